Context: an optimization exercise on an open-source flow, tuned for a short achievable clock period and few clock cycles. The choices shown serve that exercise and are no tape-out recipe.
Function was checked by simulation only, so behaviour that the tests miss may differ from the original.
Order is by start time. A run may have started before the one above it ended, and the first run may already hold edits.
The series may have gaps, and a smaller design here may also do less where the tests do not look.
Power and IR drop assume default switching activity.

### flow/config.mk
export PLATFORM = sky130hd
export DESIGN_NAME = svm_core
export DESIGN_NICKNAME = svm_core
export VERILOG_FILES = /design/flow/design.v
export SDC_FILE = /design/flow/constraint.sdc
export NUM_CORES = 4
export LEC_CHECK = 0
export CAP_MARGIN = 20
export CORE_MARGIN = 2
export CORE_UTILIZATION = 40
export SLEW_MARGIN = 20
### flow/run.sh
#!/bin/bash
# synth_recipe.tcl (not shown) runs the flow's synth.tcl, then flattens the netlist and writes it again
# the make line also repeats each setting of config.mk as NAME=value (left out here)
make -C /OpenROAD-flow-scripts/flow DESIGN_CONFIG=/design/flow/config.mk WORK_HOME=/design/flow/orfs CLKGATE_MAP_FILE= SYNTH_SCRIPT=/design/flow/synth_recipe.tcl finish
### flow/design.v
module svm_core (
    input  wire        clk,
    input  wire        rst,           
    input  wire [31:0] plen,          
    output reg         if_req,
    output reg  [30:0] if_addr,
    input  wire        if_ready,
    input  wire [31:0] if_rdata,      
    output reg         dm_req,
    output reg         dm_we,
    output reg         dm_word,       
    output reg  [15:0] dm_addr,
    output reg  [31:0] dm_wdata,
    input  wire        dm_ready,
    input  wire [31:0] dm_rdata,      
    output reg         st_req,
    output reg         st_we,
    output reg  [7:0]  st_addr,
    output reg  [31:0] st_wdata,
    input  wire        st_ready,
    input  wire [31:0] st_rdata,      
    output wire        sys_req,
    output wire [2:0]  sys_id,
    output wire [15:0] sys_slen,
    input  wire        sys_resp,
    input  wire        sys_fail,
    input  wire [31:0] sys_word,
    output wire [15:0] sys_lidx,
    input  wire [7:0]  sys_lbyte,
    output reg  [1:0]  status,        
    output reg  [3:0]  fault_cause,
    output reg  [31:0] fault_info,
    output wire [4:0]  flags,         
    output wire [7:0]  stack_depth,
    input  wire [3:0]  dbg_sel,
    output reg  [31:0] dbg_data
);
    localparam ST_RUN = 2'd0, ST_BLK = 2'd1, ST_HLT = 2'd2, ST_FLT = 2'd3;
    localparam F_ILLEGAL = 4'd1, F_FETCH = 4'd2, F_REGIDX = 4'd3, F_MEM = 4'd4,
               F_BYTE = 4'd5, F_SOVF = 4'd6, F_SUNF = 4'd7, F_DIV0 = 4'd8,
               F_SYSID = 4'd9, F_SYSIO = 4'd10;
    localparam OP_MOVD = 6'd1,  OP_MOVR = 6'd2,  OP_ADDD = 6'd3,  OP_ADDR = 6'd4,
               OP_SUBD = 6'd5,  OP_SUBR = 6'd6,  OP_MULD = 6'd7,  OP_MULR = 6'd8,
               OP_DIVD = 6'd9,  OP_DIVR = 6'd10, OP_XORD = 6'd11, OP_XORR = 6'd12,
               OP_ORD  = 6'd13, OP_ORR  = 6'd14, OP_ANDD = 6'd15, OP_ANDR = 6'd16,
               OP_NOTD = 6'd17, OP_NOTR = 6'd18, OP_INC  = 6'd19, OP_DEC  = 6'd20,
               OP_CMPD = 6'd21, OP_CMPR = 6'd22, OP_LABEL= 6'd23, OP_JMP  = 6'd24,
               OP_JE   = 6'd25, OP_JNE  = 6'd26, OP_JG   = 6'd27, OP_JB   = 6'd28,
               OP_CALL = 6'd29, OP_RETN = 6'd30, OP_WBD  = 6'd31, OP_WBR  = 6'd32,
               OP_WWD  = 6'd33, OP_WWR  = 6'd34, OP_RBD  = 6'd35, OP_RBR  = 6'd36,
               OP_RWD  = 6'd37, OP_RWR  = 6'd38, OP_PUSH = 6'd39, OP_POP  = 6'd40,
               OP_HALT = 6'd41, OP_INT  = 6'd42;
    localparam S_BOUND = 5'd0,  S_OPW   = 5'd1,  S_F1    = 5'd2,  S_F1W   = 5'd3,
               S_F2    = 5'd4,  S_F2W   = 5'd5,  S_EXEC  = 5'd6,  S_MEM   = 5'd7,
               S_MEMW  = 5'd8,  S_STK   = 5'd9,  S_STKW  = 5'd10, S_DIV   = 5'd11,
               S_DIVF  = 5'd12, S_STR   = 5'd13, S_STRW  = 5'd14, S_SYS   = 5'd15,
               S_LINE  = 5'd16, S_HALT  = 5'd17, S_FAULT = 5'd18;
    reg  [31:0] regs [0:7];    
    reg  [31:0] ip;            
    reg         f_of, f_uf, f_gt, f_lt, f_eq;
    reg  [7:0]  sp;
    reg  [4:0]  state;
    reg  [31:0] ip0;
    reg  [5:0]  op;
    reg  [1:0]  nops;          
    reg  [31:0] o1, o2;
    reg  [3:0]  wb_reg;        
    reg  [31:0] div_a, div_b;
    reg  [31:0] div_q, div_r;
    reg  [5:0]  div_cnt;
    reg  [31:0] str_ptr;
    reg  [15:0] str_len;
    reg  [31:0] line_len;
    reg  [15:0] line_idx;
    assign flags       = {f_eq, f_lt, f_gt, f_uf, f_of};
    assign stack_depth = sp;
    assign sys_req     = (state == S_SYS);
    assign sys_id      = o1[2:0];
    assign sys_slen    = str_len;
    assign sys_lidx    = line_idx;
    function [31:0] rdreg;
        input [31:0] idx;
        begin
            if (idx[3:0] == 4'd8) rdreg = ip;
            else                  rdreg = regs[idx[2:0]];
        end
    endfunction
    always @(*) begin
        if (dbg_sel == 4'd8)      dbg_data = ip;
        else if (dbg_sel < 4'd8)  dbg_data = regs[dbg_sel[2:0]];
        else                      dbg_data = 32'd0;
    end
    wire        fetched_legal = (if_rdata >= 32'd1) && (if_rdata <= 32'd42);
    reg  [1:0]  fetched_nops;
    always @(*) begin
        case (if_rdata[5:0])
            OP_INC, OP_DEC, OP_LABEL, OP_JMP, OP_JE, OP_JNE, OP_JG, OP_JB,
            OP_CALL, OP_PUSH, OP_POP, OP_INT: fetched_nops = 2'd1;
            OP_RETN, OP_HALT:                 fetched_nops = 2'd0;
            default:                          fetched_nops = 2'd2;
        endcase
    end
    wire        o1_isreg = (op <= OP_CMPR && op != OP_LABEL) || op == OP_WBR || op == OP_WWR ||
                           (op >= OP_RBD && op <= OP_RWR) || op == OP_PUSH || op == OP_POP;
    wire        o2_isreg = ((op <= OP_NOTR) && !op[0]) || op == OP_CMPR || op == OP_WBR ||
                           op == OP_WWR || op == OP_RBR || op == OP_RWR;
    wire        o1_bad   = o1_isreg && (o1 > 32'd8);
    wire        o2_bad   = o2_isreg && (o2 > 32'd8);
    wire [31:0] va = rdreg(o1);
    wire [31:0] vb = o2_isreg ? rdreg(o2) : o2;
    wire [32:0] add_s = {va[31], va} + {vb[31], vb};
    wire [32:0] sub_s = {va[31], va} - {vb[31], vb};
    wire [63:0] mul_p = $signed(va) * $signed(vb);
    wire        add_of = (add_s[32:31] == 2'b01);
    wire        add_uf = (add_s[32:31] == 2'b10);
    wire        sub_of = (sub_s[32:31] == 2'b01);
    wire        sub_uf = (sub_s[32:31] == 2'b10);
    wire        mul_of = !((&mul_p[63:31]) || !(|mul_p[63:31]));
    wire        cmp_eq = (va == vb);
    wire        cmp_agtb = ($signed(va) > $signed(vb));
    wire [31:0] ipd_next = ip + 32'd1;
    wire [31:0] jmp_dest = ip + o1;
    wire [31:0] mem_a = (op == OP_WBD || op == OP_WWD) ? o1 :
                        (op == OP_RBD || op == OP_RWD) ? o2 :
                        (op == OP_WBR || op == OP_WWR) ? va : vb;
    wire [31:0] mem_v = (op == OP_WBD || op == OP_WWD) ? o2 : vb;
    wire        mem_is_word = (op == OP_WWD || op == OP_WWR || op == OP_RWD || op == OP_RWR);
    wire        mem_oob = mem_is_word ? (mem_a > 32'd65532) : (mem_a > 32'd65535);
    wire        byte_bad = !((&mem_v[31:7]) || !(|mem_v[31:7]));
    wire [31:0] div_bmag  = div_b[31] ? -div_b : div_b;
    wire [32:0] div_trial = {div_r, div_q[31]} - {1'b0, div_bmag};
    wire [31:0] div_qs    = (div_a[31] ^ div_b[31]) ? -div_q : div_q;
    wire [31:0] div_rs    = div_a[31] ? -div_r : div_r;
    wire [33:0] line_end = {{2{regs[1][31]}}, regs[1]} + {2'b00, sys_word};
    wire        line_oob = regs[1][31] || ($signed(line_end) > $signed(34'd65535));
    integer i;
    always @(posedge clk) begin
        if (rst) begin
            for (i = 0; i < 8; i = i + 1) regs[i] <= 32'd0;
            ip          <= 32'd0;
            f_of <= 1'b0; f_uf <= 1'b0; f_gt <= 1'b0; f_lt <= 1'b0; f_eq <= 1'b0;
            sp          <= 8'd0;
            state       <= S_BOUND;
            status      <= ST_RUN;
            fault_cause <= 4'd0;
            fault_info  <= 32'd0;
            ip0 <= 32'd0; op <= 6'd0; nops <= 2'd0; o1 <= 32'd0; o2 <= 32'd0;
            wb_reg <= 4'd0;
            div_a <= 32'd0; div_b <= 32'd0; div_q <= 32'd0; div_r <= 32'd0; div_cnt <= 6'd0;
            str_ptr <= 32'd0; str_len <= 16'd0; line_len <= 32'd0; line_idx <= 16'd0;
            if_req <= 1'b0; if_addr <= 31'd0;
            dm_req <= 1'b0; dm_we <= 1'b0; dm_word <= 1'b0; dm_addr <= 16'd0; dm_wdata <= 32'd0;
            st_req <= 1'b0; st_we <= 1'b0; st_addr <= 8'd0; st_wdata <= 32'd0;
        end else begin
            case (state)
            S_BOUND: begin
                if ($signed(ip) >= $signed(plen)) begin
                    state  <= S_HALT;
                    status <= ST_HLT;
                end else if (ip[31]) begin
                    fault_cause <= F_FETCH;
                    fault_info  <= ip;
                    state       <= S_FAULT;
                    status      <= ST_FLT;
                end else begin
                    ip0 <= ip;
                    if (if_req && if_ready) begin
                        if_req <= 1'b0;
                        state  <= S_OPW;
                    end else begin
                        if_req  <= 1'b1;
                        if_addr <= ip[30:0];
                    end
                end
            end
            S_OPW: begin
                if (!fetched_legal) begin
                    fault_cause <= F_ILLEGAL;
                    fault_info  <= if_rdata;
                    ip          <= ip0;
                    state       <= S_FAULT;
                    status      <= ST_FLT;
                end else begin
                    op   <= if_rdata[5:0];
                    nops <= fetched_nops;
                    state <= (fetched_nops == 2'd0) ? S_EXEC : S_F1;
                end
            end
            S_F1: begin
                if (ip0 + 32'd1 >= plen) begin
                    fault_cause <= F_FETCH;
                    fault_info  <= ip0 + 32'd1;
                    ip          <= ip0;
                    state       <= S_FAULT;
                    status      <= ST_FLT;
                end else if (if_req && if_ready) begin
                    if_req <= 1'b0;
                    ip     <= ip0 + 32'd1;
                    state  <= S_F1W;
                end else begin
                    if_req  <= 1'b1;
                    if_addr <= ip0[30:0] + 31'd1;
                end
            end
            S_F1W: begin
                o1    <= if_rdata;
                state <= (nops == 2'd1) ? S_EXEC : S_F2;
            end
            S_F2: begin
                if (ip0 + 32'd2 >= plen) begin
                    fault_cause <= F_FETCH;
                    fault_info  <= ip0 + 32'd2;
                    ip          <= ip0;
                    state       <= S_FAULT;
                    status      <= ST_FLT;
                end else if (if_req && if_ready) begin
                    if_req <= 1'b0;
                    ip     <= ip0 + 32'd2;
                    state  <= S_F2W;
                end else begin
                    if_req  <= 1'b1;
                    if_addr <= ip0[30:0] + 31'd2;
                end
            end
            S_F2W: begin
                o2    <= if_rdata;
                state <= S_EXEC;
            end
            S_EXEC: begin
                if (o1_bad) begin
                    fault_cause <= F_REGIDX;
                    fault_info  <= o1;
                    ip          <= ip0;
                    state       <= S_FAULT;
                    status      <= ST_FLT;
                end else if (o2_bad) begin
                    fault_cause <= F_REGIDX;
                    fault_info  <= o2;
                    ip          <= ip0;
                    state       <= S_FAULT;
                    status      <= ST_FLT;
                end else begin
                    case (op)
                    OP_MOVD, OP_MOVR: begin
                        if (o1[3:0] == 4'd8) ip <= vb + 32'd1;
                        else begin
                            regs[o1[3:0][2:0]] <= vb;
                            ip <= ipd_next;
                        end
                        state <= S_BOUND;
                    end
                    OP_ADDD, OP_ADDR: begin
                        f_of <= add_of; f_uf <= add_uf; f_gt <= 1'b0; f_lt <= 1'b0; f_eq <= 1'b0;
                        begin
                            if (o1[3:0] == 4'd8) ip <= add_s[31:0] + 32'd1;
                            else begin
                                regs[o1[3:0][2:0]] <= add_s[31:0];
                                ip <= ipd_next;
                            end
                            state <= S_BOUND;
                        end
                    end
                    OP_SUBD, OP_SUBR: begin
                        f_of <= sub_of; f_uf <= sub_uf; f_gt <= 1'b0; f_lt <= 1'b0; f_eq <= 1'b0;
                        begin
                            if (o1[3:0] == 4'd8) ip <= sub_s[31:0] + 32'd1;
                            else begin
                                regs[o1[3:0][2:0]] <= sub_s[31:0];
                                ip <= ipd_next;
                            end
                            state <= S_BOUND;
                        end
                    end
                    OP_MULD, OP_MULR: begin
                        f_of <= mul_of; f_uf <= 1'b0; f_gt <= 1'b0; f_lt <= 1'b0; f_eq <= 1'b0;
                        begin
                            if (o1[3:0] == 4'd8) ip <= mul_p[31:0] + 32'd1;
                            else begin
                                regs[o1[3:0][2:0]] <= mul_p[31:0];
                                ip <= ipd_next;
                            end
                            state <= S_BOUND;
                        end
                    end
                    OP_DIVD, OP_DIVR: begin
                        if (vb == 32'd0) begin
                            fault_cause <= F_DIV0;
                            fault_info  <= va;
                            ip          <= ip0;
                            state       <= S_FAULT;
                            status      <= ST_FLT;
                        end else begin
                            div_a   <= va;
                            div_b   <= vb;
                            div_q   <= va[31] ? -va : va;    
                            div_r   <= 32'd0;
                            div_cnt <= 6'd0;
                            state   <= S_DIV;
                        end
                    end
                    OP_XORD, OP_XORR: begin
                        if (o1[3:0] == 4'd8) ip <= va ^ vb + 32'd1;
                        else begin
                            regs[o1[3:0][2:0]] <= va ^ vb;
                            ip <= ipd_next;
                        end
                        state <= S_BOUND;
                    end
                    OP_ORD,  OP_ORR:  begin
                        if (o1[3:0] == 4'd8) ip <= va | vb + 32'd1;
                        else begin
                            regs[o1[3:0][2:0]] <= va | vb;
                            ip <= ipd_next;
                        end
                        state <= S_BOUND;
                    end
                    OP_ANDD, OP_ANDR: begin
                        if (o1[3:0] == 4'd8) ip <= va & vb + 32'd1;
                        else begin
                            regs[o1[3:0][2:0]] <= va & vb;
                            ip <= ipd_next;
                        end
                        state <= S_BOUND;
                    end
                    OP_NOTD, OP_NOTR: begin
                        if (o1[3:0] == 4'd8) ip <= ~vb + 32'd1;
                        else begin
                            regs[o1[3:0][2:0]] <= ~vb;
                            ip <= ipd_next;
                        end
                        state <= S_BOUND;
                    end
                    OP_INC: begin
                        f_of <= (va == 32'h7fffffff);
                        begin
                            if (o1[3:0] == 4'd8) ip <= va + 32'd1 + 32'd1;
                            else begin
                                regs[o1[3:0][2:0]] <= va + 32'd1;
                                ip <= ipd_next;
                            end
                            state <= S_BOUND;
                        end
                    end
                    OP_DEC: begin
                        f_uf <= (va == 32'h80000000);
                        begin
                            if (o1[3:0] == 4'd8) ip <= va - 32'd1 + 32'd1;
                            else begin
                                regs[o1[3:0][2:0]] <= va - 32'd1;
                                ip <= ipd_next;
                            end
                            state <= S_BOUND;
                        end
                    end
                    OP_CMPD: begin
                        f_eq <= cmp_eq;
                        f_gt <= !cmp_eq && cmp_agtb;
                        f_lt <= !cmp_eq && !cmp_agtb;
                        ip <= ipd_next; state <= S_BOUND;
                    end
                    OP_CMPR: begin
                        f_eq <= cmp_eq;
                        f_gt <= !cmp_eq && !cmp_agtb;
                        f_lt <= !cmp_eq && cmp_agtb;
                        ip <= ipd_next; state <= S_BOUND;
                    end
                    OP_LABEL: begin
                        ip <= ipd_next; state <= S_BOUND;
                    end
                    OP_JMP, OP_JE, OP_JNE, OP_JG, OP_JB: begin
                        if (op == OP_JMP || (op == OP_JE && f_eq) || (op == OP_JNE && !f_eq) ||
                            (op == OP_JG && f_gt) || (op == OP_JB && f_lt))
                            ip <= jmp_dest + 32'd1;
                        else
                            ip <= ipd_next;
                        state <= S_BOUND;
                    end
                    OP_CALL, OP_PUSH: begin
                        if (sp == 8'd255) begin
                            fault_cause <= F_SOVF;
                            fault_info  <= (op == OP_CALL) ? ip0 : va;
                            ip          <= ip0;
                            state       <= S_FAULT;
                            status      <= ST_FLT;
                        end else begin
                            st_req   <= 1'b1;
                            st_we    <= 1'b1;
                            st_addr  <= sp + 8'd1;
                            st_wdata <= (op == OP_CALL) ? ip0 : va;
                            state    <= S_STK;
                        end
                    end
                    OP_RETN: begin
                        if (sp == 8'd0) begin
                            ip    <= plen + 32'd1;
                            state <= S_BOUND;
                        end else begin
                            st_req  <= 1'b1;
                            st_we   <= 1'b0;
                            st_addr <= sp;
                            state   <= S_STK;
                        end
                    end
                    OP_POP: begin
                        if (sp == 8'd0) begin
                            fault_cause <= F_SUNF;
                            fault_info  <= 32'd0;
                            ip          <= ip0;
                            state       <= S_FAULT;
                            status      <= ST_FLT;
                        end else begin
                            st_req  <= 1'b1;
                            st_we   <= 1'b0;
                            st_addr <= sp;
                            wb_reg  <= o1[3:0];
                            state   <= S_STK;
                        end
                    end
                    OP_WBD, OP_WBR, OP_WWD, OP_WWR, OP_RBD, OP_RBR, OP_RWD, OP_RWR: begin
                        if ((op == OP_WBD || op == OP_WBR) && byte_bad) begin
                            fault_cause <= F_BYTE;
                            fault_info  <= mem_v;
                            ip          <= ip0;
                            state       <= S_FAULT;
                            status      <= ST_FLT;
                        end else if (mem_oob) begin
                            fault_cause <= F_MEM;
                            fault_info  <= mem_a;
                            ip          <= ip0;
                            state       <= S_FAULT;
                            status      <= ST_FLT;
                        end else begin
                            dm_req   <= 1'b1;
                            dm_we    <= (op <= OP_WWR);
                            dm_word  <= mem_is_word;
                            dm_addr  <= mem_a[15:0];
                            dm_wdata <= mem_v;
                            wb_reg   <= o1[3:0];
                            state    <= S_MEM;
                        end
                    end
                    OP_HALT: begin
                        ip    <= plen + 32'd1;
                        state <= S_BOUND;
                    end
                    OP_INT: begin
                        if (regs[0] > 32'd65535) begin
                            fault_cause <= F_MEM;
                            fault_info  <= regs[0];
                            ip          <= ip0;
                            state       <= S_FAULT;
                            status      <= ST_FLT;
                        end else begin
                            str_ptr <= regs[0];
                            dm_req  <= 1'b1;
                            dm_we   <= 1'b0;
                            dm_word <= 1'b0;
                            dm_addr <= regs[0][15:0];
                            state   <= S_STR;
                        end
                    end
                    default: begin
                        ip <= ipd_next; state <= S_BOUND;
                    end
                    endcase
                end
            end
            S_MEM: begin
                if (dm_ready) begin
                    dm_req <= 1'b0;
                    if (dm_we) begin
                        ip    <= ipd_next;
                        state <= S_BOUND;
                    end else begin
                        state <= S_MEMW;
                    end
                end
            end
            S_MEMW: begin
                if (dm_word) begin
                    if (wb_reg == 4'd8) ip <= dm_rdata + 32'd1;
                    else begin
                        regs[wb_reg[2:0]] <= dm_rdata;
                        ip <= ipd_next;
                    end
                    state <= S_BOUND;
                end
                else         begin
                    if (wb_reg == 4'd8) ip <= {{24{dm_rdata[7]}}, dm_rdata[7:0]} + 32'd1;
                    else begin
                        regs[wb_reg[2:0]] <= {{24{dm_rdata[7]}}, dm_rdata[7:0]};
                        ip <= ipd_next;
                    end
                    state <= S_BOUND;
                end
            end
            S_STK: begin
                if (st_ready) begin
                    st_req <= 1'b0;
                    if (st_we) begin
                        sp <= sp + 8'd1;
                        if (op == OP_CALL) ip <= o1 + 32'd1;
                        else               ip <= ipd_next;
                        state <= S_BOUND;
                    end else begin
                        state <= S_STKW;
                    end
                end
            end
            S_STKW: begin
                sp <= sp - 8'd1;
                if (op == OP_RETN) begin
                    ip    <= st_rdata + 32'd2;
                    state <= S_BOUND;
                end else begin
                    begin
                        if (wb_reg == 4'd8) ip <= st_rdata + 32'd1;
                        else begin
                            regs[wb_reg[2:0]] <= st_rdata;
                            ip <= ipd_next;
                        end
                        state <= S_BOUND;
                    end
                end
            end
            S_DIV: begin
                if (div_cnt == 6'd32) begin
                    state <= S_DIVF;
                end else begin
                    if (!div_trial[32]) begin
                        div_r <= div_trial[31:0];
                        div_q <= {div_q[30:0], 1'b1};
                    end else begin
                        div_r <= {div_r[30:0], div_q[31]};
                        div_q <= {div_q[30:0], 1'b0};
                    end
                    div_cnt <= div_cnt + 6'd1;
                end
            end
            S_DIVF: begin
                if (o1[3:0] == 4'd8) ip <= div_qs + 32'd1;
                else begin
                    regs[o1[2:0]] <= div_qs;
                    ip <= ipd_next;
                end
                regs[5] <= div_rs;
                state <= S_BOUND;
            end
            S_STR: begin
                if (dm_ready) begin
                    dm_req <= 1'b0;
                    state  <= S_STRW;
                end
            end
            S_STRW: begin
                if (dm_rdata[7:0] != 8'd0) begin
                    if (str_ptr == 32'd65535) begin
                        fault_cause <= F_MEM;
                        fault_info  <= 32'd65536;
                        ip          <= ip0;
                        state       <= S_FAULT;
                        status      <= ST_FLT;
                    end else begin
                        str_ptr <= str_ptr + 32'd1;
                        dm_req  <= 1'b1;
                        dm_addr <= str_ptr[15:0] + 16'd1;
                        state   <= S_STR;
                    end
                end else begin
                    str_len <= str_ptr[15:0] - regs[0][15:0];
                    if (o1 > 32'd5) begin
                        fault_cause <= F_SYSID;
                        fault_info  <= o1;
                        ip          <= ip0;
                        state       <= S_FAULT;
                        status      <= ST_FLT;
                    end else if (o1 == 32'd5) begin
                        regs[0] <= 32'd65536;
                        ip      <= ipd_next;
                        state   <= S_BOUND;
                    end else begin
                        status <= ST_BLK;
                        state  <= S_SYS;
                    end
                end
            end
            S_SYS: begin
                if (sys_resp) begin
                    if (sys_fail) begin
                        fault_cause <= F_SYSIO;
                        fault_info  <= o1;
                        ip          <= ip0;
                        state       <= S_FAULT;
                        status      <= ST_FLT;
                    end else if (o1 == 32'd0) begin
                        if (line_oob) begin
                            fault_cause <= F_MEM;
                            fault_info  <= regs[1];
                            ip          <= ip0;
                            state       <= S_FAULT;
                            status      <= ST_FLT;
                        end else begin
                            line_len <= sys_word;
                            line_idx <= 16'd0;
                            state    <= S_LINE;
                        end
                    end else begin
                        if (o1 == 32'd2 || o1 == 32'd4) regs[0] <= sys_word;
                        ip     <= ipd_next;
                        status <= ST_RUN;
                        state  <= S_BOUND;
                    end
                end
            end
            S_LINE: begin
                if (dm_req && dm_ready) begin
                    dm_req <= 1'b0;
                    if ({16'd0, line_idx} == line_len) begin
                        regs[0] <= line_len;
                        ip      <= ipd_next;
                        status  <= ST_RUN;
                        state   <= S_BOUND;
                    end else begin
                        line_idx <= line_idx + 16'd1;
                    end
                end else begin
                    dm_req   <= 1'b1;
                    dm_we    <= 1'b1;
                    dm_word  <= 1'b0;
                    dm_addr  <= regs[1][15:0] + line_idx;
                    dm_wdata <= ({16'd0, line_idx} == line_len) ? 32'd0 : {24'd0, sys_lbyte};
                end
            end
            S_HALT, S_FAULT: ;
            default: ;
            endcase
        end
    end
endmodule
### flow/constraint.sdc
create_clock -name core_clock -period 16.0 [get_ports {clk}]
set_input_delay 3.2000 -clock core_clock [delete_from_list [all_inputs] [get_ports {clk}]]
set_output_delay 3.2000 -clock core_clock [all_outputs]
set_load 0.01 [all_outputs]
==> results.txt, run 1 <==
- Entering global routing, the biggest net connects 84 pins.
- In this design, the critical path's most frequently occurring cell is sky130_fd_sc_hd__inv_1.
- The cell with the most instances after synthesis is sky130_fd_sc_hd__nor2_1.
- The H-tree level count is 3.
- The number of clock sinks seen by CTS is 781.
- Timing would allow up to 70.61 MHz.
- The total of warnings raised by yosys is 1.
- The floorplan step set the die height to 541.8 um.
- The root buffer cell chosen for the clock tree is sky130_fd_sc_hd__clkbuf_16.
- The total placed instance area is 126000 sq um.
- The count of boundary I/O pins is 423.
- Across every metal layer, demand over resource in global routing totals 0.5035.
- In this run the tool buffered the top-level ports with 422 buffer cells.
- The total core area is between 200000 and 300000 sq um.
- Setup total negative slack on the finished layout was measured at 0 ns.
- For this block, the routed nets add up to 758700 um of wire.
- Averaged over all synthesized cells, the footprint is 7.935 sq um.
- At the end of the flow, the number of nets in the layout was ~17000.
- For this configuration, the core starts out at a cell density of 0.4019.
- Clock tree synthesis inserted a total of 100 buffers.
- The footprint of the flip-flops and latches is around 18000 sq um.
- The floorplan has 197 rows.
- The number of maximum-capacitance violations is 0.
- The number of storage elements in the synthesis netlist is 781.
- The post-synthesis async set-or-reset flop share is 0.
- The post-CTS repair timing setup buffer count is 0.
- The initial antenna violation count is 117.
- After legalization and detailed placement, the total HPWL measured around 580000 um.
- The cell with the largest stage delay on the worst path is sky130_fd_sc_hd__nor2_1.
- The DRC marker count from the first detailed-route iteration is 19796.
- For the worst flop-to-flop path, the logic depth is 36.
- The worst min-delay path category is reg2reg.
- The number of nets in the synthesized netlist is ~16000.
- The post-synthesis sequential area ratio is 0.1573.
- The maximum clock path buffer count is 3.
- After clock tree synthesis, the clock-pin slew on the worst setup and hold paths is 0.06 ns.
- Among all flip-flop cells after synthesis, the most frequent one is sky130_fd_sc_hd__dfxtp_1.
- The detailed router placed 126949 vias in this run.
- STA classifies the critical path startpoint as a register.
- The flow ran to the end and the layout has no timing, DRC or antenna violations.
- The worst hold path terminates at st_wdata[7]$_SDFFE_PP0P_.
- The TritonCTS clock tree is built.
- The depth of the worst hold-timing path is 2.
- The number of setup violations in the final report is 0.
- For the finished layout, the period the worst path requires is 14.16 ns.
- The worst setup path is of the reg2reg kind.
- The clock tree skew after final layout is 0.07182 ns.
- The final max-slew violation count is 0.
- The post-synthesis instance area is 115700 sq um.
- The total area of multi-input combinational cells is ~90000 sq um.
- Ranked by flip-flop count, first place goes to regs.
- Setup repair after global routing left no endpoint under its margin.
- Summed over all instances, the cell type with the most area after synthesis is sky130_fd_sc_hd__fa_1.
- The number of global-route vias before repair is around 120k.
- The data required time of the critical path is about 17 ns.
- The detailed-route DRC error count is 0.
- The die covers 293600 sq um.
- The number of instances in the synthesized netlist is 14582.
- The arrival time of the worst setup path is 14.83 ns.
- Counting flops with a built-in enable in the synthesized netlist gives between 200 and 300.
- The final weighted congestion in routability-driven placement is 1.135.
- The number of vias per cell is 6.820.
- The flip-flop count of the largest register, all copies and words added is 256.
- The die is 541.8 um wide.
- Fill cells in the final layout number between 20000 and 30000.
- Of the post-synthesis cell area, the dominant cell type holds 0.1884.
- The post-layout instance area is approximately 130000 sq um.
- The worst-case headroom to the max-slew limit is 0.04376.
- The endpoint type of the worst setup path is a register.
- Dividing the detail-routed wire length by the instance count gives 40.76 um.
- Buffers inserted to repair hold after CTS numbered 0.
- For the worst-skew pair, the clock arrives at the later sink with an insertion delay of 0.85 ns.
- The beginning of the worst hold path is st_wdata[7]$_SDFFE_PP0P_.
- The final number of hold-violating endpoints came to 0.
- For this run the aggregate overflow at the end of global routing stands at 0.
- The capture point of the worst reg-to-reg path is ip[29]$_SDFFE_PP0P_.
- The largest driver fanout on the critical path is 43.
- Of the cells placed in the final design, the portion with a size suffix greater than 1 is 0.08316.
- Once detail routing completed, the nets flagged for antenna violations numbered 0.
- For the pin with the worst max-slew slack, the measured transition is 1.424 ns.
- In the synthesized netlist, the cells that appear most often are sky130_fd_sc_hd__nor2_1, sky130_fd_sc_hd__inv_1, sky130_fd_sc_hd__nand2_1, sky130_fd_sc_hd__fa_1, sky130_fd_sc_hd__a21oi_1.
- The period utilization is 0.8851.
- In this run, post-CTS repair resized a total of 0 instances.
- In this design, the stage delay of the slowest critical-path cell is 1.02 ns.
- Ranked by total cell area, the synthesized netlist is headed by sky130_fd_sc_hd__fa_1, sky130_fd_sc_hd__dfxtp_1, sky130_fd_sc_hd__nor2_1, sky130_fd_sc_hd__edfxtp_1, sky130_fd_sc_hd__ha_1.
- Compared with the post-synthesis result, the final layout area differs by 12.17%.
- In this run the register-to-register setup slack is 1.84 ns.
- Yosys mapped the design onto 121 distinct sky130hd cell types.
- For this run, the detailed router's first-pass iteration total came to 12.
- The global-route wire length before repair is 1021000 um.
[stage by stage]
stage / setup WS [ns] / utilization / std cells / hold WS, ns
after floorplan: 4.084 / - / 14582 / 0.4583
after global placement: 2.658 / 0.4375 / 18315 / 0.4403
after detailed placement: 2.549 / 0.4377 / 18318 / 0.4438
after CTS: 2.489 / 0.4497 / 18508 / 0.4499
after global routing: 1.681 / 0.4502 / 18545 / 0.4707
final: 1.838 / 0.4508 / 18613 / 0.4482
[cell usage in the layout (no fill, tap or decap), types with 132 or more instances in the layout]
master,synthesis,final
sky130_fd_sc_hd__edfxtp_1,256,256
sky130_fd_sc_hd__inv_1,1362,1356
sky130_fd_sc_hd__nand2_1,1258,1251
sky130_fd_sc_hd__nand4_1,138,138
sky130_fd_sc_hd__fa_1,1089,1088
sky130_fd_sc_hd__o211ai_1,137,137
sky130_fd_sc_hd__o21ai_0,637,627
sky130_fd_sc_hd__xor2_1,307,307
sky130_fd_sc_hd__ha_1,608,608
sky130_fd_sc_hd__xnor2_1,540,534
sky130_fd_sc_hd__dfxtp_1,525,519
sky130_fd_sc_hd__buf_4,21,585
sky130_fd_sc_hd__a211oi_1,223,220
sky130_fd_sc_hd__nand3_1,293,292
sky130_fd_sc_hd__o22ai_1,145,143
sky130_fd_sc_hd__a221oi_1,181,174
sky130_fd_sc_hd__nor3_1,253,242
sky130_fd_sc_hd__clkdlybuf4s50_1,0,418
sky130_fd_sc_hd__nor4_1,142,134
sky130_fd_sc_hd__a21oi_1,923,901
sky130_fd_sc_hd__mux4_2,132,132
sky130_fd_sc_hd__nor2_1,2130,2115
sky130_fd_sc_hd__mux2i_1,327,308
[critical path: cells and delay by family (launching register included)]
kind | cells | cell delay [ns]
adders and majority gates | 9 | 4.15
and+or+nand+nor | 8 | 4.04
AOI/OAI and AO/OA | 6 | 2.12
buffers and inverters | 9 | 1.67
muxes | 3 | 1.10
DFF | 1 | 0.64
xor gates and xnor gates | 1 | 0.20
[routing by layer]
| layer | track usage | vias to the layer above | routed length (um) |
|---|---|---|---|
| li1 | - | 50785 | - |
| met1 | 0.5979 | 62568 | 269200 |
| met2 | 0.6914 | 10674 | 296900 |
| met3 | 0.2098 | 2884 | 108800 |
| met4 | 0.4433 | 38 | 82990 |
| met5 | 0.007562 | - | 832 |
[cell type report]
class | instances | area share
flip-flops and latches | 781 | 0.1403
clock buffers | 137 | 0.02222
diodes | 101 | 0.001947
inverters | 1405 | 0.04068
multi-input cells | 11338 | 0.6863
clock inverters | 53 | 0.004386
well taps | 3781 | 0.03645
repair buffers | 1017 | 0.06769
[cells by family after synthesis]
family / count (synthesis) / share of synthesized area
compound gates: 3365 / 0.1918
xor+xnor: 847 / 0.06411
fa+ha+maj: 1697 / 0.2542
buf+inv: 2463 / 0.08250
flops: 781 / 0.1573
mux: 489 / 0.05693
simple gates: 4940 / 0.1933
[how the worst max path moves through the flow]
stage | slack, ns | from | to
finish | 1.84 | register | ip[29]$_SDFFE_PP0P_
CTS | 2.49 | op[1]$_SDFFE_PP0P_ | f_of$_SDFFE_PP0P_
floorplan | 4.08 | o1[0]$_SDFFE_PP0P_ | f_of$_SDFFE_PP0P_
detailed placement | 2.55 | op[1]$_SDFFE_PP0P_ | f_of$_SDFFE_PP0P_
global placement | 2.66 | op[1]$_SDFFE_PP0P_ | f_of$_SDFFE_PP0P_
global route | 1.68 | register | ip[19]$_SDFFE_PP0P_
Testbench counts, summed over its fixed seeds: cycles 227,217.
Power of run 1 is not shown: default switching activity piles up to over one toggle a cycle in this logic, so the estimate is an artifact.
==> run 2, diff against run 1 <==
==> flow/design.v (replaced) <==
module svm_core (
    input  wire        clk,
    input  wire        rst,           
    input  wire [31:0] plen,          
    output wire        if_req,
    output wire [30:0] if_addr,
    input  wire        if_ready,
    input  wire [31:0] if_rdata,      
    output reg         dm_req,
    output reg         dm_we,
    output reg         dm_word,       
    output reg  [15:0] dm_addr,
    output reg  [31:0] dm_wdata,
    input  wire        dm_ready,
    input  wire [31:0] dm_rdata,      
    output reg         st_req,
    output reg         st_we,
    output reg  [7:0]  st_addr,
    output reg  [31:0] st_wdata,
    input  wire        st_ready,
    input  wire [31:0] st_rdata,      
    output wire        sys_req,
    output wire [2:0]  sys_id,
    output wire [15:0] sys_slen,
    input  wire        sys_resp,
    input  wire        sys_fail,
    input  wire [31:0] sys_word,
    output wire [15:0] sys_lidx,
    input  wire [7:0]  sys_lbyte,
    output reg  [1:0]  status,        
    output reg  [3:0]  fault_cause,
    output reg  [31:0] fault_info,
    output wire [4:0]  flags,         
    output wire [7:0]  stack_depth,
    input  wire [3:0]  dbg_sel,
    output reg  [31:0] dbg_data
);
    localparam ST_RUN = 2'd0, ST_BLK = 2'd1, ST_HLT = 2'd2, ST_FLT = 2'd3;
    localparam F_ILLEGAL = 4'd1, F_FETCH = 4'd2, F_REGIDX = 4'd3, F_MEM = 4'd4,
               F_BYTE = 4'd5, F_SOVF = 4'd6, F_SUNF = 4'd7, F_DIV0 = 4'd8,
               F_SYSID = 4'd9, F_SYSIO = 4'd10;
    localparam OP_MOVD = 6'd1,  OP_MOVR = 6'd2,  OP_ADDD = 6'd3,  OP_ADDR = 6'd4,
               OP_SUBD = 6'd5,  OP_SUBR = 6'd6,  OP_MULD = 6'd7,  OP_MULR = 6'd8,
               OP_DIVD = 6'd9,  OP_DIVR = 6'd10, OP_XORD = 6'd11, OP_XORR = 6'd12,
               OP_ORD  = 6'd13, OP_ORR  = 6'd14, OP_ANDD = 6'd15, OP_ANDR = 6'd16,
               OP_NOTD = 6'd17, OP_NOTR = 6'd18, OP_INC  = 6'd19, OP_DEC  = 6'd20,
               OP_CMPD = 6'd21, OP_CMPR = 6'd22, OP_LABEL= 6'd23, OP_JMP  = 6'd24,
               OP_JE   = 6'd25, OP_JNE  = 6'd26, OP_JG   = 6'd27, OP_JB   = 6'd28,
               OP_CALL = 6'd29, OP_RETN = 6'd30, OP_WBD  = 6'd31, OP_WBR  = 6'd32,
               OP_WWD  = 6'd33, OP_WWR  = 6'd34, OP_RBD  = 6'd35, OP_RBR  = 6'd36,
               OP_RWD  = 6'd37, OP_RWR  = 6'd38, OP_PUSH = 6'd39, OP_POP  = 6'd40,
               OP_HALT = 6'd41, OP_INT  = 6'd42;
    localparam OP_FAULT = 6'd0, OP_HALTB = 6'd63;
    localparam P_0 = 3'd0, P_1 = 3'd1, P_2 = 3'd2, P_3 = 3'd3, P_4 = 3'd4, P_REDIR = 3'd7;
    reg  [31:0] x [0:7];       
    reg  [31:0] ip;            
    reg         f_of, f_uf, f_gt, f_lt, f_eq;
    reg  [7:0]  sp;
    wire running = ~status[1];
    assign flags       = {f_eq, f_lt, f_gt, f_uf, f_of};
    assign stack_depth = sp;
    always @(*) begin
        if (dbg_sel == 4'd8)      dbg_data = ip;
        else if (dbg_sel < 4'd8)  dbg_data = x[dbg_sel[2:0]];
        else                      dbg_data = 32'd0;
    end
    function [1:0] nops;
        input [5:0] o;
        begin
            case (o)
                OP_INC, OP_DEC, OP_LABEL, OP_JMP, OP_JE, OP_JNE, OP_JG, OP_JB,
                OP_CALL, OP_PUSH, OP_POP, OP_INT: nops = 2'd1;
                OP_RETN, OP_HALT:                 nops = 2'd0;
                default:                          nops = 2'd2;
            endcase
        end
    endfunction
    reg  [31:0] fa;            
    reg         infl;          
    reg  [31:0] q0, q1, q2, q3;
    reg  [2:0]  qcnt;
    localparam D_AHEAD = 5'd16;
    reg         d_run;
    reg  [1:0]  d_cnt;         
    reg  [31:0] d_addr;        
    reg  [31:0] d_ip0;
    reg  [5:0]  d_op;
    reg  [31:0] d_o1;
    reg  [3:0]  d_i1;
    reg         d_b1;
    reg  [4:0]  d_ahead;       
    reg         d_flt;         
    reg  [3:0]  d_fc;
    reg  [31:0] d_finfo, d_fip0;
    reg  [31:0] a_addr;
    reg  [31:0] a_ip0;
    reg  [5:0]  a_op;
    reg  [31:0] a_o1, a_o2, a_ipd;
    reg  [3:0]  a_i1, a_i2, a_fc;
    reg         a_b1, a_b2;
    reg         a_full;        
    reg         a_stop;        
    reg         e_valid;
    reg  [5:0]  e_op;
    reg  [31:0] e_o1, e_o2, e_ip0, e_ipd;
    reg  [3:0]  e_i1, e_i2, e_fc;
    reg         e_b1, e_b2;
    reg  [2:0]  e_ph;
    reg  [31:0] e_tmp;
    assign if_req  = running & d_run & ((qcnt < 3'd3) | ((qcnt == 3'd3) & ~infl));
    assign if_addr = fa[30:0];
    wire   if_acc  = if_req & if_ready;
    wire        hd_v = (qcnt != 3'd0) | infl;
    wire [31:0] hd_w = (qcnt != 3'd0) ? q0 : if_rdata;
    wire        hd_bad = (|hd_w[31:4]) | (hd_w[3] & (|hd_w[2:0]));
    wire        hd_legal = (hd_w != 32'd0) && (hd_w <= 32'd42);
    wire [1:0]  hd_k = nops(hd_w[5:0]);
    wire [1:0]  d_k  = nops(d_op);
    wire        a_neg = a_addr[31];
    wire        a_oob = ($signed(a_addr) >= $signed(plen));
    wire        d_oob = ($signed(d_addr) >= $signed(plen));
    reg         e_fin;         
    reg         e_redir;       
    reg  [31:0] e_tgt;
    wire        e_take = ~e_valid | e_fin;
    reg         fl_ar;  reg n_of, n_uf;           
    reg         fl_cmp; reg n_eq, n_gt, n_lt;
    wire        e_wf = (e_op >= OP_ADDD && e_op <= OP_MULR) || e_op == OP_CMPD || e_op == OP_CMPR;
    wire        fstall = e_valid & e_wf & ~fl_ar & ~fl_cmp;
    wire        fw_eq = fl_cmp ? n_eq : (fl_ar ? 1'b0 : f_eq);
    wire        fw_gt = fl_cmp ? n_gt : (fl_ar ? 1'b0 : f_gt);
    wire        fw_lt = fl_cmp ? n_lt : (fl_ar ? 1'b0 : f_lt);
    function jtaken;
        input [5:0] o;
        input eq, gt, lt;
        begin
            jtaken = (o == OP_JMP) || (o == OP_JE && eq) || (o == OP_JNE && !eq) ||
                     (o == OP_JG && gt) || (o == OP_JB && lt);
        end
    endfunction
    wire        d_isjmp = (d_op >= OP_JMP) && (d_op <= OP_JB);
    wire [31:0] d_addr1 = d_addr + 32'd1;
    wire [32:0] jtgt_w  = {d_addr, 1'b1} + {hd_w, 1'b1};     
    wire [31:0] jtgt    = jtgt_w[32:1];
    wire [31:0] ctgt    = hd_w + 32'd1;
    localparam CW = 2 + 6 + 32 + 32 + 10;
    localparam NE = 32;
    localparam LW = 1 + 1 + 1 + 1 + 6 + 31;
    reg         c_we;
    reg  [5:0]  c_wp;
    reg  [30:0] f_tag;
    reg  [1:0]  f_len;         
    reg  [5:0]  f_op;
    reg  [31:0] f_o1, f_o2;
    reg  [3:0]  f_i1, f_i2;
    reg         f_b1, f_b2;
    wire [CW-1:0] f_data = {f_len, f_op, f_o1, f_o2, f_i1, f_b1, f_i2, f_b2};
    wire [NE-1:0] c_m;           
    wire [NE-1:0] c_m2;          
    wire [CW-1:0] c_d [0:NE-1];
    wire [LW-1:0] c_l [0:NE-1];
    reg         lk_v;              
    reg         lk_call;           
    reg  [NE-1:0] lk_oh;             
    reg         lk_we;
    reg         lk_j, lk_p, lk_b;
    reg  [5:0]  lk_c;
    reg  [30:0] lk_t;
    reg         pv_v;              
    reg  [NE-1:0] pv_oh;
    reg  [5:0]  pv_c;
    reg         pv_pred, pv_b;
    reg  [30:0] pv_alt;
    wire        pv_upd;
    reg         lkw_v, lkw_j, lkw_p, lkw_b;
    reg  [NE-1:0] lkw_oh;
    reg  [5:0]  lkw_c;
    reg  [30:0] lkw_t;
    reg         pvu_v, pvu_p;
    reg  [NE-1:0] pvu_oh;
    genvar gj;
    generate
        for (gj = 0; gj < NE; gj = gj + 1) begin : ce
            reg          v;
            reg [30:0]   tag;
            reg [CW-1:0] d;
            reg          lv, lj, lp, lb;
            reg [5:0]    lc;
            reg [30:0]   lt;
            wire         fill = c_we && (c_wp == gj);
            always @(posedge clk) begin
                if (rst) begin
                    v <= 1'b0; lv <= 1'b0;
                end else if (fill) begin
                    v <= 1'b1; lv <= 1'b0;
                end else if (lkw_v && lkw_oh[gj]) begin
                    lv <= 1'b1;
                end
                if (fill) begin
                    tag <= f_tag;
                    d   <= f_data;
                end
                if (lkw_v && lkw_oh[gj] && !fill) begin
                    lj <= lkw_j; lp <= lkw_p; lb <= lkw_b; lc <= lkw_c; lt <= lkw_t;
                end else if (pvu_v && pvu_oh[gj]) begin
                    lp <= pvu_p;
                end
            end
            assign c_m[gj]  = v & (tag == a_addr[30:0]);
            assign c_m2[gj] = v & (tag == d_addr[30:0]);
            assign c_d[gj] = d;
            assign c_l[gj] = {lv, lj, lp, lb, lc, lt};
        end
    endgenerate
    reg  [CW-1:0] h_d;
    reg  [LW-1:0] h_l;
    integer hj;
    always @(*) begin
        h_d = {CW{1'b0}};
        h_l = {LW{1'b0}};
        for (hj = 0; hj < NE; hj = hj + 1) begin
            h_d = h_d | ({CW{c_m[hj]}} & c_d[hj]);
            h_l = h_l | ({LW{c_m[hj]}} & c_l[hj]);
        end
    end
    wire        hit = |c_m;
    reg  [NE-1:0] fill_oh;
    integer fj;
    always @(*) for (fj = 0; fj < NE; fj = fj + 1) fill_oh[fj] = c_we && (c_wp == fj);
    wire        d_cached = |c_m2;
    wire [1:0]  h_len = h_d[CW-1:CW-2];
    wire [5:0]  h_op  = h_d[CW-3:CW-8];
    wire [31:0] h_o1  = h_d[73:42];
    wire [31:0] h_o2  = h_d[41:10];
    wire [3:0]  h_i1  = h_d[9:6];
    wire        h_b1  = h_d[5];
    wire [3:0]  h_i2  = h_d[4:1];
    wire        h_b2  = h_d[0];
    wire        h_isjmp = (h_op >= OP_JMP) && (h_op <= OP_JB);
    wire        h_lv = h_l[LW-1];
    wire        h_lj = h_l[LW-2];
    wire        h_lp = h_l[LW-3];
    wire        h_lb = h_l[LW-4];
    wire [5:0]  h_lc = h_l[LW-5:LW-10];
    wire [30:0] h_lt = h_l[30:0];
    wire [30:0] a_p1 = a_addr[30:0] + 31'd1;
    wire [30:0] a_p2 = a_addr[30:0] + 31'd2;
    wire [30:0] a_p3 = a_addr[30:0] + 31'd3;
    wire [30:0] a_p4 = a_addr[30:0] + 31'd4;
    wire [30:0] a_p5 = a_addr[30:0] + 31'd5;
    wire [30:0] h_nxt = (h_len == 2'd1) ? a_p1 : (h_len == 2'd2) ? a_p2 : a_p3;
    wire [30:0] h_lf  = (h_len == 2'd1) ? a_p3 : (h_len == 2'd2) ? a_p4 : a_p5;
    wire [31:0] h_ipd = (h_len == 2'd1) ? a_addr : (h_len == 2'd2) ? {1'b0, a_p1} : {1'b0, a_p2};
    wire        pv_chk = pv_v & ~a_full & ~fstall;
    wire        pv_bad = pv_chk & (jtaken(pv_c, fw_eq, fw_gt, fw_lt) != pv_pred);
    assign      pv_upd = pv_bad & ~pv_b;
    wire        a_hold = pv_v & ~pv_chk;
    localparam [31:0] D_WIN = 32'd40;
    wire [31:0] d_dist = d_addr - a_addr;
    wire        d_near = (d_dist < D_WIN);
    wire        d_cov = d_run & ((d_cnt == 2'd0) ? (d_addr == a_addr) : (d_ip0 == a_addr));
    wire        d_fhit = d_flt & (d_fip0 == a_addr);
    reg         p_emit;        
    reg         p_stop;
    reg         a_redir;       
    reg  [31:0] a_tgt;
    reg  [5:0]  p_op;
    reg  [31:0] p_o1, p_o2, p_ip0, p_ipd;
    reg  [3:0]  p_i1, p_i2, p_fc;
    reg         p_b1, p_b2;
    reg         lk_set, lk_clr;    
    reg         pv_set;
    reg         i_wait;        
    reg         d_rst;         
    reg         jt;
    always @(*) begin
        p_emit = 1'b0; p_stop = 1'b0; a_redir = 1'b0;
        jt = jtaken(h_op, fw_eq, fw_gt, fw_lt);
        a_tgt = {1'b0, h_nxt};
        p_op = h_op; p_o1 = h_o1; p_o2 = h_o2; p_ip0 = a_addr; p_ipd = h_ipd;
        p_i1 = h_i1; p_b1 = h_b1; p_i2 = h_i2; p_b2 = h_b2; p_fc = d_fc;
        lk_we = 1'b0; lk_j = 1'b1; lk_p = jt | h_b2; lk_b = h_b2; lk_c = h_op;
        lk_t = h_o1[30:0];
        lk_set = 1'b0; lk_clr = 1'b0;
        pv_set = 1'b0; i_wait = 1'b0; d_rst = 1'b0;
        if (running && pv_bad) begin
            a_redir = 1'b1; a_tgt = {1'b0, pv_alt}; lk_clr = 1'b1;
        end else if (running && !a_full && !a_stop && !a_hold) begin
            if (a_neg) begin
                p_emit = 1'b1; p_stop = 1'b1; p_op = OP_FAULT; p_fc = F_FETCH; p_o1 = a_addr;
                lk_clr = 1'b1;
            end else if (a_oob) begin
                p_emit = 1'b1; p_stop = 1'b1; p_op = OP_HALTB;
                lk_clr = 1'b1;
            end else if (hit) begin
                if (h_isjmp) begin
                    if (!fstall) begin
                        a_redir = 1'b1;
                        a_tgt = jt ? h_o1 : {1'b0, h_nxt};
                        lk_we = lk_v & ~lk_call; lk_j = 1'b1; lk_clr = 1'b1;
                    end
                end else if (h_op == OP_LABEL) begin
                    a_redir = 1'b1;
                    lk_we = lk_v; lk_j = 1'b0; lk_t = h_nxt; lk_clr = 1'b1;
                end else begin
                    p_emit = 1'b1;
                    a_redir = 1'b1;
                    if (h_op == OP_CALL) a_tgt = h_o1;
                    if (h_op == OP_RETN || h_op == OP_HALT) begin
                        p_stop = 1'b1; lk_clr = 1'b1;
                    end else if (h_lv) begin
                        lk_clr = 1'b1;
                        if (!h_lj) a_tgt = {1'b0, h_lt};
                        else begin
                            a_tgt = {1'b0, h_lp ? h_lt : h_lf};
                            pv_set = 1'b1;
                        end
                    end else if (h_i1 == 4'd8) begin
                        lk_clr = 1'b1;
                    end else begin
                        lk_set = 1'b1;
                    end
                end
            end else if (d_fhit) begin
                p_emit = 1'b1; p_stop = 1'b1; p_op = OP_FAULT; p_fc = d_fc; p_o1 = d_finfo;
                lk_clr = 1'b1;
            end else if (d_cov) begin
                i_wait = 1'b1;
            end else begin
                d_rst = 1'b1;
            end
        end
    end
    reg         d_cons;        
    reg         d_stop;
    reg         d_setflt;
    reg  [3:0]  d_nfc;
    reg  [31:0] d_nfinfo, d_nfip0;
    always @(*) begin
        d_cons = 1'b0; d_stop = 1'b0; d_setflt = 1'b0; c_we = 1'b0;
        d_nfc = F_FETCH; d_nfinfo = d_addr; d_nfip0 = d_ip0;
        f_tag = d_ip0[30:0]; f_len = d_k + 2'd1; f_op = d_op;
        f_o1 = (d_k == 2'd1) ? hd_w : d_o1; f_o2 = hd_w;
        f_i1 = (d_k == 2'd1) ? hd_w[3:0] : d_i1; f_b1 = (d_k == 2'd1) ? hd_bad : d_b1;
        f_i2 = hd_w[3:0]; f_b2 = hd_bad;
        if (d_isjmp) begin
            f_o1 = jtgt; f_b2 = hd_w[31];        
        end
        if (d_op == OP_CALL) f_o1 = ctgt;
        if (running && d_run && !d_rst && d_near) begin
            if (d_cnt == 2'd0) begin
                f_tag = d_addr[30:0]; f_op = hd_w[5:0]; f_len = 2'd1;
                if (d_oob || d_cached) begin
                    d_stop = 1'b1;
                end else if (hd_v) begin
                    if (!hd_legal) begin
                        d_stop = 1'b1; d_setflt = 1'b1;
                        d_nfc = F_ILLEGAL; d_nfinfo = hd_w; d_nfip0 = d_addr;
                    end else begin
                        d_cons = 1'b1;
                        if (hd_k == 2'd0) c_we = 1'b1;
                    end
                end
            end else begin
                if (d_oob) begin
                    d_stop = 1'b1; d_setflt = 1'b1;
                end else if (hd_v) begin
                    d_cons = 1'b1;
                    if (!(d_cnt == 2'd1 && d_k == 2'd2)) c_we = 1'b1;
                end
            end
        end
    end
    function [31:0] rdx;
        input [3:0] idx;
        begin
            if (idx == 4'd8) rdx = e_ipd;
            else             rdx = x[idx[2:0]];
        end
    endfunction
    wire        o1_isreg = (e_op <= OP_CMPR) || e_op == OP_WBR || e_op == OP_WWR ||
                           (e_op >= OP_RBD && e_op <= OP_RWR) || e_op == OP_PUSH || e_op == OP_POP;
    wire        o2_isreg = ((e_op <= OP_NOTR) && !e_op[0]) || e_op == OP_CMPR || e_op == OP_WBR ||
                           e_op == OP_WWR || e_op == OP_RBR || e_op == OP_RWR;
    wire        o1_bad   = o1_isreg & e_b1;
    wire        o2_bad   = o2_isreg & e_b2;
    wire [31:0] va = rdx(e_i1);
    wire [31:0] vb = o2_isreg ? rdx(e_i2) : e_o2;
    wire [32:0] add_s = {va[31], va} + {vb[31], vb};
    wire [32:0] sub_s = {va[31], va} - {vb[31], vb};
    wire        add_of = (add_s[32:31] == 2'b01);
    wire        add_uf = (add_s[32:31] == 2'b10);
    wire        sub_of = (sub_s[32:31] == 2'b01);
    wire        sub_uf = (sub_s[32:31] == 2'b10);
    wire        cmp_eq = (va == vb);
    wire        cmp_agtb = ($signed(va) > $signed(vb));
    reg         [31:0] m_a, m_b;
    reg  signed [31:0] m_hh;
    reg  signed [32:0] m_hl, m_lh;
    reg         [31:0] m_ll;
    wire signed [31:0] n_hh = $signed(m_a[31:16]) * $signed(m_b[31:16]);
    wire signed [32:0] n_hl = $signed(m_a[31:16]) * $signed({1'b0, m_b[15:0]});
    wire signed [32:0] n_lh = $signed({1'b0, m_a[15:0]}) * $signed(m_b[31:16]);
    wire        [31:0] n_ll = m_a[15:0] * m_b[15:0];
    wire        [63:0] mul_p = {m_hh, 32'd0} + {{15{m_hl[32]}}, m_hl, 16'd0} +
                               {{15{m_lh[32]}}, m_lh, 16'd0} + {32'd0, m_ll};
    wire        mul_of = !((&mul_p[63:31]) || !(|mul_p[63:31]));
    wire        mem_dw = (e_op == OP_WBD || e_op == OP_WWD);
    wire [31:0] mem_a = mem_dw ? e_o1 :
                        (e_op == OP_RBD || e_op == OP_RWD) ? e_o2 :
                        (e_op == OP_WBR || e_op == OP_WWR) ? va : vb;
    wire [31:0] mem_v = mem_dw ? e_o2 : vb;
    wire        mem_is_word = (e_op == OP_WWD || e_op == OP_WWR || e_op == OP_RWD || e_op == OP_RWR);
    wire        mem_is_wr = (e_op <= OP_WWR);
    wire        mem_oob = (|mem_a[31:16]) | (mem_is_word & (mem_a[15:2] == 14'h3fff) & (|mem_a[1:0]));
    wire        byte_bad = !((&mem_v[31:7]) || !(|mem_v[31:7]));
    wire        is_wb = (e_op == OP_WBD || e_op == OP_WBR);
    reg         d_sa, d_sb;
    reg  [31:0] d_a, d_b, d_d, d_r, d_q;
    reg  [4:0]  d_n;
    function [5:0] blen;
        input [31:0] v;
        integer k;
        begin
            blen = 6'd0;
            for (k = 0; k < 32; k = k + 1)
                if (v[k]) blen = k[5:0] + 6'd1;
        end
    endfunction
    wire [5:0]  d_la = blen(d_a);
    wire [5:0]  d_lb = blen(d_b);
    wire [5:0]  d_ndiff = d_la - d_lb;
    wire [31:0] abs_a = va[31] ? -va : va;
    wire [31:0] abs_b = vb[31] ? -vb : vb;
    wire        div_small = (abs_a < abs_b);
    wire [32:0] d_trial = {1'b0, d_r} - {1'b0, d_d};
    wire [31:0] d_qs = (d_sa ^ d_sb) ? -d_q : d_q;
    wire [31:0] d_rs = d_sa ? -d_r : d_r;
    reg  [16:0] s_p;
    reg  [15:0] s_len;
    reg  [15:0] ln_n, ln_i;
    wire [33:0] line_end = {{2{x[1][31]}}, x[1]} + {2'b00, sys_word};
    wire        line_oob = x[1][31] || ($signed(line_end) > $signed(34'd65535));
    wire        s_word = (s_p <= 17'd65532);
    wire [15:0] s_x0 = x[0][15:0];
    assign sys_req  = e_valid & (e_op == OP_INT) & (e_ph == P_3);
    assign sys_id   = e_o1[2:0];
    assign sys_slen = s_len;
    assign sys_lidx = ln_i;
    reg         w_en;  reg [2:0] w_idx; reg [31:0] w_data;
    reg         w5_en; reg [31:0] w5_data;
    reg         x0_en; reg [31:0] x0_data;
    reg         fl_inc, fl_dec;
    reg         sp_inc, sp_dec;
    reg         go_flt; reg [3:0] g_fc; reg [31:0] g_fi;
    reg         go_hlt; reg [31:0] g_ip;
    reg         go_blk, go_run;
    reg  [2:0]  n_ph;
    reg  [31:0] n_tmp;
    reg         lw_v, lw_st, lw_word, lw_set;
    reg  [2:0]  lw_idx;
    wire [31:0] lw_data = lw_st ? st_rdata : lw_word ? dm_rdata : {{24{dm_rdata[7]}}, dm_rdata[7:0]};
    wire        e_hz = lw_v & ((o1_isreg & (e_i1 == {1'b0, lw_idx})) | (o2_isreg & (e_i2 == {1'b0, lw_idx})) |
                               ((e_op == OP_DIVD || e_op == OP_DIVR) & (lw_idx == 3'd5)) |
                               ((e_op == OP_INT) & (lw_idx[2:1] == 2'd0)));
    reg  [31:0] tos;
    reg         tos_v, rf_pend;
    wire        e_stk = e_valid & (e_op == OP_CALL || e_op == OP_PUSH || e_op == OP_POP || e_op == OP_RETN);
    reg         e_st_req, e_st_we;
    reg  [7:0]  e_st_addr;
    wire        rf_go = running & ~tos_v & (sp != 8'd0) & ~rf_pend & ~e_stk;
    reg  [31:0] alu_r;
    always @(*) begin
        case (e_op)
            OP_ADDD, OP_ADDR: alu_r = add_s[31:0];
            OP_SUBD, OP_SUBR: alu_r = sub_s[31:0];
            OP_XORD, OP_XORR: alu_r = va ^ vb;
            OP_ORD,  OP_ORR:  alu_r = va | vb;
            OP_ANDD, OP_ANDR: alu_r = va & vb;
            OP_NOTD, OP_NOTR: alu_r = ~vb;
            OP_INC:           alu_r = va + 32'd1;
            OP_DEC:           alu_r = va - 32'd1;
            default:          alu_r = vb;
        endcase
    end
    always @(*) begin
        e_fin = 1'b0; e_redir = 1'b0; e_tgt = e_tmp + 32'd1;
        w_en = 1'b0; w_idx = e_i1[2:0]; w_data = alu_r;
        w5_en = 1'b0; w5_data = d_rs;
        x0_en = 1'b0; x0_data = 32'd65536;
        fl_ar = 1'b0; n_of = 1'b0; n_uf = 1'b0;
        fl_cmp = 1'b0; n_eq = 1'b0; n_gt = 1'b0; n_lt = 1'b0;
        fl_inc = 1'b0; fl_dec = 1'b0;
        sp_inc = 1'b0; sp_dec = 1'b0;
        go_flt = 1'b0; g_fc = e_fc; g_fi = e_o1;
        go_hlt = 1'b0; g_ip = plen + 32'd1;
        go_blk = 1'b0; go_run = 1'b0;
        n_ph = e_ph; n_tmp = e_tmp;
        lw_set = 1'b0;
        dm_req = 1'b0; dm_we = 1'b0; dm_word = mem_is_word; dm_addr = mem_a[15:0]; dm_wdata = mem_v;
        e_st_req = 1'b0; e_st_we = 1'b0; e_st_addr = sp; st_wdata = va;
        if (e_valid && running && !e_hz) begin
            if (e_ph == P_REDIR) begin
                e_fin = 1'b1; e_redir = 1'b1;
            end else if (e_op == OP_FAULT) begin
                go_flt = 1'b1;
            end else if (e_op == OP_HALTB) begin
                go_hlt = 1'b1; g_ip = e_ip0;
            end else if (e_ph == P_0 && o1_bad) begin
                go_flt = 1'b1; g_fc = F_REGIDX; g_fi = e_o1;
            end else if (e_ph == P_0 && o2_bad) begin
                go_flt = 1'b1; g_fc = F_REGIDX; g_fi = e_o2;
            end else begin
                case (e_op)
                OP_MOVD, OP_MOVR, OP_ADDD, OP_ADDR, OP_SUBD, OP_SUBR,
                OP_XORD, OP_XORR, OP_ORD, OP_ORR, OP_ANDD, OP_ANDR,
                OP_NOTD, OP_NOTR, OP_INC, OP_DEC: begin
                    if (e_op == OP_ADDD || e_op == OP_ADDR) begin
                        fl_ar = 1'b1; n_of = add_of; n_uf = add_uf;
                    end
                    if (e_op == OP_SUBD || e_op == OP_SUBR) begin
                        fl_ar = 1'b1; n_of = sub_of; n_uf = sub_uf;
                    end
                    fl_inc = (e_op == OP_INC);
                    fl_dec = (e_op == OP_DEC);
                    if (e_i1 == 4'd8) begin
                        n_tmp = alu_r; n_ph = P_REDIR;
                    end else begin
                        w_en = 1'b1; e_fin = 1'b1;
                    end
                end
                OP_MULD, OP_MULR: begin
                    if (e_ph == P_0) begin
                        n_ph = P_1;
                    end else if (e_ph == P_1) begin
                        n_ph = P_2;
                    end else begin
                        fl_ar = 1'b1; n_of = mul_of; n_uf = 1'b0;
                        w_data = mul_p[31:0];
                        if (e_i1 == 4'd8) begin
                            n_tmp = mul_p[31:0]; n_ph = P_REDIR;
                        end else begin
                            w_en = 1'b1; e_fin = 1'b1;
                        end
                    end
                end
                OP_DIVD, OP_DIVR: begin
                    case (e_ph)
                    P_0: begin
                        if (vb == 32'd0) begin
                            go_flt = 1'b1; g_fc = F_DIV0; g_fi = va;
                        end else if (div_small) begin
                            w5_en = 1'b1; w5_data = va;
                            w_data = 32'd0;
                            if (e_i1 == 4'd8) begin
                                n_tmp = 32'd0; n_ph = P_REDIR;
                            end else begin
                                w_en = 1'b1; e_fin = 1'b1;
                            end
                        end else n_ph = P_1;
                    end
                    P_1: n_ph = (d_a < d_b) ? P_3 : P_2;
                    P_2: n_ph = P_4;
                    P_4: if (d_n == 5'd0) n_ph = P_3;
                    default: begin       
                        w5_en = 1'b1;
                        w_data = d_qs;
                        if (e_i1 == 4'd8) begin
                            n_tmp = d_qs; n_ph = P_REDIR;
                        end else begin
                            w_en = 1'b1; e_fin = 1'b1;
                        end
                    end
                    endcase
                end
                OP_CMPD: begin
                    fl_cmp = 1'b1; n_eq = cmp_eq; n_gt = !cmp_eq && cmp_agtb; n_lt = !cmp_eq && !cmp_agtb;
                    e_fin = 1'b1;
                end
                OP_CMPR: begin
                    fl_cmp = 1'b1; n_eq = cmp_eq; n_gt = !cmp_eq && !cmp_agtb; n_lt = !cmp_eq && cmp_agtb;
                    e_fin = 1'b1;
                end
                OP_CALL, OP_PUSH: begin
                    if (sp == 8'd255) begin
                        go_flt = 1'b1; g_fc = F_SOVF; g_fi = (e_op == OP_CALL) ? e_ip0 : va;
                    end else begin
                        e_st_req = 1'b1; e_st_we = 1'b1; e_st_addr = sp + 8'd1;
                        st_wdata = (e_op == OP_CALL) ? e_ip0 : va;
                        if (st_ready) begin
                            sp_inc = 1'b1; e_fin = 1'b1;
                        end
                    end
                end
                OP_POP, OP_RETN: begin
                    if (e_ph == P_0) begin
                        if (sp == 8'd0) begin
                            if (e_op == OP_POP) begin
                                go_flt = 1'b1; g_fc = F_SUNF; g_fi = 32'd0;
                            end else begin
                                go_hlt = 1'b1;
                            end
                        end else if (e_op == OP_RETN && tos_v) begin
                            sp_dec = 1'b1;
                            e_fin = 1'b1; e_redir = 1'b1; e_tgt = tos + 32'd2;
                        end else begin
                            e_st_req = 1'b1;
                            if (st_ready) begin
                                if (e_op == OP_POP && e_i1 != 4'd8) begin
                                    sp_dec = 1'b1; lw_set = 1'b1; e_fin = 1'b1;
                                end else n_ph = P_1;
                            end
                        end
                    end else begin
                        sp_dec = 1'b1;
                        w_data = st_rdata;
                        if (e_op == OP_RETN) begin
                            e_fin = 1'b1; e_redir = 1'b1; e_tgt = st_rdata + 32'd2;
                        end else if (e_i1 == 4'd8) begin
                            n_tmp = st_rdata; n_ph = P_REDIR;
                        end else begin
                            w_en = 1'b1; e_fin = 1'b1;
                        end
                    end
                end
                OP_WBD, OP_WBR, OP_WWD, OP_WWR, OP_RBD, OP_RBR, OP_RWD, OP_RWR: begin
                    if (e_ph == P_0) begin
                        if (is_wb && byte_bad) begin
                            go_flt = 1'b1; g_fc = F_BYTE; g_fi = mem_v;
                        end else if (mem_oob) begin
                            go_flt = 1'b1; g_fc = F_MEM; g_fi = mem_a;
                        end else begin
                            dm_req = 1'b1; dm_we = mem_is_wr;
                            if (dm_ready) begin
                                if (mem_is_wr) e_fin = 1'b1;
                                else if (e_i1 != 4'd8) begin
                                    lw_set = 1'b1; e_fin = 1'b1;
                                end else n_ph = P_1;
                            end
                        end
                    end else begin
                        w_data = mem_is_word ? dm_rdata : {{24{dm_rdata[7]}}, dm_rdata[7:0]};
                        if (e_i1 == 4'd8) begin
                            n_tmp = w_data; n_ph = P_REDIR;
                        end else begin
                            w_en = 1'b1; e_fin = 1'b1;
                        end
                    end
                end
                OP_HALT: begin
                    go_hlt = 1'b1;
                end
                OP_INT: begin
                    dm_we = 1'b0; dm_word = s_word; dm_addr = s_p[15:0];
                    case (e_ph)
                    P_0: begin
                        if (|x[0][31:16]) begin
                            go_flt = 1'b1; g_fc = F_MEM; g_fi = x[0];
                        end else n_ph = P_1;
                    end
                    P_1: begin
                        dm_req = 1'b1;
                        if (dm_ready) n_ph = P_2;
                    end
                    P_2: begin : scan
                        reg found;
                        found = 1'b0;
                        if (s_word) begin
                            if (dm_rdata[31:24] == 8'd0 || dm_rdata[23:16] == 8'd0 ||
                                dm_rdata[15:8] == 8'd0 || dm_rdata[7:0] == 8'd0) found = 1'b1;
                            else if (s_p == 17'd65532) begin
                                go_flt = 1'b1; g_fc = F_MEM; g_fi = 32'd65536;
                            end else n_ph = P_1;
                        end else begin
                            if (dm_rdata[7:0] == 8'd0) found = 1'b1;
                            else if (s_p == 17'd65535) begin
                                go_flt = 1'b1; g_fc = F_MEM; g_fi = 32'd65536;
                            end else n_ph = P_1;
                        end
                        if (found) begin
                            if (e_o1 > 32'd5) begin
                                go_flt = 1'b1; g_fc = F_SYSID; g_fi = e_o1;
                            end else if (e_o1 == 32'd5) begin
                                x0_en = 1'b1; x0_data = 32'd65536; e_fin = 1'b1;
                            end else begin
                                go_blk = 1'b1; n_ph = P_3;
                            end
                        end
                    end
                    P_3: begin
                        if (sys_resp) begin
                            if (sys_fail) begin
                                go_flt = 1'b1; g_fc = F_SYSIO; g_fi = e_o1;
                            end else if (e_o1[2:0] == 3'd0) begin
                                if (line_oob) begin
                                    go_flt = 1'b1; g_fc = F_MEM; g_fi = x[1];
                                end else n_ph = P_4;
                            end else begin
                                if (e_o1[2:0] == 3'd2 || e_o1[2:0] == 3'd4) begin
                                    x0_en = 1'b1; x0_data = sys_word;
                                end
                                go_run = 1'b1; e_fin = 1'b1;
                            end
                        end
                    end
                    default: begin     
                        dm_req = 1'b1; dm_we = 1'b1; dm_word = 1'b0;
                        dm_addr = x[1][15:0] + ln_i;
                        dm_wdata = (ln_i == ln_n) ? 32'd0 : {24'd0, sys_lbyte};
                        if (dm_ready && ln_i == ln_n) begin
                            x0_en = 1'b1; x0_data = {16'd0, ln_n};
                            go_run = 1'b1; e_fin = 1'b1;
                        end
                    end
                    endcase
                end
                default: e_fin = 1'b1;
                endcase
            end
        end
    end
    always @(*) begin
        st_req = e_st_req; st_we = e_st_we; st_addr = e_st_addr;
        if (rf_go) begin
            st_req = 1'b1; st_we = 1'b0; st_addr = sp;
        end
    end
    integer i;
    wire flush = e_redir | a_redir;
    wire [31:0] f_tgt = e_redir ? e_tgt : a_tgt;
    always @(posedge clk) begin
        if (rst) begin
            for (i = 0; i < 8; i = i + 1) x[i] <= 32'd0;
            ip <= 32'd0;
            f_of <= 1'b0; f_uf <= 1'b0; f_gt <= 1'b0; f_lt <= 1'b0; f_eq <= 1'b0;
            sp <= 8'd0;
            status <= ST_RUN;
            fault_cause <= 4'd0;
            fault_info  <= 32'd0;
            fa <= 32'd0; infl <= 1'b0; qcnt <= 3'd0;
            q0 <= 32'd0; q1 <= 32'd0; q2 <= 32'd0; q3 <= 32'd0;
            a_addr <= 32'd0; a_ip0 <= 32'd0; a_op <= 6'd0;
            d_run <= 1'b1; d_cnt <= 2'd0; d_addr <= 32'd0; d_ip0 <= 32'd0; d_op <= 6'd0;
            d_o1 <= 32'd0; d_i1 <= 4'd0; d_b1 <= 1'b0; d_ahead <= 5'd0;
            d_flt <= 1'b0; d_fc <= 4'd0; d_finfo <= 32'd0; d_fip0 <= 32'd0;
            a_o1 <= 32'd0; a_o2 <= 32'd0; a_ipd <= 32'd0;
            a_i1 <= 4'd0; a_i2 <= 4'd0; a_fc <= 4'd0; a_b1 <= 1'b0; a_b2 <= 1'b0;
            a_full <= 1'b0; a_stop <= 1'b0;
            e_valid <= 1'b0; e_op <= 6'd0; e_o1 <= 32'd0; e_o2 <= 32'd0;
            e_ip0 <= 32'd0; e_ipd <= 32'd0; e_i1 <= 4'd0; e_i2 <= 4'd0; e_fc <= 4'd0;
            e_b1 <= 1'b0; e_b2 <= 1'b0; e_ph <= P_0; e_tmp <= 32'd0;
            m_a <= 32'd0; m_b <= 32'd0;
            m_hh <= 32'sd0; m_hl <= 33'sd0; m_lh <= 33'sd0; m_ll <= 32'd0;
            d_sa <= 1'b0; d_sb <= 1'b0; d_a <= 32'd0; d_b <= 32'd0; d_d <= 32'd0;
            d_r <= 32'd0; d_q <= 32'd0; d_n <= 5'd0;
            s_p <= 17'd0; s_len <= 16'd0; ln_n <= 16'd0; ln_i <= 16'd0;
            c_wp <= 6'd0;
            tos <= 32'd0; tos_v <= 1'b0; rf_pend <= 1'b0;
            lkw_v <= 1'b0; lkw_oh <= {NE{1'b0}}; lkw_j <= 1'b0; lkw_p <= 1'b0; lkw_b <= 1'b0;
            lkw_c <= 6'd0; lkw_t <= 31'd0; pvu_v <= 1'b0; pvu_p <= 1'b0; pvu_oh <= {NE{1'b0}};
            lk_v <= 1'b0; lk_oh <= {NE{1'b0}}; lk_call <= 1'b0; pv_v <= 1'b0; pv_oh <= {NE{1'b0}}; pv_c <= 6'd0;
            pv_pred <= 1'b0; pv_b <= 1'b0; pv_alt <= 31'd0;
            lw_v <= 1'b0; lw_st <= 1'b0; lw_word <= 1'b0; lw_idx <= 3'd0;
        end else begin
            if (lw_v)  x[lw_idx] <= lw_data;
            lw_v <= lw_set;
            if (lw_set) begin
                lw_idx <= e_i1[2:0]; lw_st <= (e_op == OP_POP); lw_word <= mem_is_word;
            end
            if (w_en)  x[w_idx] <= w_data;
            if (w5_en) x[5] <= w5_data;
            if (x0_en) x[0] <= x0_data;
            if (fl_ar) begin
                f_of <= n_of; f_uf <= n_uf; f_gt <= 1'b0; f_lt <= 1'b0; f_eq <= 1'b0;
            end
            if (fl_cmp) begin
                f_eq <= n_eq; f_gt <= n_gt; f_lt <= n_lt;
            end
            if (fl_inc) f_of <= (va == 32'h7fffffff);
            if (fl_dec) f_uf <= (va == 32'h80000000);
            if (sp_inc) begin
                tos <= st_wdata; tos_v <= 1'b1;
            end else if (sp_dec) begin
                tos_v <= 1'b0;
            end else if (rf_pend) begin
                tos <= st_rdata; tos_v <= 1'b1;
            end
            rf_pend <= rf_go & st_ready;
            if (sp_inc) sp <= sp + 8'd1;
            if (sp_dec) sp <= sp - 8'd1;
            if (go_flt) begin
                status <= ST_FLT; fault_cause <= g_fc; fault_info <= g_fi; ip <= e_ip0;
            end else if (go_hlt) begin
                status <= ST_HLT; ip <= g_ip;
            end else if (go_blk) begin
                status <= ST_BLK; ip <= e_ipd;
            end else if (go_run) begin
                status <= ST_RUN;
            end
            e_ph  <= n_ph;
            e_tmp <= n_tmp;
            if (e_ph == P_0) begin
                m_a <= va; m_b <= vb;
            end
            if (e_ph == P_1) begin
                m_hh <= n_hh; m_hl <= n_hl; m_lh <= n_lh; m_ll <= n_ll;
            end
            if (e_op == OP_DIVD || e_op == OP_DIVR) begin
                case (e_ph)
                P_0: begin
                    d_sa <= va[31]; d_sb <= vb[31];
                    d_a <= abs_a;
                    d_b <= abs_b;
                end
                P_1: begin
                    d_q <= 32'd0; d_r <= d_a;
                    d_n <= d_ndiff[4:0];
                end
                P_2: d_d <= d_b << d_n;
                P_4: begin
                    if (!d_trial[32]) begin
                        d_r <= d_trial[31:0];
                        d_q <= {d_q[30:0], 1'b1};
                    end else begin
                        d_q <= {d_q[30:0], 1'b0};
                    end
                    d_d <= {1'b0, d_d[31:1]};
                    d_n <= d_n - 5'd1;
                end
                default: ;
                endcase
            end
            if (e_op == OP_INT) begin
                case (e_ph)
                P_0: s_p <= {1'b0, x[0][15:0]};
                P_2: begin
                    if (s_word) begin
                        if (dm_rdata[31:24] == 8'd0)     s_len <= s_p[15:0] - s_x0;
                        else if (dm_rdata[23:16] == 8'd0) s_len <= s_p[15:0] + 16'd1 - s_x0;
                        else if (dm_rdata[15:8] == 8'd0)  s_len <= s_p[15:0] + 16'd2 - s_x0;
                        else                              s_len <= s_p[15:0] + 16'd3 - s_x0;
                        s_p <= s_p + 17'd4;
                    end else begin
                        s_len <= s_p[15:0] - s_x0;
                        s_p <= s_p + 17'd1;
                    end
                end
                P_3: begin
                    ln_n <= sys_word[15:0]; ln_i <= 16'd0;
                end
                P_4: if (dm_ready && ln_i != ln_n) ln_i <= ln_i + 16'd1;
                default: ;
                endcase
            end
            if (!running) begin
                e_valid <= 1'b0;
            end else if (e_redir || go_flt || go_hlt) begin
                e_valid <= 1'b0;
                e_ph <= P_0;
            end else if (e_take) begin
                e_ph <= P_0;
                if (a_full) begin
                    e_valid <= 1'b1;
                    e_op <= a_op; e_o1 <= a_o1; e_o2 <= a_o2; e_ip0 <= a_ip0; e_ipd <= a_ipd;
                    e_i1 <= a_i1; e_i2 <= a_i2; e_b1 <= a_b1; e_b2 <= a_b2; e_fc <= a_fc;
                end else if (p_emit) begin
                    e_valid <= 1'b1;
                    e_op <= p_op; e_o1 <= p_o1; e_o2 <= p_o2; e_ip0 <= p_ip0; e_ipd <= p_ipd;
                    e_i1 <= p_i1; e_i2 <= p_i2; e_b1 <= p_b1; e_b2 <= p_b2; e_fc <= p_fc;
                end else begin
                    e_valid <= 1'b0;
                end
            end
            if (c_we) c_wp <= (c_wp == NE - 1) ? 6'd0 : c_wp + 6'd1;
            if (e_redir || !running) begin
                lk_v <= 1'b0; pv_v <= 1'b0; lkw_v <= 1'b0; pvu_v <= 1'b0;
            end else begin
                lkw_v <= lk_we; lkw_oh <= lk_oh & ~fill_oh;
                lkw_j <= lk_j; lkw_p <= lk_p; lkw_b <= lk_b; lkw_c <= lk_c; lkw_t <= lk_t;
                pvu_v <= pv_upd; pvu_oh <= pv_oh & ~fill_oh; pvu_p <= ~pv_pred;
                if (lk_set) begin
                    lk_v <= |(c_m & ~fill_oh); lk_oh <= c_m; lk_call <= (h_op == OP_CALL);
                end else if (lk_clr || (|(lk_oh & fill_oh))) lk_v <= 1'b0;
                if (pv_set) begin
                    pv_v <= 1'b1; pv_oh <= c_m; pv_c <= h_lc; pv_pred <= h_lp; pv_b <= h_lb;
                    pv_alt <= h_lp ? h_lf : h_lt;
                end else if (pv_chk) pv_v <= 1'b0;
            end
            if (e_redir) begin
                a_addr <= e_tgt; a_full <= 1'b0; a_stop <= 1'b0;
            end else if (running) begin
                if (a_full) begin
                    if (e_take) a_full <= 1'b0;
                end else if (!a_stop) begin
                    if (p_emit && !e_take) begin
                        a_full <= 1'b1;
                        a_op <= p_op; a_o1 <= p_o1; a_o2 <= p_o2; a_ip0 <= p_ip0; a_ipd <= p_ipd;
                        a_i1 <= p_i1; a_i2 <= p_i2; a_b1 <= p_b1; a_b2 <= p_b2; a_fc <= p_fc;
                    end
                    if (p_stop) a_stop <= 1'b1;
                end
                if (a_redir) a_addr <= a_tgt;
            end
            if (d_rst) begin
                d_run <= 1'b1; d_cnt <= 2'd0; d_addr <= a_addr; d_flt <= 1'b0; d_ahead <= 5'd0;
                fa <= a_addr; infl <= 1'b0; qcnt <= 3'd0;
            end else if (running) begin
                if (i_wait) d_ahead <= 5'd0;
                else if (c_we) d_ahead <= d_ahead + 5'd1;
                if (d_stop) d_run <= 1'b0;
                if (d_setflt) begin
                    d_flt <= 1'b1; d_fc <= d_nfc; d_finfo <= d_nfinfo; d_fip0 <= d_nfip0;
                end
                if (d_cons) begin
                    d_addr <= d_addr1;
                    if (d_cnt == 2'd0) begin
                        if (hd_k != 2'd0) begin
                            d_cnt <= 2'd1; d_op <= hd_w[5:0]; d_ip0 <= d_addr;
                        end
                    end else if (d_cnt == 2'd1 && d_k == 2'd2) begin
                        d_cnt <= 2'd2;
                        d_o1 <= hd_w; d_i1 <= hd_w[3:0]; d_b1 <= hd_bad;
                    end else begin
                        d_cnt <= 2'd0;
                    end
                end
                if (if_acc) fa <= fa + 32'd1;
                infl <= if_acc;
                if (qcnt == 3'd0) begin
                    if (infl && !d_cons) begin q0 <= if_rdata; qcnt <= 3'd1; end
                end else if (d_cons) begin
                    q0 <= (qcnt == 3'd1) ? if_rdata : q1;
                    q1 <= (qcnt == 3'd2) ? if_rdata : q2;
                    q2 <= (qcnt == 3'd3) ? if_rdata : q3;
                    q3 <= if_rdata;
                    qcnt <= qcnt - 3'd1 + {2'b0, infl};
                end else if (infl) begin
                    case (qcnt)
                        3'd1: q1 <= if_rdata;
                        3'd2: q2 <= if_rdata;
                        default: q3 <= if_rdata;
                    endcase
                    qcnt <= qcnt + 3'd1;
                end
            end
        end
    end
endmodule
--- a/flow/config.mk
+++ b/flow/config.mk
@@ -8,4 +8,5 @@
 export CAP_MARGIN = 20
 export CORE_MARGIN = 2
 export CORE_UTILIZATION = 40
+export SETUP_SLACK_MARGIN = 5
 export SLEW_MARGIN = 20
==> results.txt, run 2 <==
- The net count of the finished layout came to 33220 (was 16519).
- Outcome: no timing/DRC/antenna violations (unchanged).
- The final weighted congestion in routability-driven placement came to 1.058 (was 1.135).
- The synthesized area per cell was 11.25 sq um (was 7.935 sq um).
- The flip-flop count of the largest register, all copies and words added is 2496 (was 256).
- The number of clock sinks seen by CTS is 6554 (was 781).
- The most area-hungry cell type in the Yosys netlist is sky130_fd_sc_hd__edfxtp_1 (was sky130_fd_sc_hd__fa_1).
- The critical path goes through buf_4, mux4_2, o21a_1, clkinv_1, buf_4, a211oi_1, o21ai_0, a2111oi_1, o21ai_1, a211oi_2, nor3_1, or4b_4, o311ai_4, buf_4, or4_4, nor4b_4, buf_4, and2_1, nand2_1, bufinv_16, buf_12, a22oi_1, nand4_1, o31ai_1.
- The highest achievable clock rate is 90.89 MHz (was 70.61 MHz).
- The layout overhead on the synthesized area is 13.34% (was 12.17%).
- The worst hold margin came to 0.4406 ns (was 0.4482 ns).
- The share of the synthesized area in the top cell type came to 0.4331 (was 0.1884).
- The data required time of the critical path is 17.04 ns (was 16.67 ns).
- The number of enable flip-flop cells after synthesis came to 5024 (was 256).
- The measured slew at the worst slew-check pin came to 1.380 ns (was 1.424 ns).
- The starting utilization of the core area is 0.4016 (was 0.4019).
- The top register by number of flip-flops is ce.d (was regs).
- The arrival time of the worst setup path is 12.05 ns (was 14.83 ns).
- The number of setup violations in the final report was 0 (unchanged).
- The post-synthesis async set-or-reset flop share is 0 (unchanged).
- The most repeated library cell on the critical path is sky130_fd_sc_hd__buf_4 (was sky130_fd_sc_hd__inv_1).
- The global-route wire length before repair is 2296000 um (was 1021000 um).
- The distinct cell type count of the synthesized netlist came to 106 (was 121).
- The post-detailed-route wirelength per cell was 39.57 um (was 40.76 um).
- The count of standard-cell rows was 342 (was 197).
- The number of maximum-capacitance violations is 0 (unchanged).
- The final max-slew violation count is 0 (unchanged).
- The shortest clock period the worst path allows after layout is 11.00 ns (was 14.16 ns).
- The number of buffers inserted for hold repair after clock tree synthesis is 0 (unchanged).
- The estimated wirelength of the detail-placed design is 1168000 um (was 584800 um).
- The number of instances in the synthesized netlist is 30963 (was 14582).
- The total of warnings raised by yosys is 1 (unchanged).
- The total core area is 867400 sq um (was 287900 sq um).
- The total wirelength of the detailed-routed design is 1718000 um (was 758700 um).
- The delay of the slowest cell on the worst path is 0.71 ns (was 1.02 ns).
- The maximum clock path buffer count is 4 (was 3).
- The TritonCTS clock tree is built (unchanged).
- The post-layout instance area is 394800 sq um (was 129800 sq um).
- The number of detailed-routing iterations run before antenna repair was 9 (was 12).
- The endpoint type of the worst setup path is a register (unchanged).
- The H-tree level count is 6 (was 3).
- The classification of the worst setup path is reg2reg (unchanged).
- The clock latency of the later-clocked register in the worst-skew pair was 1.24 ns (was 0.85 ns).
- The number of vias per cell is 6.478 (was 6.820).
- The final number of hold-violating endpoints is 0 (unchanged).
- The synthesized netlist net count is 33008 (was 16458).
- The number of buffers added by the clock tree synthesis step is 708 (was 100).
- The largest driver fanout on the critical path was 64 (was 43).
- The worst min-delay path category was reg2reg (unchanged).
- The startpoint type of the worst setup path is a register (unchanged).
- The overall overflow remaining after global route is 0 (unchanged).
- For this design the ratio of total power to cell area is around 120 nW/um^2.
- The DRC marker count from the first detailed-route iteration was 43606 (was 19796).
- The fill cell total of the finished layout is 79476 (was 29340).
- The number of port buffers was 422 (unchanged).
- The global-route total usage across every layer is 0.3770 (was 0.5035).
- The final total negative setup slack is 0 ns (unchanged).
- The cell with the largest stage delay on the worst path is sky130_fd_sc_hd__dfxtp_2 (was sky130_fd_sc_hd__nor2_1).
- Setup repair after global routing missed its margin: false (unchanged).
- The count of buffer and inverter cells on the critical path is 7 (was 9).
- The largest registers in the layout are ce.d: 2496 flops, ce.lt: 992 flops, ce.tag: 992 flops.
- The worst supply voltage drop on vdd is ~150 uV.
- The number of global-route vias before repair came to 265985 (was 118862).
- Most used cells in the layout excluding fill and tap cells: sky130_fd_sc_hd__edfxtp_1, sky130_fd_sc_hd__nand2_1, sky130_fd_sc_hd__xnor2_1 (was sky130_fd_sc_hd__nor2_1, sky130_fd_sc_hd__inv_1, sky130_fd_sc_hd__nand2_1).
- The number of storage elements in the synthesis netlist is 6554 (was 781).
- The detailed-route DRC error count is 0 (unchanged).
- The die outline height is 937.2 um (was 541.8 um).
- The initial antenna violation count came to 184 (was 117).
- The leading register cell type out of synthesis is sky130_fd_sc_hd__edfxtp_1 (was sky130_fd_sc_hd__dfxtp_1).
- The beginning of the worst hold path is ip[13]$_SDFFE_PP0P_ (was st_wdata[7]$_SDFFE_PP0P_).
- The period utilization is 0.6876 (was 0.8851).
- The cell with the most instances after synthesis is sky130_fd_sc_hd__edfxtp_1 (was sky130_fd_sc_hd__nor2_1).
- The clock tree skew after final layout is 0.1751 ns (was 0.07182 ns).
- The count of boundary I/O pins is 423 (unchanged).
- The full die area is 878300 sq um (was 293600 sq um).
- Cell types occupying the most area after synthesis: sky130_fd_sc_hd__edfxtp_1, sky130_fd_sc_hd__dfxtp_1, sky130_fd_sc_hd__xnor2_1, sky130_fd_sc_hd__fa_1, sky130_fd_sc_hd__ha_1 (was sky130_fd_sc_hd__fa_1, sky130_fd_sc_hd__dfxtp_1, sky130_fd_sc_hd__nor2_1, sky130_fd_sc_hd__edfxtp_1, sky130_fd_sc_hd__ha_1).
- The most frequent standard cell in the layout excluding fill and tap cells is sky130_fd_sc_hd__edfxtp_1 (was sky130_fd_sc_hd__nor2_1).
- The kind of cell adding the most delay to the critical path was compound AO/OA/AOI/OAI gates (was adder cells).
- The root buffer selected by CTS is sky130_fd_sc_hd__clkbuf_16 (unchanged).
- The footprint of the flip-flops and latches was 181800 sq um (was 18210 sq um).
- The clock transition time at the flip-flop clock pins of the worst setup and hold paths is 0.06 ns (about the same).
- The post-synthesis instance area is 348300 sq um (was 115700 sq um).
- The pin count of the biggest net entering global routing is 169 (was 84).
- Commonest cells post-synth: sky130_fd_sc_hd__edfxtp_1, sky130_fd_sc_hd__nand2_1, sky130_fd_sc_hd__xnor2_1, sky130_fd_sc_hd__nor2_1, sky130_fd_sc_hd__a21oi_1 (was sky130_fd_sc_hd__nor2_1, sky130_fd_sc_hd__inv_1, sky130_fd_sc_hd__nand2_1, sky130_fd_sc_hd__fa_1, sky130_fd_sc_hd__a21oi_1).
- The post-synthesis sequential area ratio came to 0.5211 (was 0.1573).
- The worst-case headroom to the max-slew limit was 0.06997 (was 0.04376).
- Summed over all cells, the static leakage comes to 132.1 nW.
- The fraction of layout cells with a size suffix above 1 is 0.1027 (was 0.08316).
- The total area of multi-input combinational cells is 155000 sq um (was 89080 sq um).
- The total placed instance area came to 370400 sq um (was 126000 sq um).
- The number of vias in the routed layout is 281224 (was 126949).
- The count of antenna-violating nets left after detailed routing was 0 (unchanged).
- The horizontal extent of the die is 937.2 um (was 541.8 um).
## run 2: final cells by class
type | count | share of cell area
clock inverter | 406 | 0.01098
inverter | 1560 | 0.01546
antenna | 109 | 0.0006909
sequential | 6554 | 0.4605
clock buffer | 905 | 0.04826
timing repair buffer | 1609 | 0.03505
multi-input combinational | 20742 | 0.3926
tap | 11524 | 0.03652
## run 2: stage by stage
step / utilization / std cells / total power, mW / setup WS [ns]
after CTS: 0.4542 / 43284 / 47.06 / 5.000
after detailed placement: 0.4270 / 41973 / 30.54 / 3.565
after global routing: 0.4549 / 43309 / 48.48 / 5.002
after global placement: 0.4268 / 41967 / 30.52 / 3.611
final: 0.4552 / 43409 / 47.50 / 4.998
after floorplan: - / 30963 / 25.12 / 5.031
## run 2: cell families after synthesis
kind of cell | count (synthesis) | share of synthesized area
AOI/OAI and AO/OA | 6740 | 0.1324
xor gates and xnor gates | 2820 | 0.07091
adders and majority gates | 1866 | 0.08679
buffers and inverters | 3667 | 0.04059
DFF | 6554 | 0.5211
muxes | 953 | 0.03500
and+or+nand+nor | 8363 | 0.1132
## run 2: worst reg2reg max path, delay by kind of cell (launching register included)
kind	cells	cell delay [ns]
buf+inv	7	3.58
flops	1	0.71
mux	1	0.44
simple gates	7	2.44
compound gates	9	3.72
## run 2: per-layer routing
layer	routed length [um]	global-route usage	part of all wire
met1	629600	0.4756	0.37
met4	152100	0.2688	0.089
met2	736400	0.5633	0.43
met5	354	0	0.00021
met3	199100	0.09813	0.12
## run 2: repair_timing
action | 4_1_cts | 5_1_grt
setup buffers | 0 | 2
endpoints found under the hold margin | 0 | 0
endpoints found under the setup margin | 5830 | 1849
gates resized for setup | 35 | 28
pin swaps | 0 | 1
gates cloned | 0 | 1
## run 2: where the power goes
part | total (mW) | internal, mW | leakage, nW | switching [mW]
clock network | 16.8 | 9.39 | 11.3 | 7.40
registers | 19.1 | 18.4 | 53.5 | 0.680
logic | 11.6 | 3.46 | 67.3 | 8.13
total | 47.5 | 31.3 | 132 | 16.2
## run 2: path summary, 6_finish.rpt
kind         cells past startpoint                  end  slack (ns)
max                             24    lk_v$_SDFFE_PP0P_        5.00
min                              2  ip[13]$_SDFFE_PP0P_        0.44
max reg2reg                     24    lk_v$_SDFFE_PP0P_        5.00
min reg2reg                      2  ip[13]$_SDFFE_PP0P_        0.44
Testbench counts for the RTL of run 2, summed over its fixed seeds: cycles 27,227.

[static timing again, ports no longer ideal]
The results above use ideal ports. As a check the final layouts listed here were re-extracted and re-timed, cells and wires unchanged. Step 1, drivers: a clkbuf_16 drives clk and a buf_2 each remaining input, both assumed. Step 2 moves the port delays by t, midway between the first and last clock arrival at a register: inputs arrive t later, outputs are due t later. That takes back most of the time a late clock gives input paths. a / b / c = no drivers / after step 1 / after step 2; a / b = the first two.
run	t, ns	slack for setup (ns)	worst data-port slew with drivers (ns)
run 1	0.908	1.838 / 1.838 / 1.838	0.37
run 2	1.323	4.998 / 4.868 / 4.853	0.49
After both steps every run listed still meets setup and hold. For run 2, which loses most, drivers alone change the setup slack by -0.130 ns; drivers and shift together by -0.145 ns.
